Background: an optimization exercise with open tools, aiming at small area, a short achievable clock period and few clock cycles per item. Do not read the settings as production practice. Where RTL was checked, it was by simulation tests only, not by an equivalence proof against the original. Runs are listed by start time; runs that overlapped did not see each other's results, and the first one shown may already differ from the original design. Some runs may be left out. An edit can pass the tests and still lose a function that they never use. No functional check of the RTL was part of run 2.

### flow/config.mk
export PLATFORM = sky130hd
export DESIGN_NAME = ber_estimate
export DESIGN_NICKNAME = ber_estimate
export VERILOG_FILES = /design/flow/design.v
export SDC_FILE = /design/flow/constraint.sdc
export NUM_CORES = 4
export LEC_CHECK = 0
export CAP_MARGIN = 20
export CORE_MARGIN = 2
export CORE_UTILIZATION = 40
export SLEW_MARGIN = 20
### flow/constraint.sdc
create_clock -name core_clock -period 10.0 [get_ports {clk}]
set_input_delay 2.0000 -clock core_clock [delete_from_list [all_inputs] [get_ports {clk}]]
set_output_delay 2.0000 -clock core_clock [all_outputs]
set_load 0.01 [all_outputs]
### flow/design.v
module ber_estimate (
    input             clk,
    input             rst,
    input             in_valid,
    output            in_ready,
    input      [63:0] err_cnt,
    input      [63:0] bit_cnt,
    output reg        out_valid,
    output reg        invalid,
    output reg [63:0] ber
);
    localparam [1:0] S_IDLE  = 2'd0,
                     S_NORM  = 2'd1,
                     S_DIV   = 2'd2,
                     S_ROUND = 2'd3;
    reg [1:0]  state;
    reg [63:0] e_r, b_r;         
    reg [64:0] rem;              
    reg [53:0] q;                
    reg [5:0]  count;            
    reg signed [8:0] qexp;       
    assign in_ready = (state == S_IDLE);
    reg [5:0] lze, lzb;
    integer i;
    always @* begin
        lze = 6'd0;
        lzb = 6'd0;
        for (i = 0; i < 64; i = i + 1) begin
            if (e_r[i]) lze = 6'd63 - i[5:0];
            if (b_r[i]) lzb = 6'd63 - i[5:0];
        end
    end
    wire [63:0] e_n = e_r << lze;
    wire [63:0] b_n = b_r << lzb;
    wire [64:0] diff = rem - {1'b0, b_r};
    wire        sticky  = (rem != 65'd0);
    wire        inc     = q[0] & (sticky | q[1]);
    wire [10:0] bexp    = {{2{qexp[8]}}, qexp} + 11'd1023;
    wire [62:0] rounded = {bexp, q[52:1]} + {62'd0, inc};
    always @(posedge clk) begin
        if (rst) begin
            state   <= S_IDLE;
            out_valid <= 1'b0;
        end else begin
            out_valid <= 1'b0;
            case (state)
                S_IDLE: begin
                    if (in_valid) begin
                        if (bit_cnt == 64'd0) begin
                            out_valid <= 1'b1;
                            invalid <= 1'b1;
                        end else if (err_cnt == 64'd0) begin
                            out_valid <= 1'b1;
                            invalid <= 1'b0;
                            ber     <= 64'd0;
                        end else begin
                            e_r   <= err_cnt;
                            b_r   <= bit_cnt;
                            state <= S_NORM;
                        end
                    end
                end
                S_NORM: begin
                    b_r <= b_n;
                    if (e_n >= b_n) begin
                        rem  <= {1'b0, e_n};
                        qexp <= $signed({3'd0, lzb}) - $signed({3'd0, lze});
                    end else begin
                        rem  <= {e_n, 1'b0};
                        qexp <= $signed({3'd0, lzb}) - $signed({3'd0, lze}) - 9'sd1;
                    end
                    q     <= 54'd0;
                    count <= 6'd54;
                    state <= S_DIV;
                end
                S_DIV: begin
                    if (!diff[64]) begin
                        q   <= {q[52:0], 1'b1};
                        rem <= {diff[63:0], 1'b0};
                    end else begin
                        q   <= {q[52:0], 1'b0};
                        rem <= {rem[63:0], 1'b0};
                    end
                    count <= count - 6'd1;
                    if (count == 6'd1) state <= S_ROUND;
                end
                S_ROUND: begin
                    out_valid <= 1'b1;
                    invalid <= 1'b0;
                    ber     <= {1'b0, rounded};
                    state   <= S_IDLE;
                end
            endcase
        end
    end
endmodule
### flow/run.sh
#!/bin/bash
# synth_recipe.tcl (not shown) runs the flow's synth.tcl, then flattens the netlist and writes it again
# the make line also repeats each setting of config.mk as NAME=value (left out here)
make -C /OpenROAD-flow-scripts/flow DESIGN_CONFIG=/design/flow/config.mk WORK_HOME=/design/flow/orfs CLKGATE_MAP_FILE= SYNTH_SCRIPT=/design/flow/synth_recipe.tcl finish
==> run notes, run 1 <==
- The number of cells in the finished layout apart from fillers is 4941.
- The layout-stage area growth over the synthesis result is 12.5%.
- The first global-routing pass estimated 193000 µm of wire.
- The die footprint is 82200 µm².
- The x dimension of the die is 287 µm.
- The first detailed-routing pass ran for 7 iterations.
- After synthesis, the largest family of logic cells by area is compound AO/OA/AOI/OAI gates.
- The number of buffers added to fix hold violations after cts is 0.
- The mapped netlist covers 32000 µm².
- The average wire per cell in the routed design is 26.3 µm.
- Global routing consumed, over all layers together, 30.9% of the routing resources.
- The largest total area in the synthesized netlist belongs to edfxtp_1.
- The final number of hold-violating endpoints came to 0.
- Of the total synthesized cell area, the portion taken by XOR and XNOR cells is 3.12%.
- In this run, CTS created clock tree buffers numbering 40.
- The net count of the finished layout is 4139.
- The count of unique library cells instantiated by Yosys is 115.
- TritonCTS built the clock tree.
- The cell count after synthesis is 3814.
- The final route contains 31.5k vias.
- Routability-driven placement finished with a final weighted congestion of 1.06.
- The final antenna-violating net count is 0.
- The H-tree was split into 2 levels.
- The number of global-route vias before repair is 29.4k.
- The setup path with the least slack is of type flip-flop to flip-flop.
- The share of the Yosys chip area taken by registers is 30.6%.
- The count of warnings emitted by yosys is 1.
- The endpoint class of the critical path is a flip-flop.
- Yosys instantiated no cell more often than nand2_1.
- For this run, design rule violations remaining after detail routing come to 0.
- The number of antenna violations at the first check in global routing is 2.
- The synthesized net count is 4091.
- The area share of fa/ha/maj cells after synthesis is 5.76%.
- Clock-pin slew was measured on the worst setup and hold paths at 0.06 ns.
- For this design the top-level I/O count stands at 198.
- The worst setup path is launched from a flip-flop.
- In this run, placement finished with an instance count of 4870.
- The largest fanout on the critical path is 45.
- The run finished with no timing, DRC or antenna violations.
- The synthesized area per cell is 8.38 µm².
- The time the final worst path needs with I/O delays and setup is 8.26 ns.
- For this configuration, the core starts out at a cell density of 40.5%.
- The relative max-transition margin is 18.9%.
- The share of layout cells above drive strength 1 is 6.79%.
- The share of flip-flops with an asynchronous set or reset is 0%.
- The number of cells upsized or downsized after cts is 0.
- The routed wire length is 130000 µm.
- The tree is rooted in a clkbuf_16.
- After synthesis, the share of cell area in mux cells is 11.1%.
- The transition time at the pin with the least slew margin is 1.21 ns.
- After legalization and detailed placement, the total HPWL measured 100000 µm.
- The number of standard-cell rows in the floorplan is 103.
- After detailed routing, the number of vias per cell comes to 6.37.
- The most used flip-flop cell after synthesis is edfxtp_1.
- The total area inside the core boundary comes to 79000 µm².
- Summing the areas of all compound-gate instances in the mapped netlist gives 22.9% of the synthesized area.
- The synthesized design devotes to its leading area cell type 30.4% of total area.
- The number of buffers inserted by post-CTS setup repair is 0.
- Setup repair after global routing left no endpoint under its margin.
- Entering global routing, the biggest net connects 98 pins.
- The tool flagged a number of max-cap violations equal to 0.
- The final count of negative-setup-slack endpoints is 0.
- The commonest cells after synthesis are nand2_1, edfxtp_1, nor2_1, mux2i_1, a21oi_1.
- The required time of the worst setup path is 10.33 ns.
- After the first detailed-routing iteration, the DRC count stood at 4331.
- The final-report max-slew violation count was 0.
- After synthesis the netlist holds a flip-flop and latch count of 327.
- The total number of clock tree sinks is 327.
- After global routing the overflow that remains totals 0.
- The count of port buffers added during placement is 196.
- The largest clock skew in the final design is 0.0245 ns.
- Based on the critical path, the design can be clocked at up to 121 MHz.
- The clock latency of the later-clocked register in the worst-skew pair is 0.60 ns.
- At the worst endpoint, the arrival time is 8.59 ns.
- The path type of the worst min-delay path is flip-flop to flip-flop.
- After synthesis, the cell types taking the most area are edfxtp_1, mux2i_1, ha_1, nand2_1, a21oi_1.
- The number of synthesized flops with an enable pin is 324.
- The share of the clock period used by the worst path is 82.6%.
- The maximum clock insertion buffer count is 3.
- In this run the vertical extent of the chip is 287 µm.
- The setup TNS is 0 ns.
- The basic-gate share of the synthesized area counting and, or, nand and nor cells is 20.8%.
-- path summary, 6_finish.rpt --
path	startpoint	to	slack, ns	cells past startpoint
worst max-delay path	e_r[47]	rem[27]	1.74	24
worst min-delay path	q[19]	q[20]	0.56	1
worst min register to register	q[19]	q[20]	0.56	1
worst max register to register	e_r[47]	rem[27]	1.74	24
-- worst max-delay path, cell delays in order, from the launching register on --
cell and delay [ns]:
edfxtp_1 0.53, nor3b_1 0.21, nor3_2 0.33, and3_1 0.29
o2111ai_2 0.12, buf_4 0.25, o2111ai_2 0.67, nand2_4 0.34
inv_4 0.38, mux2i_1 0.26, o21ai_2 0.21, a211oi_2 0.75
nor2_1 0.09, a211oi_1 0.74, inv_1 0.14, ha_1 0.32
and4_1 0.21, nand2_1 0.08, nor4_1 0.29, a21oi_1 0.15
o31ai_4 0.41, buf_4 0.55, nor2_1 0.08, buf_4 0.23
a221o_1 0.35
-- cells in the final DEF (no fill, tap or decap), drive strengths merged, types with 18 or more instances in the layout --
cell type | synthesis | final
a211oi | 55 | 55
a21boi | 18 | 18
a21o | 52 | 52
a21oi | 261 | 261
a221oi | 21 | 21
a22oi | 21 | 21
a31oi | 46 | 46
and2 | 120 | 120
and3 | 70 | 70
buf | 119 | 61
clkbuf | 132 | 46
clkdlybuf4s50 | 0 | 196
clkinv | 4 | 19
edfxtp | 324 | 324
ha | 144 | 144
inv | 165 | 167
mux2 | 48 | 48
mux2i | 282 | 282
nand2 | 472 | 472
nand2b | 32 | 32
nand3 | 71 | 71
nand4 | 47 | 47
nor2 | 304 | 304
nor2b | 32 | 32
nor3 | 66 | 66
nor4 | 91 | 91
o211ai | 99 | 99
o21a | 28 | 28
o21ai | 237 | 237
o22ai | 46 | 46
or3 | 28 | 28
xnor2 | 72 | 72
xor2 | 41 | 41
-- layer usage --
| metal | share of wire [%] | vias to the layer above | track usage (%) |
|---|---|---|---|
| met5 | 0 | - | 0 |
| met2 | 43 | 1616 | 46.3 |
| li1 | - | 14400 | - |
| met1 | 43 | 15200 | 43.2 |
| met3 | 9.3 | 271 | 5.48 |
| met4 | 4.9 | 0 | 13.9 |
-- flip-flops by register name, summed over array words and instances (netlist names) --
name	flops
state	2
qexp	8
invalid	1
ber	63
out_valid	1
count	6
b_r	64
q	53
e_r	64
rem	65
-- cell type report --
class	instances	area [µm²]
clock buffers	46	1020
clock inverters	24	239
diodes	1	2.50
flip-flops and latches	327	9790
inverters	169	641
well taps	1050	1310
fillers	7805	43000
multi-input cells	3067	20500
repair buffers	257	2440
-- kinds of logic after synthesis --
group | after synthesis
other cells | 1
flops | 327
xor+xnor | 113
mux | 336
buf+inv | 420
simple gates | 1383
fa+ha+maj | 146
compound gates | 1088
-- through the flow --
stage	hold WS [ns]	utilization, %	area (µm²)	worst slack (ns)
3_5_place_dp	0.552	43.9	34700	2.02
5_1_grt	0.600	45.5	36000	1.50
4_1_cts	0.567	45.5	36000	2.00
2_1_floorplan	0.505	-	32000	1.02
6_report	0.564	45.5	36000	1.74
3_3_place_gp	0.534	43.9	34700	1.97
Testbench counts, summed over its fixed seeds: cycles 136,752, items 2,400.
Power of run 1 is not shown: the default activity estimate is doubtful for this run.
==> run 2: changes to the inputs <==
==> flow/design.v (replaced) <==
module ber_estimate (
    input             clk,
    input             rst,
    input             in_valid,
    output            in_ready,
    input      [63:0] err_cnt,
    input      [63:0] bit_cnt,
    output reg        out_valid,
    output reg        invalid,
    output reg [63:0] ber
);
    localparam [1:0] S_B    = 2'd0,    
                     S_E    = 2'd1,    
                     S_DIV  = 2'd2;    
    reg [1:0]  state;
    reg        seen;         
    reg        pend;         
    reg [5:0]  lzb, lze;     
    reg        bz, ez;       
    reg        inv_i, zero_i;
    reg [63:0] dv;           
    reg [63:0] rem;          
    reg        half;         
    reg [10:0] ex;           
    reg        first;        
    reg        q0;           
    reg [4:0]  cnt;
    assign in_ready = (state == S_E);
    function [5:0] lzc64(input [63:0] v);
        integer k;
        begin
            lzc64 = 6'd0;
            for (k = 0; k < 64; k = k + 1)
                if (v[k]) lzc64 = 6'd63 - k[5:0];
        end
    endfunction
    wire [63:0] sh_in  = (state == S_B) ? bit_cnt : err_cnt;
    wire [5:0]  sh_amt = (state == S_B) ? lzb : lze;
    wire [63:0] sh_out = sh_in << sh_amt;
    wire [65:0] x  = {rem, half, 1'b0};
    wire [66:0] t1 = {1'b0, x} - {3'b0, dv};
    wire [66:0] t2 = {1'b0, x} - {2'b0, dv, 1'b0};
    wire [66:0] t3 = {1'b0, x} - {3'b0, dv} - {2'b0, dv, 1'b0};
    wire [1:0]  d  = !t3[66] ? 2'd3 : !t2[66] ? 2'd2 : !t1[66] ? 2'd1 : 2'd0;
    wire [63:0] rn = !t3[66] ? t3[63:0] : !t2[66] ? t2[63:0] :
                     !t1[66] ? t1[63:0] : x[63:0];
    wire        last = (cnt == 5'd0) & ~first;
    wire [51:0] mant   = q0 ? ber[52:1] : ber[53:2];
    wire        guard  = q0 ? ber[0] : ber[1];
    wire        sticky = (rem != 64'd0) | (~q0 & ber[0]);
    wire        inc    = guard & (sticky | mant[0]);
    wire [62:0] rounded = {ex, mant} + {62'd0, inc};
    always @(posedge clk) begin
        lzb  <= lzc64(bit_cnt);
        lze  <= lzc64(err_cnt);
        bz   <= (bit_cnt == 64'd0);
        ez   <= (err_cnt == 64'd0);
        if (rst) begin
            state     <= S_B;
            seen      <= 1'b0;
            pend      <= 1'b0;
            out_valid <= 1'b0;
        end else begin
            seen      <= in_valid & ~in_ready;
            out_valid <= 1'b0;
            case (state)
                S_B: begin
                    if (pend) begin
                        pend      <= 1'b0;
                        out_valid <= 1'b1;
                        invalid   <= inv_i;
                        ber       <= zero_i ? 64'd0 : {1'b0, rounded};
                    end
                    if (in_valid && seen) begin
                        dv     <= sh_out;
                        inv_i  <= bz;
                        zero_i <= ez;
                        ex     <= 11'd1022 + {5'd0, lzb} - {5'd0, lze};
                        state  <= S_E;
                    end
                end
                S_E: begin
                    rem   <= {1'b0, sh_out[63:1]};
                    half  <= sh_out[0];
                    first <= 1'b1;
                    cnt   <= 5'd26;
                    state <= S_DIV;
                end
                default: begin
                    rem   <= rn;
                    half  <= 1'b0;
                    ber   <= {ber[61:0], d};
                    first <= 1'b0;
                    if (!first || d[1]) cnt <= cnt - 5'd1;
                    if (first) begin
                        q0 <= d[1];
                        ex <= ex + {10'd0, d[1]};
                    end
                    if (last) begin
                        pend  <= 1'b1;
                        state <= S_B;
                    end
                end
            endcase
        end
    end
endmodule
--- a/flow/config.mk
+++ b/flow/config.mk
@@ -5,7 +5,9 @@
 export SDC_FILE = /design/flow/constraint.sdc
 export NUM_CORES = 4
 export LEC_CHECK = 0
+export ABC_CLOCK_PERIOD_IN_PS = 3000
 export CAP_MARGIN = 20
 export CORE_MARGIN = 2
-export CORE_UTILIZATION = 40
+export CORE_UTILIZATION = 55
+export SETUP_SLACK_MARGIN = 5
 export SLEW_MARGIN = 20
==> run notes, run 2 <==
- Run status: finished clean (unchanged).
- The largest net degree at the start of global routing is 91 (was 98).
- The max-capacitance violation count is 0 (unchanged).
- The total of fill cells in the finished design is 4412 (was 7805).
- The number of nets in the layout is 4388 (was 4139).
- The fraction of the yosys area taken by sequential cells is 22.8% (was 30.6%).
- The setup TNS is 0 ns (unchanged).
- The number of buffers added to fix hold violations after cts came to 0 (unchanged).
- The top cell type's share of synthesized area is 21.6% (was 30.4%).
- The cell with the most instances after synthesis is nand2_1 (unchanged).
- The end-of-flow core utilization is 67.9% (was 45.5%).
- The count of port buffers added during placement is 197 (was 196).
- The x dimension of the die is 237 µm (was 287 µm).
- The H-tree depth came to 1 (was 2).
- The largest area contributor in the synthesized netlist was edfxtp_1 (unchanged).
- The count of warnings emitted by yosys is 1 (unchanged).
- The total number of clock tree sinks is 233 (was 327).
- The die footprint is 56100 µm² (was 82200 µm²).
- The overall global routing resource usage was 41.6% (was 30.9%).
- The TritonCTS clock tree is built (unchanged).
- The largest stage delay on the critical path is 0.54 ns (was 0.75 ns).
- Cell types with the highest counts after synthesis: nand2_1, nor2_1, a21oi_1, o21ai_0, edfxtp_1 (was nand2_1, edfxtp_1, nor2_1, mux2i_1, a21oi_1).
- The final count of negative-setup-slack endpoints is 0 (unchanged).
- The first-pass GRT wire length is 182000 µm (was 193000 µm).
- The cell area after layout is 36500 µm² (was 36000 µm²).
- The worst-case hold slack is 0.403 ns (was 0.564 ns).
- The final-report max-slew violation count is 0 (unchanged).
- The path type of the worst min-delay path is flip-flop to flip-flop (unchanged).
- The clock buffer count from CTS was 29 (was 40).
- The commonest non-fill, non-tap cell in the layout is nand2_1 (unchanged).
- The time the final worst path needs with I/O delays and setup is 6.67 ns (was 8.26 ns).
- Unrepaired setup endpoints after global routing: yes (was no).
- The buffer cell driving the clock tree root was clkbuf_16 (unchanged).
- The starting density of the core was 55.5% (was 40.5%).
- The most prevalent standard cell on the critical path is o211ai_1 (was buf_4).
- The flop and latch count out of synthesis is 233 (was 327).
- The I/O pin total was 198 (unchanged).
- The transition time at the pin with the least slew margin is 1.27 ns (was 1.21 ns).
- The layout-stage area growth over the synthesis result is 22.4% (was 12.5%).
- The cell area after placement is 32600 µm² (was 34700 µm²).
- The count of TritonRoute iterations in the first routing pass is 7 (unchanged).
- The clock latency of the later-clocked register in the worst-skew pair is 0.62 ns (was 0.60 ns).
- The synthesized net count came to 4155 (was 4091).
- The count of unresolved DRC violations after routing is 0 (unchanged).
- The area of the mapped netlist came to 29800 µm² (was 32000 µm²).
- The routability congestion estimate from global placement is 1.04 (was 1.06).
- The largest clock skew in the final design is 0.0259 ns (was 0.0245 ns).
- The multi-input logic area was 23200 µm² (was 20500 µm²).
- The area occupied by registers is 6810 µm² (was 9790 µm²).
- The endpoint class of the critical path is a flip-flop (unchanged).
- The cell count after synthesis was 3814 (unchanged).
- The synthesized area per cell is 7.82 µm² (was 8.38 µm²).
- The largest fanout on the critical path was 6 (was 45).
- The most used flip-flop cell after synthesis is edfxtp_1 (unchanged).
- The data arrival time of the critical path is 7.10 ns (was 8.59 ns).
- The critical path's slowest cell is or4b_4 (was a211oi_2).
- The routed wire length is 123000 µm (was 130000 µm).
- The relative max-transition margin is 14.8% (was 18.9%).
- The remaining global-route overflow is 0 (unchanged).
- The total via count after detailed routing came to 32.6k (was 31.5k).
- The average wire per cell in the routed design is 25.7 µm (was 26.3 µm).
- The share of the clock period used by the worst path is 66.7% (was 82.6%).
- Most frequent cells in the layout: nand2_1, nor2_1, a21oi_1 (was nand2_1, edfxtp_1, nor2_1).
- The count of routing violations after the opening detailed-route iteration was 3973 (was 4331).
- The number of global-route vias before repair was 30.7k (was 29.4k).
- The final antenna-violating net count is 0 (unchanged).
- Leading registers by flop count: ber x64, dv x64, rem x64 (was rem x65, b_r x64, e_r x64).
- The required time of the worst setup path came to 10.43 ns (was 10.33 ns).
- The maximum clock insertion buffer count is 3 (unchanged).
- The share of flip-flops with an asynchronous set or reset is 0% (unchanged).
- The via-per-instance ratio is 6.84 (was 6.37).
- The count of unique library cells instantiated by Yosys is 94 (was 115).
- The share of layout cells above drive strength 1 is 13.3% (was 6.79%).
- The area of the core region is 53700 µm² (was 79000 µm²).
- The clock-pin transition on the worst setup and hold timing paths was 0.06 ns (about the same).
- The number of antenna violations at the first check in global routing was 7 (was 2).
- The number of standard-cell rows in the floorplan is 85 (was 103).
- The final number of hold-violating endpoints is 0 (unchanged).
- The kind of critical path was flip-flop to flip-flop (unchanged).
- The number of synthesized flops with an enable pin is 214 (was 324).
- The y dimension of the die is 237 µm (was 287 µm).
- The startpoint kind of the worst setup timing path is a flip-flop (unchanged).
- Dominant cells by area after synthesis: edfxtp_1, ha_1, a21oi_1, mux2i_1, nand2_1 (was edfxtp_1, mux2i_1, ha_1, nand2_1, a21oi_1).
- The half-perimeter wire length after placement is 87600 µm (was 100000 µm).
- The fmax is 150 MHz (was 121 MHz).
run 2: through the flow:
stage / setup slack [ns] / std cells
after floorplan: 3.99 / 3814
after global placement: 2.55 / 4553
after detailed placement: 2.38 / 4553
after CTS: 3.59 / 4726
after global routing: 3.20 / 4766
final: 3.33 / 4771
run 2: path summary, 6_finish.rpt:
| check | startpoint | to | slack (ns) | cells past startpoint |
|---|---|---|---|---|
| worst max-delay path | dv[9] | rem[49] | 3.33 | 26 |
| worst min-delay path | ez | zero_i | 0.40 | 0 |
| worst max register to register | dv[9] | rem[49] | 3.33 | 26 |
| worst min register to register | ez | zero_i | 0.40 | 0 |
run 2: what timing repair did:
action | CTS | global route
pin swaps | 93 | 63
gates cloned | 15 | 1
resized for setup | 176 | 103
endpoints found under the setup margin | 83 | 83
setup buffers | 104 | 39
run 2: worst max-delay path, delay by kind of cell (launching register included):
kind                       cells  cell delay, ns
AOI/OAI and AO/OA             11            2.39
xor gates and xnor gates       1            0.09
adders and majority gates      2            0.55
buffers and inverters          2            0.22
DFF                            1            0.35
and+or+nand+nor               10            2.86
run 2: cell families after synthesis:
logic type               synth area share, %
buffers and inverters                   4.66
flip-flops                              22.8
multiplexers                            8.48
XOR/XNOR                                7.61
AO/OA/AOI/OAI                           27.1
adder cells (fa/ha/maj)                 8.92
AND/OR/NAND/NOR                         20.4
run 2: cell type report:
type / count / area share [%]
Antenna cell: 5 / 0.0343
Clock buffer: 38 / 2.11
Clock inverter: 16 / 0.525
Inverter: 159 / 1.64
Multi-Input combinational cell: 3236 / 63.7
Sequential cell: 233 / 18.7
Tap cell: 696 / 2.39
Timing Repair Buffer: 388 / 10.9
run 2: per-layer routing:
metal	vias to the layer above	wire [µm]	track usage (%)
met5	-	273	0
met4	12	7190	20.2
met3	464	14300	10.9
met2	1978	53900	65.8
met1	15400	47100	52.8
li1	14800	-	-
Power of run 2 is not shown: the default activity estimate is doubtful for this run.
==> run 3: changes to the inputs <==
--- a/flow/design.v
+++ b/flow/design.v
@@ -40,7 +40,12 @@
     wire [65:0] x  = {rem, half, 1'b0};
     wire [66:0] t1 = {1'b0, x} - {3'b0, dv};
     wire [66:0] t2 = {1'b0, x} - {2'b0, dv, 1'b0};
-    wire [66:0] t3 = {1'b0, x} - {3'b0, dv} - {2'b0, dv, 1'b0};
+    wire [66:0] n1 = ~{3'b0, dv};
+    wire [66:0] n2 = ~{2'b0, dv, 1'b0};
+    wire [66:0] x3 = {1'b0, x[65:1], 1'b1};
+    wire [66:0] cs_s = x3 ^ n1 ^ n2;
+    wire [66:0] cs_c = {(x3[65:0] & n1[65:0]) | (x3[65:0] & n2[65:0]) | (n1[65:0] & n2[65:0]), 1'b1};
+    wire [66:0] t3 = cs_s + cs_c;
     wire [1:0]  d  = !t3[66] ? 2'd3 : !t2[66] ? 2'd2 : !t1[66] ? 2'd1 : 2'd0;
     wire [63:0] rn = !t3[66] ? t3[63:0] : !t2[66] ? t2[63:0] :
                      !t1[66] ? t1[63:0] : x[63:0];
@@ -49,7 +54,8 @@
     wire        guard  = q0 ? ber[0] : ber[1];
     wire        sticky = (rem != 64'd0) | (~q0 & ber[0]);
     wire        inc    = guard & (sticky | mant[0]);
-    wire [62:0] rounded = {ex, mant} + {62'd0, inc};
+    wire [10:0] exf     = q0 ? ex : ex - 11'd1;
+    wire [62:0] rounded = {exf, mant} + {62'd0, inc};
     always @(posedge clk) begin
         lzb  <= lzc64(bit_cnt);
         lze  <= lzc64(err_cnt);
@@ -71,11 +77,11 @@
                         invalid   <= inv_i;
                         ber       <= zero_i ? 64'd0 : {1'b0, rounded};
                     end
-                    if (in_valid && seen) begin
+                    if (seen) begin
                         dv     <= sh_out;
                         inv_i  <= bz;
                         zero_i <= ez;
-                        ex     <= 11'd1022 + {5'd0, lzb} - {5'd0, lze};
+                        ex     <= 11'd1023 + {5'd0, lzb} - {5'd0, lze};
                         state  <= S_E;
                     end
                 end
@@ -92,10 +98,7 @@
                     ber   <= {ber[61:0], d};
                     first <= 1'b0;
                     if (!first || d[1]) cnt <= cnt - 5'd1;
-                    if (first) begin
-                        q0 <= d[1];
-                        ex <= ex + {10'd0, d[1]};
-                    end
+                    if (first) q0 <= d[1];
                     if (last) begin
                         pend  <= 1'b1;
                         state <= S_B;
--- a/flow/config.mk
+++ b/flow/config.mk
@@ -5,7 +5,6 @@
 export SDC_FILE = /design/flow/constraint.sdc
 export NUM_CORES = 4
 export LEC_CHECK = 0
-export ABC_CLOCK_PERIOD_IN_PS = 3000
 export CAP_MARGIN = 20
 export CORE_MARGIN = 2
 export CORE_UTILIZATION = 55
==> run notes, run 3 <==
- The y dimension of the die is 241 µm (was 237 µm).
- The first-pass GRT wire length is 175000 µm (was 182000 µm).
- The cell area after layout is 34900 µm² (was 36500 µm²).
- The largest fanout on the critical path is 56 (was 6).
- The count of warnings emitted by yosys is 1 (unchanged).
- The total via count after detailed routing is 31.9k (was 32.6k).
- The fmax is 205 MHz (was 150 MHz).
- The depth of the worst register-to-register path is 15 (was 26).
- The relative max-transition margin is 27.3% (was 14.8%).
- The transition time at the pin with the least slew margin is 1.08 ns (was 1.27 ns).
- The H-tree depth is 1 (unchanged).
- The cell area after placement came to 33600 µm² (was 32600 µm²).
- The number of global-route vias before repair is 30.2k (was 30.7k).
- The clock-pin transition on the worst setup and hold timing paths is 0.06 ns (about the same).
- The cell count after synthesis is 3879 (was 3814).
- The top cell type's share of synthesized area is 20.8% (was 21.6%).
- The wire length on met2 is 51800 µm (was 53900 µm).
- The time the final worst path needs with I/O delays and setup is 4.88 ns (was 6.67 ns).
- The count of unique library cells instantiated by Yosys is 84 (was 94).
- The largest area contributor in the synthesized netlist is edfxtp_1 (unchanged).
- The layout-stage area growth over the synthesis result is 12.7% (was 22.4%).
- The total of fill cells in the finished design came to 4940 (was 4412).
- The final count of negative-setup-slack endpoints was 0 (unchanged).
- The clock latency of the later-clocked register in the worst-skew pair is 0.61 ns (was 0.62 ns).
- The number of antenna repair diodes came to 0 (was 5).
- The TritonCTS clock tree is built (unchanged).
- The path type of the worst min-delay path is flip-flop to flip-flop (unchanged).
- The final-report max-slew violation count is 0 (unchanged).
- The capture point of the critical path is rem[41] (was rem[49]).
- The kind of critical path is flip-flop to flip-flop (unchanged).
- The share of flip-flops with an asynchronous set or reset is 0% (unchanged).
- The largest clock skew in the final design is 0.0173 ns (was 0.0259 ns).
- The maximum clock insertion buffer count is 3 (unchanged).
- Most frequent cells in the layout: nand2_1, a21oi_1, nor2_1 (was nand2_1, nor2_1, a21oi_1).
- The x dimension of the die is 241 µm (was 237 µm).
- The startpoint kind of the worst setup timing path is a flip-flop (unchanged).
- The count of port buffers added during placement was 197 (unchanged).
- The wire length on met3 is 11400 µm (was 14300 µm).
- The total number of clock tree sinks was 233 (unchanged).
- The final antenna-violating net count was 0 (unchanged).
- Cell types with the highest counts after synthesis: nand2_1, a21oi_1, nor2_1, o21ai_0, edfxtp_1 (was nand2_1, nor2_1, a21oi_1, o21ai_0, edfxtp_1).
- The overall global routing resource usage is 38.5% (was 41.6%).
- The synthesized area per cell is 7.98 µm² (was 7.82 µm²).
- The largest net degree at the start of global routing is 79 (was 91).
- The highest routed metal layer is met5 (unchanged).
- The multi-input logic area is 23200 µm² (about the same).
- The length of routed wiring on met1 is 46300 µm (was 47100 µm).
- Unrepaired setup endpoints after global routing: yes (unchanged).
- The clock buffer count from CTS is 29 (unchanged).
- The area of the core region came to 55400 µm² (was 53700 µm²).
- The I/O pin total is 198 (unchanged).
- The starting density of the core was 55.9% (was 55.5%).
- The share of layout cells above drive strength 1 is 5.93% (was 13.3%).
- The cell with the most instances after synthesis is nand2_1 (unchanged).
- The data arrival time of the critical path is 5.32 ns (was 7.10 ns).
- The source of the critical timing path is rem[15] (was dv[9]).
- The share of the clock period used by the worst path came to 48.8% (was 66.7%).
- The setup slack of the worst register-to-register path is 5.12 ns (was 3.33 ns).
- The number of antenna violations at the first check in global routing is 3 (was 7).
- The fraction of the yosys area taken by sequential cells is 22.0% (was 22.8%).
- The number of synthesized flops with an enable pin is 214 (unchanged).
- The number of standard-cell rows in the floorplan is 86 (was 85).
- The area of the mapped netlist came to 31000 µm² (was 29800 µm²).
- Dominant cells by area after synthesis: edfxtp_1, ha_1, a21oi_1, mux2i_1, nand2_1 (unchanged).
- The reg-to-reg endpoint is rem[41] (was rem[49]).
- The endpoint class of the critical path is a flip-flop (unchanged).
- The flop and latch count out of synthesis is 233 (unchanged).
- The die footprint was 58200 µm² (was 56100 µm²).
- The via-per-instance ratio is 6.72 (was 6.84).
- The final number of hold-violating endpoints is 0 (unchanged).
- The end-of-flow core utilization is 63.0% (was 67.9%).
- Run status: finished clean (unchanged).
- The required time of the worst setup path is 10.43 ns (about the same).
- The half-perimeter wire length after placement came to 86900 µm (was 87600 µm).
- The number of nets in the layout is 4372 (was 4388).
- The routability congestion estimate from global placement is 1.05 (was 1.04).
- The count of unresolved DRC violations after routing is 0 (unchanged).
- The average wire per cell in the routed design came to 24.1 µm (was 25.7 µm).
- The routed wire length is 114000 µm (was 123000 µm).
- The remaining global-route overflow is 0 (unchanged).
- The count of routing violations after the opening detailed-route iteration came to 3569 (was 3973).
- The buffer cell driving the clock tree root is clkbuf_16 (unchanged).
- The most used flip-flop cell after synthesis is edfxtp_1 (unchanged).
- The area occupied by registers is 6810 µm² (unchanged).
- The commonest non-fill, non-tap cell in the layout is nand2_1 (unchanged).
- The reg-to-reg critical path startpoint is rem[15] (was dv[9]).
- The max-capacitance violation count came to 0 (unchanged).
- The setup TNS was 0 ns (unchanged).
- Leading registers by flop count: ber x64, dv x64, rem x64 (unchanged).
- The synthesized net count was 4278 (was 4155).
- The count of TritonRoute iterations in the first routing pass came to 6 (was 7).
==> run 3: critical path: stages, from the launching register on <==
cell	delay [ns]
edfxtp_1	0.49
ha_1	0.29
or3_1	0.37
a211oi_1	0.37
and3_1	0.28
a21oi_2	0.14
o31ai_1	0.36
buf_4	0.23
a21oi_1	0.19
o211ai_1	0.37
a21o_4	0.39
buf_8	0.39
nor2_1	0.15
a311oi_1	0.30
a21oi_1	0.12
o21ai_0	0.19
==> run 3: cells by family (layout without fill, tap and decap cells) <==
group,count (synthesis),count (layout),share of synthesized area [%]
AO/OA/AOI/OAI,1246,1247,25.6
XOR/XNOR,257,257,7.27
adder cells (fa/ha/maj),268,268,12.4
buffers and inverters,348,463,4.32
flip-flops,233,233,22.0
multiplexers,239,239,9.04
AND/OR/NAND/NOR,1288,1288,19.3
==> run 3: routing by layer <==
layer	vias to the layer above	GRT usage [%]
met5	-	0
met4	6	13.5
met3	267	7.50
met2	1691	62.2
met1	15300	51.5
li1	14600	-
==> run 3: timing repair <==
item / CTS / global route
hold buffers: 0 / 0
setup endpoints to repair: 67 / 75
setup buffers: 4 / 7
gates cloned: 1 / 0
gates resized for setup: 21 / 28
pin swaps: 4 / 6
==> run 3: worst min path at each step <==
stage / cells after the start / slack [ns] / to / start
after floorplan: 0 / 0.39 / inv_i / bz
after global placement: 0 / 0.39 / inv_i / bz
after detailed placement: 0 / 0.39 / zero_i / ez
after CTS: 0 / 0.40 / zero_i / ez
after global routing: 0 / 0.40 / zero_i / ez
final: 0 / 0.40 / zero_i / ez
==> run 3: final cells by class <==
class                           instances  area share [%]
Timing Repair Buffer                  246            6.88
Clock inverter                         17           0.613
Inverter                              164            1.76
Multi-Input combinational cell       3299            66.3
Sequential cell                       233            19.5
Tap cell                              748            2.68
Clock buffer                           36            2.21
==> run 3: through the flow <==
stage               hold WS, ns  instances  setup slack, ns
floorplan                 0.386       3879             5.28
global placement          0.387       4678             4.41
detailed placement        0.389       4678             4.19
CTS                       0.403       4736             5.00
global route              0.405       4743             4.93
finish                    0.402       4743             5.12
Testbench counts for the RTL of run 3, summed over its fixed seeds: cycles 70,278, items 2,400.
Power of run 3 is not shown: the default activity estimate is doubtful for this run.
==> run 4: changes to the inputs <==
==> flow/design.v (replaced) <==
module ber_estimate (
    input             clk,
    input             rst,
    input             in_valid,
    output            in_ready,
    input      [63:0] err_cnt,
    input      [63:0] bit_cnt,
    output reg        out_valid,
    output reg        invalid,
    output     [63:0] ber
);
    localparam integer K  = 3;                     
    localparam integer M  = (55 + K - 1) / K;      
    localparam integer N  = M * K;                 
    localparam integer W  = 68;                    
    localparam [1:0] S_IDLE = 2'd0,    
                     S_L2   = 2'd1,    
                     S_IT   = 2'd2,    
                     S_R    = 2'd3;    
    reg [1:0]  state;
    reg        rdy;                  
    reg        seen;                 
    reg [5:0]  lzb, lze;             
    reg        bz, ez;               
    reg        inv_i, zero_i;        
    reg [63:0] dv;                   
    reg [W-1:0] ws, wc;              
    reg [63:0] q;                    
    reg [N-1:0] qm;                  
    reg [10:0] ex;                   
    reg [5:0]  cnt;
    reg [1:0]  q1r;                  
    assign in_ready = rdy;
    assign ber      = q;
    function [5:0] lzc64(input [63:0] v);
        reg [31:0] z1; reg [31:0] c1;            
        reg [15:0] z2; reg [31:0] c2;            
        reg [7:0]  z3; reg [23:0] c3;            
        reg [3:0]  z4; reg [15:0] c4;            
        reg [1:0]  z5; reg [9:0]  c5;            
        integer g;
        begin
            for (g = 0; g < 32; g = g + 1) begin
                z1[g] = ~v[2*g+1] & ~v[2*g];
                c1[g] = ~v[2*g+1];
            end
            for (g = 0; g < 16; g = g + 1) begin
                z2[g] = z1[2*g+1] & z1[2*g];
                c2[2*g +: 2] = z1[2*g+1] ? {1'b1, c1[2*g]} : {1'b0, c1[2*g+1]};
            end
            for (g = 0; g < 8; g = g + 1) begin
                z3[g] = z2[2*g+1] & z2[2*g];
                c3[3*g +: 3] = z2[2*g+1] ? {1'b1, c2[4*g +: 2]} : {1'b0, c2[4*g+2 +: 2]};
            end
            for (g = 0; g < 4; g = g + 1) begin
                z4[g] = z3[2*g+1] & z3[2*g];
                c4[4*g +: 4] = z3[2*g+1] ? {1'b1, c3[6*g +: 3]} : {1'b0, c3[6*g+3 +: 3]};
            end
            for (g = 0; g < 2; g = g + 1) begin
                z5[g] = z4[2*g+1] & z4[2*g];
                c5[5*g +: 5] = z4[2*g+1] ? {1'b1, c4[8*g +: 4]} : {1'b0, c4[8*g+4 +: 4]};
            end
            lzc64 = z5[1] ? {1'b1, c5[4:0]} : {1'b0, c5[9:5]};
        end
    endfunction
    wire        last   = (state == S_IT) & (cnt == 6'd0);
    wire        ld_b   = (state == S_IDLE) | last;
    wire        ld_e   = (state == S_L2) | ((state == S_R) & rdy);
    wire [63:0] sh_in  = ld_b ? bit_cnt : err_cnt;
    wire [5:0]  sh_amt = ld_b ? lzb : lze;
    wire [63:0] sh_out = sh_in << sh_amt;
    wire [W-1:0] bb = {3'b000, dv, 1'b0};
    function [2*W-1:0] step(input [W-1:0] s, input [W-1:0] c, input p, input n);
        reg [W-1:0] s2, c2, m, mj;
        begin
            s2 = {s[W-2:0], 1'b0};
            c2 = {c[W-2:0], 1'b0};
            m  = p ? ~bb : n ? bb : {W{1'b0}};
            mj   = (s2 & c2) | (s2 & m) | (c2 & m);
            step = {s2 ^ c2 ^ m, mj[W-2:0], p};
        end
    endfunction
    function [1:0] sel(input [W-1:0] s, input [W-1:0] c);
        reg [4:0] e;
        begin
            e   = s[W-2:W-6] + c[W-2:W-6];
            sel = {~e[4] & (e[3:0] != 4'h0), e[4] & (e[3:0] != 4'hF)};
        end
    endfunction
    reg  [W-1:0] as_, ac_, ss, sc;
    reg  [2*W-1:0] cp, c0, cn;
    reg  [1:0]   qd [0:K+1];
    reg  [1:0]   ep, e0, en;
    reg  [N-1:0] qq, qqm;
    integer j;
    always @* begin
        as_   = ws;
        ac_   = wc;
        ss    = ws;
        sc    = wc;
        qd[0] = 2'b00;
        qd[1] = q1r;
        for (j = 1; j <= K; j = j + 1) begin
            {as_, ac_} = step(as_, ac_, qd[j][1], qd[j][0]);
            begin
                cp = step(ss, sc, 1'b1, 1'b0);
                c0 = step(ss, sc, 1'b0, 1'b0);
                cn = step(ss, sc, 1'b0, 1'b1);
                ep = sel(cp[2*W-1:W], cp[W-1:0]);
                e0 = sel(c0[2*W-1:W], c0[W-1:0]);
                en = sel(cn[2*W-1:W], cn[W-1:0]);
                {ss, sc}  = qd[j][1] ? cp : qd[j][0] ? cn : c0;
                qd[j+1]   = qd[j][1] ? ep : qd[j][0] ? en : e0;
            end
        end
        qq  = q[N-1:0];
        qqm = qm;
        for (j = 1; j <= K; j = j + 1) begin
            if (qd[j][1])      begin qqm = {qq[N-2:0], 1'b0};  qq = {qq[N-2:0], 1'b1};  end
            else if (qd[j][0]) begin qq  = {qqm[N-2:0], 1'b1}; qqm = {qqm[N-2:0], 1'b0}; end
            else               begin qqm = {qqm[N-2:0], 1'b1}; qq = {qq[N-2:0], 1'b0};  end
        end
    end
    wire [W-1:0] s = as_;
    wire [W-1:0] c = ac_;
    wire [W-1:0] wcy  = {1'b0, ws[W-2:0]} + {1'b0, wc[W-2:0]};
    wire         wneg = ws[W-1] ^ wc[W-1] ^ wcy[W-1];
    wire [W-1:0] wp   = ws ^ wc;
    wire [W-1:0] wk   = {ws[W-2:0] | wc[W-2:0], 1'b0};
    wire         wnz  = (wp != wk);      
    wire         neg   = wneg;
    wire         nz    = wnz;
    wire [N-1:0] qf    = neg ? qm : q[N-1:0];
    wire         lead  = qf[N-1];
    wire [51:0]  mant  = lead ? qf[N-2:N-53] : qf[N-3:N-54];
    wire         guard = lead ? qf[N-54] : qf[N-55];
    wire         stk   = nz | (lead ? (qf[N-55:0] != 0) : (N > 55 ? (qf[N-56 >= 0 ? N-56 : 0:0] != 0) : 1'b0));
    wire         inc   = guard & (stk | mant[0]);
    wire [10:0]  exf   = lead ? ex : ex - 11'd1;
    wire [62:0]  rounded = {exf, mant} + {62'd0, inc};
    always @(posedge clk) begin
        lzb <= lzc64(bit_cnt);
        lze <= lzc64(err_cnt);
        bz  <= (bit_cnt == 64'd0);
        ez  <= (err_cnt == 64'd0);
        ws  <= s;
        wc  <= c;
        if (state == S_IT) begin
            q  <= {q[63:N], qq};
            qm <= qqm;
        end
        cnt <= cnt - 6'd1;
        q1r <= qd[K+1];
        if (rst) begin
            state     <= S_IDLE;
            rdy       <= 1'b0;
            seen      <= 1'b0;
            out_valid <= 1'b0;
        end else begin
            seen      <= in_valid & ~rdy;
            out_valid <= 1'b0;
            rdy       <= 1'b0;
            if (ld_b && seen)
                dv <= sh_out;
            case (state)
                S_IDLE: if (seen) begin
                    state <= S_L2;
                    rdy   <= 1'b1;
                end
                S_L2: state <= S_IT;
                S_IT: if (last) begin
                    state <= S_R;
                    rdy   <= seen;
                end
                default: state <= rdy ? S_IT : S_IDLE;      
            endcase
            if (ld_e) begin
                ws     <= {4'b0000, sh_out};
                wc     <= {W{1'b0}};
                cnt    <= M - 1;
                q1r    <= 2'b10;             
                inv_i  <= bz;
                zero_i <= ez;
                ex     <= 11'd1023 + {5'd0, lzb} - {5'd0, lze};
            end
            if (state == S_R) begin
                out_valid <= 1'b1;
                invalid   <= inv_i;
                q         <= zero_i ? 64'd0 : {1'b0, rounded};
            end
        end
    end
endmodule
--- a/flow/config.mk
+++ b/flow/config.mk
@@ -5,6 +5,7 @@
 export SDC_FILE = /design/flow/constraint.sdc
 export NUM_CORES = 4
 export LEC_CHECK = 0
+export ABC_AREA = 1
 export CAP_MARGIN = 20
 export CORE_MARGIN = 2
 export CORE_UTILIZATION = 55
==> run notes, run 4 <==
- The setup slack of the worst register-to-register path came to 4.82 ns (was 5.12 ns).
- The number of buffers added to fix hold violations after cts is 0 (unchanged).
- Run status: finished clean (unchanged).
- Ranked by flip-flop count, first place goes to ws.
- The source of the critical timing path was dv[62] (was rem[15]).
- The endpoint class of the critical path is a flip-flop (unchanged).
- The buffer cell driving the clock tree root is clkbuf_16 (unchanged).
- The total number of clock tree sinks was 360 (was 233).
- The first-pass GRT wire length was 226000 µm (was 175000 µm).
- The final number of hold-violating endpoints is 0 (unchanged).
- The share of the clock period used by the worst path came to 51.8% (was 48.8%).
- The most prevalent standard cell on the critical path is inv_1 (was a21oi_1).
- The synthesized net count is 6630 (was 4278).
- The number of cells on the worst hold path is 0 (unchanged).
- The data arrival time of the critical path came to 5.69 ns (was 5.32 ns).
- The capture point of the critical path is q1r[0] (was rem[41]).
- The final antenna-violating net count came to 0 (unchanged).
- The area of the mapped netlist is 39100 µm² (was 31000 µm²).
- The transition time at the pin with the least slew margin is 1.10 ns (was 1.08 ns).
- The x dimension of the die was 271 µm (was 241 µm).
- The most used flip-flop cell after synthesis was dfxtp_1 (was edfxtp_1).
- The share of layout cells above drive strength 1 came to 7.47% (was 5.93%).
- The routability congestion estimate from global placement is 1.04 (was 1.05).
- The reg-to-reg critical path startpoint is dv[62] (was rem[15]).
- The clock buffer count from CTS is 47 (was 29).
- Dominant cells by area after synthesis: nand2_1, o21ai_0, fa_1, dfxtp_1, edfxtp_1 (was edfxtp_1, ha_1, a21oi_1, mux2i_1, nand2_1).
- The TritonCTS clock tree is built (unchanged).
- The time the final worst path needs with I/O delays and setup is 5.18 ns (was 4.88 ns).
- The relative max-transition margin is 26.9% (was 27.3%).
- The register with the most flip-flops in the layout has 68 of them.
- Cell types with the highest counts after synthesis: nand2_1, o21ai_0, inv_1, nor2_1, fa_1 (was nand2_1, a21oi_1, nor2_1, o21ai_0, edfxtp_1).
- The fraction of the yosys area taken by sequential cells is 22.0% (about the same).
- The largest fanout on the critical path was 5 (was 56).
- The flop and latch count out of synthesis is 360 (was 233).
- The via-per-instance ratio is 5.82 (was 6.72).
- The final count of negative-setup-slack endpoints is 0 (unchanged).
- The path type of the worst min-delay path was flip-flop to flip-flop (unchanged).
- The cell with the most instances after synthesis is nand2_1 (unchanged).
- The count of port buffers added during placement is 196 (was 197).
- The largest clock skew in the final design is 0.0404 ns (was 0.0173 ns).
- The count of unresolved DRC violations after routing is 0 (unchanged).
- The total via count after detailed routing is 41.6k (was 31.9k).
- The H-tree depth came to 2 (was 1).
- The overall global routing resource usage is 39.9% (was 38.5%).
- The startpoint kind of the worst setup timing path is a flip-flop (unchanged).
- The kind of critical path was flip-flop to flip-flop (unchanged).
- Unrepaired setup endpoints after global routing: yes (unchanged).
- The starting density of the core was 55.7% (was 55.9%).
- The average wire per cell in the routed design was 21.5 µm (was 24.1 µm).
- The fmax is 193 MHz (was 205 MHz).
- The depth of the worst register-to-register path came to 28 (was 15).
- The cell count after synthesis is 6070 (was 3879).
- The number of antenna violations at the first check in global routing is 4 (was 3).
- The largest net degree at the start of global routing is 211 (was 79).
- The final-report max-slew violation count came to 0 (unchanged).
- The maximum clock insertion buffer count came to 3 (unchanged).
- The count of unique library cells instantiated by Yosys was 69 (was 84).
- The commonest non-fill, non-tap cell in the layout is nand2_1 (unchanged).
- The count of routing violations after the opening detailed-route iteration is 4865 (was 3569).
- The largest stage delay on the critical path is 0.50 ns (was 0.49 ns).
- The count of TritonRoute iterations in the first routing pass is 6 (unchanged).
- The setup TNS came to 0 ns (unchanged).
- The clock latency of the later-clocked register in the worst-skew pair is 0.64 ns (was 0.61 ns).
- The top cell type's share of synthesized area is 18.7% (was 20.8%).
- The remaining global-route overflow is 0 (unchanged).
- The number of global-route vias before repair was 38.4k (was 30.2k).
- The count of warnings emitted by yosys was 2 (was 1).
- The share of flip-flops with an asynchronous set or reset is 0% (unchanged).
- The synthesized area per cell is 6.45 µm² (was 7.98 µm²).
- The required time of the worst setup path is 10.51 ns (was 10.43 ns).
- The die footprint was 73300 µm² (was 58200 µm²).
- The reg-to-reg endpoint is q1r[0] (was rem[41]).
- The area of the core region is 70300 µm² (was 55400 µm²).
- Most frequent cells in the layout: nand2_1, o21ai_0, inv_1 (was nand2_1, a21oi_1, nor2_1).
- The clock-pin transition on the worst setup and hold timing paths is 0.06 ns (about the same).
- The y dimension of the die came to 271 µm (was 241 µm).
- The number of synthesized flops with an enable pin came to 141 (was 214).
- The critical path's slowest cell was fa_2 (was edfxtp_1).
- The routed wire length was 153000 µm (was 114000 µm).
- The half-perimeter wire length after placement is 108000 µm (was 86900 µm).
- Leading registers by flop count: ws x68, wc x67, dv x64 (was ber x64, dv x64, rem x64).
- The number of standard-cell rows in the floorplan is 97 (was 86).
- The I/O pin total was 198 (unchanged).
- The layout-stage area growth over the synthesis result is 15.4% (was 12.7%).
- The number of nets in the layout is 6717 (was 4372).
- The max-capacitance violation count is 0 (unchanged).
- The largest area contributor in the synthesized netlist is nand2_1 (was edfxtp_1).
-- run 4: cell count changes after synthesis, moves of 82 or more --
cell,change
nand2_1,+1501
o21ai_0,+669
inv_1,+640
a21oi_1,-210
dfxtp_1,+200
fa_1,+166
mux2i_1,-150
xnor2_1,-109
a21o_1,-85
xor2_1,-84
nor2_1,+82
-- run 4: how the worst min path moves through the flow --
stage               slack [ns]  from  endpoint
CTS                       0.40    ez    zero_i
finish                    0.40    ez    zero_i
global placement          0.39    ez    zero_i
detailed placement        0.39    ez    zero_i
global route              0.42    bz     inv_i
floorplan                 0.39    bz     inv_i
-- run 4: layout make-up --
class	instances	area (µm²)
timing repair buffer	318	3400
timing repair inverter	6	57.6
tap	940	1180
inverter	821	3160
fill	6438	25100
antenna	1	2.50
multi-input combinational	4603	27200
sequential	360	8640
clock inverter	25	287
clock buffer	63	1290
-- run 4: critical path: cells and delay by family (launching register included) --
kind	cells	cell delay, ns
adder cells (fa/ha/maj)	5	1.93
buffers and inverters	10	1.03
AO/OA/AOI/OAI	4	0.87
AND/OR/NAND/NOR	8	0.66
flip-flops	1	0.40
XOR/XNOR	1	0.18
-- run 4: what timing repair did --
action                                  in CTS  in global routing
hold endpoints to repair                     0                  0
setup buffers                               42                 32
gates resized for setup                    126                167
gates cloned                                17                 13
pin swaps                                   21                 40
endpoints found under the setup margin     312                245
-- run 4: through the flow --
stage	instances	setup WS [ns]	cell area (µm²)	hold WS, ns	util (%)
3_5_place_dp	6944	2.92	41400	0.390	58.9
2_1_floorplan	6070	5.00	39200	0.386	-
3_3_place_gp	6944	3.08	41400	0.389	58.9
5_1_grt	7137	4.57	45200	0.415	64.3
6_report	7137	4.82	45200	0.403	64.3
4_1_cts	7091	4.96	44200	0.405	62.9
-- run 4: routing by layer --
layer | vias up | part of all wire, % | GRT usage [%]
met5 | - | 0.022 | 0
met4 | 6 | 5.2 | 18.4
met3 | 401 | 11 | 7.08
met2 | 2201 | 46 | 64.0
met1 | 19400 | 39 | 52.5
li1 | 19600 | - | -
-- run 4: cell families after synthesis --
kind of cell,after synthesis,share of synthesized area (%)
AOI/OAI and AO/OA,1337,18.3
buffers and inverters,1120,11.3
adders and majority gates,429,18.1
other,1,0.00958
xor gates and xnor gates,64,1.43
muxes,24,0.614
and+or+nand+nor,2735,28.1
DFF,360,22.0
Testbench counts for the RTL of run 4, summed over its fixed seeds: cycles 48,032, items 2,400.
Power of run 4 is not shown: default switching activity piles up to over one toggle a cycle in this logic, so the estimate is an artifact.
==> run 5: changes to the inputs <==
--- a/flow/design.v
+++ b/flow/design.v
@@ -10,8 +10,8 @@
     output     [63:0] ber
 );
     localparam integer K  = 3;                     
-    localparam integer M  = (55 + K - 1) / K;      
-    localparam integer N  = M * K;                 
+    localparam integer M  = (54 + K - 1) / K;      
+    localparam integer N  = M * K + 1;             
     localparam integer W  = 68;                    
     localparam [1:0] S_IDLE = 2'd0,    
                      S_L2   = 2'd1,    
@@ -30,6 +30,7 @@
     reg [10:0] ex;                   
     reg [5:0]  cnt;
     reg [1:0]  q1r;                  
+    reg        first;                
     assign in_ready = rdy;
     assign ber      = q;
     function [5:0] lzc64(input [63:0] v);
@@ -113,8 +114,8 @@
                 qd[j+1]   = qd[j][1] ? ep : qd[j][0] ? en : e0;
             end
         end
-        qq  = q[N-1:0];
-        qqm = qm;
+        qq  = {q[N-1:1], q[0] | first};
+        qqm = {qm[N-1:1], qm[0] & ~first};
         for (j = 1; j <= K; j = j + 1) begin
             if (qd[j][1])      begin qqm = {qq[N-2:0], 1'b0};  qq = {qq[N-2:0], 1'b1};  end
             else if (qd[j][0]) begin qq  = {qqm[N-2:0], 1'b1}; qqm = {qqm[N-2:0], 1'b0}; end
@@ -123,6 +124,8 @@
     end
     wire [W-1:0] s = as_;
     wire [W-1:0] c = ac_;
+    wire [4:0] e1   = {2'b00, sh_out[63:61]} - {2'b00, dv[63:61]} - 5'd1;
+    wire [1:0] sel1 = {~e1[4] & (e1[3:0] != 4'h0), e1[4] & (e1[3:0] != 4'hF)};
     wire [W-1:0] wcy  = {1'b0, ws[W-2:0]} + {1'b0, wc[W-2:0]};
     wire         wneg = ws[W-1] ^ wc[W-1] ^ wcy[W-1];
     wire [W-1:0] wp   = ws ^ wc;
@@ -151,6 +154,7 @@
         end
         cnt <= cnt - 6'd1;
         q1r <= qd[K+1];
+        first <= 1'b0;
         if (rst) begin
             state     <= S_IDLE;
             rdy       <= 1'b0;
@@ -175,10 +179,11 @@
                 default: state <= rdy ? S_IT : S_IDLE;      
             endcase
             if (ld_e) begin
-                ws     <= {4'b0000, sh_out};
-                wc     <= {W{1'b0}};
+                ws     <= {3'b000, sh_out, 1'b1};
+                wc     <= ~bb;
                 cnt    <= M - 1;
-                q1r    <= 2'b10;             
+                first  <= 1'b1;
+                q1r    <= sel1;
                 inv_i  <= bz;
                 zero_i <= ez;
                 ex     <= 11'd1023 + {5'd0, lzb} - {5'd0, lze};
==> run notes, run 5 <==
- The total number of clock tree sinks is 359 (was 360).
- The count of unresolved DRC violations after routing is 0 (unchanged).
- The startpoint kind of the worst setup timing path is a flip-flop (unchanged).
- The number of standard-cell rows in the floorplan came to 98 (was 97).
- The kind of critical path is flip-flop to flip-flop (unchanged).
- The largest area contributor in the synthesized netlist is nand2_1 (unchanged).
- The share of the clock period used by the worst path is 56.0% (was 51.8%).
- The setup TNS is 0 ns (unchanged).
- The half-perimeter wire length after placement came to 101000 µm (was 108000 µm).
- The final number of hold-violating endpoints was 0 (unchanged).
- The reg-to-reg endpoint is q1r[1] (was q1r[0]).
- The largest stage delay on the critical path is 0.57 ns (was 0.50 ns).
- The endpoint class of the critical path is a flip-flop (unchanged).
- The clock latency of the later-clocked register in the worst-skew pair came to 0.64 ns (about the same).
- The count of TritonRoute iterations in the first routing pass is 8 (was 6).
- The multi-input logic area is 29000 µm² (was 27200 µm²).
- The transition time at the pin with the least slew margin is 1.10 ns (about the same).
- The final count of negative-setup-slack endpoints is 0 (unchanged).
- The first-pass GRT wire length is 229000 µm (was 226000 µm).
- The area of the core region came to 71600 µm² (was 70300 µm²).
- The cell with the most instances after synthesis is nand2_1 (unchanged).
- The number of flip-flops under the largest register name came to 68 (unchanged).
- The total of fill cells in the finished design is 6229 (was 6438).
- The number of synthesized flops with an enable pin is 141 (unchanged).
- The count of routing violations after the opening detailed-route iteration was 5062 (was 4865).
- The number of global-route vias before repair was 39.1k (was 38.4k).
- Most frequent cells in the layout: nand2_1, inv_1, o21ai_0 (was nand2_1, o21ai_0, inv_1).
- The count of port buffers added during placement is 196 (unchanged).
- The fmax is 179 MHz (was 193 MHz).
- The total via count after detailed routing is 42.6k (was 41.6k).
- Dominant cells by area after synthesis: nand2_1, fa_1, dfxtp_1, edfxtp_1, o21ai_0 (was nand2_1, o21ai_0, fa_1, dfxtp_1, edfxtp_1).
- The routed wire length is 159000 µm (was 153000 µm).
- The TritonCTS clock tree is built (unchanged).
- The reg-to-reg critical path startpoint is dv[61] (was dv[62]).
- The time the final worst path needs with I/O delays and setup is 5.60 ns (was 5.18 ns).
- The clock-pin transition on the worst setup and hold timing paths is 0.06 ns (about the same).
- The most prevalent standard cell on the critical path is inv_2 (was inv_1).
- The final-report max-slew violation count is 0 (unchanged).
- The setup slack of the worst register-to-register path is 4.40 ns (was 4.82 ns).
- The largest net degree at the start of global routing was 127 (was 211).
- The I/O pin total came to 198 (unchanged).
- The commonest non-fill, non-tap cell in the layout was nand2_1 (unchanged).
- The area occupied by registers is 8610 µm² (was 8640 µm²).
- The critical path's slowest cell is fa_2 (unchanged).
- The synthesized net count came to 6638 (was 6630).
- The source of the worst hold timing path is cnt[0] (was ez).
- The final worst setup slack is 4.40 ns (was 4.82 ns).
- The x dimension of the die is 273 µm (was 271 µm).
- The routability congestion estimate from global placement is 1.03 (was 1.04).
- The share of layout cells above drive strength 1 is 13.9% (was 7.47%).
- The die footprint is 74500 µm² (was 73300 µm²).
- The clock buffer count from CTS was 47 (unchanged).
- The data arrival time of the critical path is 6.13 ns (was 5.69 ns).
- The register bank with the most flops is ws (unchanged).
- The most used flip-flop cell after synthesis is dfxtp_1 (unchanged).
- The largest fanout on the critical path is 6 (was 5).
- The max-capacitance violation count is 0 (unchanged).
- The required time of the worst setup path is 10.53 ns (was 10.51 ns).
- The cell area after layout is 48500 µm² (was 45200 µm²).
- The layout-stage area growth over the synthesis result is 21.9% (was 15.4%).
- The worst slack after detailed placement is 2.87 ns (was 2.92 ns).
- The overall global routing resource usage is 39.9% (about the same).
- The remaining global-route overflow is 0 (unchanged).
- The average wire per cell in the routed design is 22.0 µm (was 21.5 µm).
- Run status: finished clean (unchanged).
- The flop and latch count out of synthesis was 359 (was 360).
- The cell area after placement is 42100 µm² (was 41400 µm²).
- The final antenna-violating net count is 0 (unchanged).
- The wire length on met3 is 17300 µm (was 16100 µm).
- The number of cells on the worst hold path is 1 (was 0).
- The top cell type's share of synthesized area is 16.3% (was 18.7%).
- The wire length on met2 was 72600 µm (was 70000 µm).
- The hold-critical path endpoint is cnt[0] (was zero_i).
- The relative max-transition margin is 26.3% (was 26.9%).
- The starting density of the core is 55.6% (was 55.7%).
- Unrepaired setup endpoints after global routing: yes (unchanged).
- The depth of the worst register-to-register path is 30 (was 28).
- The buffer cell driving the clock tree root is clkbuf_16 (unchanged).
- The fraction of the yosys area taken by sequential cells is 21.6% (was 22.0%).
- The number of nets in the layout is 6820 (was 6717).
- The H-tree depth is 2 (unchanged).
- The cell count after synthesis is 6076 (was 6070).
- The count of warnings emitted by yosys came to 2 (unchanged).
- The highest routed metal layer is met5 (unchanged).
- Cell types with the highest counts after synthesis: nand2_1, inv_1, o21ai_0, nor2_1, a21oi_1 (was nand2_1, o21ai_0, inv_1, nor2_1, fa_1).
- The path type of the worst min-delay path is flip-flop to flip-flop (unchanged).
- The largest clock skew in the final design is 0.0547 ns (was 0.0404 ns).
- The via-per-instance ratio is 5.88 (was 5.82).
- The share of flip-flops with an asynchronous set or reset came to 0% (unchanged).
- Leading registers by flop count: ws x68, wc x67, dv x64 (unchanged).
- The length of routed wiring on met1 came to 60200 µm (was 59100 µm).
- The count of unique library cells instantiated by Yosys is 68 (was 69).
- The maximum clock insertion buffer count is 3 (unchanged).
- The area of the mapped netlist is 39800 µm² (was 39100 µm²).
- The number of antenna violations at the first check in global routing was 5 (was 4).
- The synthesized area per cell was 6.55 µm² (was 6.45 µm²).
- The y dimension of the die is 273 µm (was 271 µm).
[run 5: layer usage]
| layer | vias to the layer above | GRT usage [%] |
|---|---|---|
| met3 | 599 | 6.61 |
| met1 | 19800 | 52.2 |
| met5 | - | 0 |
| li1 | 19900 | - |
| met2 | 2349 | 65.8 |
| met4 | 2 | 16.1 |
[run 5: area by class of cell]
cell class | count | share of cell area [%]
Clock buffer | 68 | 2.73
Inverter | 876 | 7.02
Timing Repair Buffer | 400 | 9.69
Sequential cell | 359 | 17.7
Tap cell | 950 | 2.45
Antenna cell | 1 | 0.00516
Timing Repair inverter | 5 | 0.188
Clock inverter | 20 | 0.521
Multi-Input combinational cell | 4569 | 59.7
[run 5: what timing repair did]
action,in CTS,in global routing
setup buffers,78,57
endpoints found under the setup margin,317,242
hold buffers,0,0
pin swaps,57,84
gates resized for setup,190,661
cloned,32,27
[run 5: kinds of logic (layout without fill, tap and decap cells)]
kind of cell,count (synthesis),in the layout,synth area share [%]
and+or+nand+nor,2645,2667,27.4
AOI/OAI and AO/OA,1281,1281,17.0
buffers and inverters,1170,1369,11.6
adders and majority gates,431,431,17.9
DFF,359,359,21.6
xor gates and xnor gates,102,102,2.24
muxes,87,87,2.24
other,1,2,0.00942
[run 5: worst max-delay path by stage]
stage	startpoint	to	slack (ns)	cells past startpoint
2_1_floorplan	dv[61]	q1r[1]	4.81	31
3_3_place_gp	q1r[1]	q[27]	2.96	21
3_5_place_dp	q1r[1]	q[27]	2.87	21
4_1_cts	dv[62]	q1r[1]	4.70	27
5_1_grt	dv[61]	q1r[1]	4.29	33
6_report	dv[61]	q1r[1]	4.40	30
[run 5: through the flow]
step	cells	util [%]	hold WS (ns)
finish	7248	67.8	0.395
global route	7247	67.8	0.413
CTS	7162	63.8	0.396
detailed placement	6964	58.8	0.382
global placement	6964	58.8	0.375
floorplan	6076	-	0.366
[run 5: worst max-delay path, delay by kind of cell, from the launching register on]
| kind | cells | cell delay (ns) |
|---|---|---|
| adders and majority gates | 5 | 2.10 |
| and+or+nand+nor | 12 | 1.55 |
| buffers and inverters | 11 | 0.98 |
| DFF | 1 | 0.52 |
| xor gates and xnor gates | 1 | 0.17 |
| AOI/OAI and AO/OA | 1 | 0.14 |
Testbench counts for the RTL of run 5, summed over its fixed seeds: cycles 45,632, items 2,400.
Power of run 5 is left out for the same reason.
==> run 6: changes to the inputs <==
--- a/flow/design.v
+++ b/flow/design.v
@@ -29,7 +29,8 @@
     reg [N-1:0] qm;                  
     reg [10:0] ex;                   
     reg [5:0]  cnt;
-    reg [1:0]  q1r;                  
+    reg [1:0]  qkr;                  
+    reg [1:0]  ckp, ck0, ckn;        
     reg        first;                
     assign in_ready = rdy;
     assign ber      = q;
@@ -100,7 +101,7 @@
         ss    = ws;
         sc    = wc;
         qd[0] = 2'b00;
-        qd[1] = q1r;
+        qd[1] = qkr[1] ? ckp : qkr[0] ? ckn : ck0;
         for (j = 1; j <= K; j = j + 1) begin
             {as_, ac_} = step(as_, ac_, qd[j][1], qd[j][0]);
             begin
@@ -148,12 +149,13 @@
         ez  <= (err_cnt == 64'd0);
         ws  <= s;
         wc  <= c;
-        if (state == S_IT) begin
-            q  <= {q[63:N], qq};
-            qm <= qqm;
-        end
+        q   <= {q[63:N], qq};
+        qm  <= qqm;
         cnt <= cnt - 6'd1;
-        q1r <= qd[K+1];
+        qkr <= qd[K];
+        ckp <= ep;
+        ck0 <= e0;
+        ckn <= en;
         first <= 1'b0;
         if (rst) begin
             state     <= S_IDLE;
@@ -183,7 +185,10 @@
                 wc     <= ~bb;
                 cnt    <= M - 1;
                 first  <= 1'b1;
-                q1r    <= sel1;
+                qkr    <= 2'b00;
+                ckp    <= sel1;
+                ck0    <= sel1;
+                ckn    <= sel1;
                 inv_i  <= bz;
                 zero_i <= ez;
                 ex     <= 11'd1023 + {5'd0, lzb} - {5'd0, lze};
==> run notes, run 6 <==
- Run status: finished clean (unchanged).
- The startpoint kind of the worst setup timing path is a flip-flop (unchanged).
- The largest fanout on the critical path came to 8 (was 6).
- The number of antenna repair diodes is 0 (was 1).
- The final-report max-slew violation count is 0 (unchanged).
- The number of cells on the worst hold path came to 1 (unchanged).
- The area of the core region is 70100 µm² (was 71600 µm²).
- The number of standard-cell rows in the floorplan came to 97 (was 98).
- The y dimension of the die is 270 µm (was 273 µm).
- The largest clock skew in the final design is 0.0401 ns (was 0.0547 ns).
- The final count of negative-setup-slack endpoints is 0 (unchanged).
- The register bank with the most flops is ws (unchanged).
- The x dimension of the die is 270 µm (was 273 µm).
- The share of the clock period used by the worst path was 54.9% (was 56.0%).
- The top cell type's share of synthesized area was 17.1% (was 16.3%).
- The final antenna-violating net count came to 0 (unchanged).
- The area of the mapped netlist is 39000 µm² (was 39800 µm²).
- The most used flip-flop cell after synthesis is dfxtp_1 (unchanged).
- Cell types with the highest counts after synthesis: nand2_1, inv_1, o21ai_0, nor2_1, dfxtp_1 (was nand2_1, inv_1, o21ai_0, nor2_1, a21oi_1).
- The fraction of the yosys area taken by sequential cells was 21.0% (was 21.6%).
- The first-pass GRT wire length is 213000 µm (was 229000 µm).
- The time the final worst path needs with I/O delays and setup was 5.49 ns (was 5.60 ns).
- Unrepaired setup endpoints after global routing: yes (unchanged).
- The number of nets in the layout is 6755 (was 6820).
- The end-of-flow core utilization is 67.0% (was 67.8%).
- The largest area contributor in the synthesized netlist is nand2_1 (unchanged).
- The maximum clock insertion buffer count is 3 (unchanged).
- The kind of critical path is flip-flop to flip-flop (unchanged).
- The data arrival time of the critical path is 6.01 ns (was 6.13 ns).
- The count of unique library cells instantiated by Yosys was 63 (was 68).
- The path type of the worst min-delay path was flip-flop to flip-flop (unchanged).
- The critical path's slowest cell is fa_2 (unchanged).
- The synthesized area per cell came to 6.49 µm² (was 6.55 µm²).
- The count of port buffers added during placement is 196 (unchanged).
- The worst-case hold slack was 0.390 ns (was 0.395 ns).
- The count of routing violations after the opening detailed-route iteration is 4616 (was 5062).
- Walking the worst path, the cells encountered are inv_4, fa_2, nor2_4, a221oi_4, inv_2, fa_1, ha_2, fa_2, a21oi_2, nor2_1, nor2_1, xor2_1, xor2_1, o21ai_1, nand2_2, nand3_4, buf_12, clkbuf_16, o21ai_4, fa_2, mux2_4.
- The endpoint class of the critical path is a flip-flop (unchanged).
- The transition time at the pin with the least slew margin is 1.21 ns (was 1.10 ns).
- The clock-pin transition on the worst setup and hold timing paths is 0.06 ns (about the same).
- The clock buffer count from CTS is 46 (was 47).
- Dominant cells by area after synthesis: nand2_1, dfxtp_1, fa_1, o21ai_0, inv_1 (was nand2_1, fa_1, dfxtp_1, edfxtp_1, o21ai_0).
- The remaining global-route overflow was 0 (unchanged).
- The share of layout cells above drive strength 1 was 12.1% (was 13.9%).
- The clock latency of the later-clocked register in the worst-skew pair came to 0.64 ns (about the same).
- The cell count after synthesis was 6009 (was 6076).
- The depth of the worst register-to-register path was 21 (was 30).
- The flop and latch count out of synthesis was 365 (was 359).
- The most prevalent standard cell on the critical path is fa_2 (was inv_2).
- The half-perimeter wire length after placement was 99600 µm (was 101000 µm).
- The layout-stage area growth over the synthesis result came to 20.7% (was 21.9%).
- The worst slack after detailed placement is 2.50 ns (was 2.87 ns).
- The largest net degree at the start of global routing is 128 (was 127).
- The via-per-instance ratio came to 5.74 (was 5.88).
- The setup TNS is 0 ns (unchanged).
- The overall global routing resource usage is 37.1% (was 39.9%).
- The commonest non-fill, non-tap cell in the layout is nand2_1 (unchanged).
- The fmax is 182 MHz (was 179 MHz).
- The H-tree depth is 2 (unchanged).
- The final number of hold-violating endpoints is 0 (unchanged).
- Most frequent cells in the layout: nand2_1, inv_1, o21ai_0 (unchanged).
- The cell with the most instances after synthesis was nand2_1 (unchanged).
- The buffer cell driving the clock tree root is clkbuf_16 (unchanged).
- The count of TritonRoute iterations in the first routing pass came to 6 (was 8).
- The routability congestion estimate from global placement came to 1.05 (was 1.03).
- The TritonCTS clock tree is built (unchanged).
- The routed wire length is 151000 µm (was 159000 µm).
- The total number of clock tree sinks is 365 (was 359).
- The relative max-transition margin is 18.3% (was 26.3%).
- The synthesized net count is 6572 (was 6638).
- The required time of the worst setup path is 10.52 ns (was 10.53 ns).
- The largest stage delay on the critical path is 0.62 ns (was 0.57 ns).
- The number of flip-flops under the largest register name was 68 (unchanged).
- The number of antenna violations at the first check in global routing was 1 (was 5).
- The count of warnings emitted by yosys is 2 (unchanged).
- The share of flip-flops with an asynchronous set or reset is 0% (unchanged).
- The I/O pin total came to 198 (unchanged).
- The die footprint is 73000 µm² (was 74500 µm²).
- The count of unresolved DRC violations after routing is 0 (unchanged).
- The average wire per cell in the routed design is 21.0 µm (was 22.0 µm).
- Leading registers by flop count: ws x68, wc x67, dv x64 (unchanged).
- The number of global-route vias before repair came to 37.1k (was 39.1k).
- The final worst setup slack is 4.51 ns (was 4.40 ns).
- The total via count after detailed routing is 41.1k (was 42.6k).
- The starting density of the core was 55.6% (about the same).
- The max-capacitance violation count was 0 (unchanged).
- The number of synthesized flops with an enable pin is 86 (was 141).
[run 6: metal layers]
layer / vias up / track usage [%] / share of wire [%]
met5: - / 0 / 0.0060
met4: 2 / 16.4 / 5.6
met3: 472 / 5.83 / 9.5
met2: 2107 / 61.0 / 46
met1: 19100 / 48.3 / 39
li1: 19400 / - / -
[run 6: area by class of cell]
class	instances	area, µm²
clock inverter	23	282
sequential	365	8180
timing repair inverter	4	58.8
fill	6339	23100
multi-input combinational	4487	28200
inverter	890	3440
timing repair buffer	398	4400
tap	940	1180
clock buffer	63	1280
[run 6: final timing paths]
check / to / from / slack, ns
worst max register to register: ws[19] / dv[60] / 4.51
worst max-delay path: ws[19] / dv[60] / 4.51
worst min register to register: cnt[0] / cnt[0] / 0.39
worst min-delay path: cnt[0] / cnt[0] / 0.39
[run 6: cells by family after synthesis]
kind of cell | after synthesis | share of synthesized area [%]
flip-flops | 365 | 21.0
buffers and inverters | 1170 | 11.9
AO/OA/AOI/OAI | 1183 | 16.2
XOR/XNOR | 103 | 2.31
multiplexers | 71 | 1.88
adder cells (fa/ha/maj) | 433 | 18.4
other | 1 | 0.00962
AND/OR/NAND/NOR | 2683 | 28.3
[run 6: worst max-delay path, delay by kind of cell (launching register included)]
family	cells	cell delay, ns
multiplexers	1	0.26
AND/OR/NAND/NOR	5	0.69
AO/OA/AOI/OAI	4	0.67
adder cells (fa/ha/maj)	5	2.23
XOR/XNOR	2	0.43
buffers and inverters	4	0.59
flip-flops	1	0.52
[run 6: timing repair]
item | 4_1_cts | 5_1_grt
gates resized for setup | 195 | 429
pin swaps | 48 | 96
hold buffers | 0 | 0
setup buffers | 61 | 69
cloned | 14 | 34
endpoints found under the setup margin | 277 | 258
[run 6: metrics by stage]
step,instances,area (µm²)
floorplan,6009,39000
global placement,6906,41300
detailed placement,6906,41300
CTS,7067,44200
global route,7170,47000
finish,7170,47000
Testbench counts for the RTL of run 6, summed over its fixed seeds: cycles 45,632, items 2,400.
Power of run 6 is left out for the same reason.
==> run 7: changes to the inputs <==
--- a/flow/config.mk
+++ b/flow/config.mk
@@ -9,5 +9,6 @@
 export CAP_MARGIN = 20
 export CORE_MARGIN = 2
 export CORE_UTILIZATION = 55
+export PLACE_DENSITY = 0.8
 export SETUP_SLACK_MARGIN = 5
 export SLEW_MARGIN = 20
==> run notes, run 7 <==
- Run status: finished clean (unchanged).
- The number of standard-cell rows in the floorplan is 97 (unchanged).
- The layout-stage area growth over the synthesis result is 19.0% (was 20.7%).
- The most used flip-flop cell after synthesis is dfxtp_1 (unchanged).
- Unrepaired setup endpoints after global routing: yes (unchanged).
- The x dimension of the die is 270 µm (unchanged).
- The buffer cell driving the clock tree root is clkbuf_16 (unchanged).
- The number of antenna violations at the first check in global routing is 4 (was 1).
- The final count of negative-setup-slack endpoints was 0 (unchanged).
- The path type of the worst min-delay path is flip-flop to flip-flop (unchanged).
- The depth of the worst register-to-register path is 23 (was 21).
- The remaining global-route overflow is 0 (unchanged).
- The max-capacitance violation count was 0 (unchanged).
- The kind of critical path is flip-flop to flip-flop (unchanged).
- The largest fanout on the critical path is 7 (was 8).
- The largest area contributor in the synthesized netlist is nand2_1 (unchanged).
- The y dimension of the die came to 270 µm (unchanged).
- The routability congestion estimate from global placement is 1.07 (was 1.05).
- The endpoint class of the critical path is a flip-flop (unchanged).
- The area of the mapped netlist is 39000 µm² (unchanged).
- The required time of the worst setup path came to 10.47 ns (was 10.52 ns).
- The maximum clock insertion buffer count is 3 (unchanged).
- The number of cells on the worst hold path is 1 (unchanged).
- The cell with the most instances after synthesis was nand2_1 (unchanged).
- Most frequent cells in the layout: nand2_1, inv_1, o21ai_0 (unchanged).
- The startpoint kind of the worst setup timing path is a flip-flop (unchanged).
- The TritonCTS clock tree is built (unchanged).
- The fmax is 183 MHz (was 182 MHz).
- The count of warnings emitted by yosys came to 2 (unchanged).
- The clock buffer count from CTS is 45 (was 46).
- The area occupied by registers is 8180 µm² (about the same).
- The number of synthesized flops with an enable pin is 86 (unchanged).
- The number of global-route vias before repair is 38.2k (was 37.1k).
- The count of unresolved DRC violations after routing is 0 (unchanged).
- The cell count after synthesis came to 6009 (unchanged).
- The starting density of the core was 55.6% (unchanged).
- The transition time at the pin with the least slew margin is 1.19 ns (was 1.21 ns).
- The synthesized area per cell was 6.49 µm² (unchanged).
- The count of unique library cells instantiated by Yosys is 63 (unchanged).
- The clock-pin transition on the worst setup and hold timing paths is 0.06 ns (about the same).
- The count of port buffers added during placement came to 196 (unchanged).
- The synthesized net count was 6572 (unchanged).
- The number of buffers added to fix hold violations after cts is 0 (unchanged).
- The relative max-transition margin is 19.5% (was 18.3%).
- The routed wire length is 152000 µm (was 151000 µm).
- The clock latency of the later-clocked register in the worst-skew pair is 0.63 ns (was 0.64 ns).
- The final number of hold-violating endpoints came to 0 (unchanged).
- The half-perimeter wire length after placement came to 97900 µm (was 99600 µm).
- The die footprint is 73000 µm² (unchanged).
- The multi-input logic area is 27900 µm² (was 28200 µm²).
- Cell types with the highest counts after synthesis: nand2_1, inv_1, o21ai_0, nor2_1, dfxtp_1 (unchanged).
- Leading registers by flop count: ws x68, wc x67, dv x64 (unchanged).
- The largest net degree at the start of global routing came to 100 (was 128).
- The H-tree depth is 2 (unchanged).
- The total of fill cells in the finished design was 6015 (was 6339).
- The setup TNS is 0 ns (unchanged).
- The time the final worst path needs with I/O delays and setup was 5.45 ns (was 5.49 ns).
- The data arrival time of the critical path is 5.93 ns (was 6.01 ns).
- The via-per-instance ratio came to 5.93 (was 5.74).
- The total number of clock tree sinks is 365 (unchanged).
- The average wire per cell in the routed design is 21.2 µm (was 21.0 µm).
- The share of layout cells above drive strength 1 is 11.1% (was 12.1%).
- The total via count after detailed routing came to 42.5k (was 41.1k).
- The number of nets in the layout is 6750 (was 6755).
- Dominant cells by area after synthesis: nand2_1, dfxtp_1, fa_1, o21ai_0, inv_1 (unchanged).
- The commonest non-fill, non-tap cell in the layout is nand2_1 (unchanged).
- The final antenna-violating net count came to 0 (unchanged).
- The number of flip-flops under the largest register name came to 68 (unchanged).
- The first-pass GRT wire length came to 216000 µm (was 213000 µm).
- The top cell type's share of synthesized area is 17.1% (unchanged).
- The flop and latch count out of synthesis was 365 (unchanged).
- The final-report max-slew violation count is 0 (unchanged).
- The I/O pin total is 198 (unchanged).
- The register bank with the most flops is ws (unchanged).
- The share of the clock period used by the worst path is 54.5% (was 54.9%).
- The area of the core region is 70100 µm² (unchanged).
- The largest clock skew in the final design is 0.0415 ns (was 0.0401 ns).
- The overall global routing resource usage is 37.4% (was 37.1%).
- The share of flip-flops with an asynchronous set or reset is 0% (unchanged).
- The fraction of the yosys area taken by sequential cells is 21.0% (unchanged).
- The count of TritonRoute iterations in the first routing pass was 12 (was 6).
- The count of routing violations after the opening detailed-route iteration is 5269 (was 4616).
==> run 7: cell count changes in the layout (fill, tap and decap cells not counted), sizes merged <==
cell,before,now
bufbuf,1,2
inv,881,882
clkinv,19,17
nor2,517,518
bufinv,4,5
diode,0,2
nand2,1819,1821
nand3,205,208
clkinvlp,13,20
clkbuf,86,66
==> run 7: path summary, 6_finish.rpt <==
| check | from | endpoint | slack [ns] |
|---|---|---|---|
| hold / removal | cnt[0] | cnt[0] | 0.39 |
| setup reg to reg | dv[62] | ckp[1] | 4.55 |
| hold reg to reg | cnt[0] | cnt[0] | 0.39 |
| setup / recovery | dv[62] | ckp[1] | 4.55 |
==> run 7: cell families after synthesis <==
| family | synth area share, % |
|---|---|
| multiplexers | 1.88 |
| AO/OA/AOI/OAI | 16.2 |
| XOR/XNOR | 2.31 |
| buffers and inverters | 11.9 |
| adder cells (fa/ha/maj) | 18.4 |
| other | 0.00962 |
| flip-flops | 21.0 |
| AND/OR/NAND/NOR | 28.3 |
==> run 7: metrics by stage <==
stage          cell area (µm²)  hold WS, ns  setup slack, ns  utilization (%)  instances
4_1_cts                  44200        0.394             4.99             63.0       7070
5_1_grt                  46400        0.401             4.51             66.1       7164
3_3_place_gp             41200        0.377             3.13             58.8       6901
3_5_place_dp             41200        0.378             2.98             58.8       6901
6_report                 46400        0.391             4.55             66.1       7166
2_1_floorplan            39000        0.366             4.95                -       6009
==> run 7: worst max-delay path: stages (launching register included) <==
cell,delay (ns)
edfxtp_1,0.47
clkinvlp_4,0.19
fa_2,0.58
buf_6,0.17
fa_2,0.52
inv_1,0.06
nor3_1,0.29
a21o_1,0.26
a2bb2oi_4,0.09
nand2_4,0.19
inv_8,0.05
nor2_4,0.16
inv_4,0.10
nor2_4,0.11
nor3_4,0.05
buf_4,0.15
fa_1,0.50
ha_2,0.18
inv_1,0.05
fa_2,0.37
xnor2_2,0.16
buf_4,0.13
o31ai_2,0.34
o21ai_1,0.13
==> run 7: final cells by class <==
cell class / instances / area share, %
clock inverters: 32 / 0.842
inverters: 890 / 7.39
diodes: 2 / 0.0108
well taps: 940 / 2.54
flip-flops and latches: 365 / 17.6
repair buffers: 390 / 8.88
multi-input cells: 4493 / 60.1
repair inverters: 2 / 0.0351
clock buffers: 52 / 2.55
==> run 7: repair_timing <==
item	CTS	global route
gates resized for setup	144	330
setup buffers	66	71
pin swaps	34	61
cloned	19	23
setup endpoints to repair	268	243
==> run 7: per-layer routing <==
| metal | track usage, % | vias up | part of all wire (%) |
|---|---|---|---|
| met3 | 8.00 | 720 | 12 |
| met2 | 60.4 | 2850 | 44 |
| li1 | - | 19500 | - |
| met5 | 0 | - | 0.015 |
| met1 | 47.7 | 19400 | 37 |
| met4 | 17.9 | 4 | 7.3 |
Power of run 7 is left out for the same reason.

## port drivers added, routing unchanged
How much do the figures lean on ideal ports? The routed layouts below were timed once more, with nothing changed but the port constraints. Step 1: set_driving_cell puts a clkbuf_16 on clk and a buf_2 on each other input, an assumption about the parent block. Step 2 moves the port delays by t, midway between the first and last clock arrival at a register: inputs arrive t later, outputs are due t later. That takes back most of the time a late clock gives input paths. a / b / c = no drivers / after step 1 / after step 2; a / b = the first two.
run | t (ns) | setup slack, ns | worst data-port slew with drivers (ns)
run 1 | 0.653 | 1.741 / 1.741 / 1.741 | 0.06
run 2 | 0.678 | 3.328 / 3.328 / 3.328 | 0.04
run 3 | 0.658 | 5.117 / 5.117 / 4.558 | 0.04
run 4 | 0.684 | 4.821 / 4.821 / 4.609 | 0.08
run 5 | 0.679 | 4.402 / 4.402 / 4.294 | 0.07
run 6 | 0.688 | 4.506 / 4.506 / 4.506 | 0.11
run 7 | 0.681 | 4.545 / 4.545 / 4.317 | 0.05
After both steps every run listed still meets setup and hold. The setup slack of run 3, which loses most, moves by 0.000 ns with the drivers and by -0.559 ns with both steps.
